This design comes from an exercise in tuning for small area, a short achievable clock period and few clock cycles per item on the open sky130 flow, not from production work.
Where RTL was checked, it was by simulation tests only, not by an equivalence proof against the original.
Runs are listed by start time; runs that overlapped did not see each other's results, and the first one shown may already differ from the original design.
The series may have gaps, and a smaller design here may also do less where the tests do not look.
No functional check of the RTL was part of run 1.

[design/flow/run.sh]
#!/bin/bash
# synth_recipe.tcl (not shown) runs the flow's synth.tcl, then flattens the netlist and writes it again
# the make line also repeats each setting of config.mk as NAME=value (left out here)
make -C /OpenROAD-flow-scripts/flow DESIGN_CONFIG=/design/flow/config.mk WORK_HOME=/design/flow/orfs CLKGATE_MAP_FILE= SYNTH_SCRIPT=/design/flow/synth_recipe.tcl finish
[design/flow/config.mk]
export PLATFORM = sky130hd
export DESIGN_NAME = bme680_comp
export DESIGN_NICKNAME = bme680_comp
export VERILOG_FILES = /design/flow/design.v
export SDC_FILE = /design/flow/constraint.sdc
export NUM_CORES = 4
export LEC_CHECK = 0
export CAP_MARGIN = 20
export CORE_MARGIN = 2
export CORE_UTILIZATION = 40
export SLEW_MARGIN = 20
[design/flow/constraint.sdc]
create_clock -name core_clock -period 22.0 [get_ports {clk}]
set_input_delay 4.4000 -clock core_clock [delete_from_list [all_inputs] [get_ports {clk}]]
set_output_delay 4.4000 -clock core_clock [all_outputs]
set_load 0.01 [all_outputs]
[design/flow/design.v]
module bme680_div (
  input  wire        clk,
  input  wire        rst,
  input  wire        start,
  input  wire [31:0] dividend,
  input  wire [31:0] divisor,
  output reg         busy,
  output wire [31:0] quotient
);
  reg  [31:0] quo;       
  reg  [32:0] rem;
  reg  [31:0] dvs;
  reg  [4:0]  cnt;
  reg         neg;
  wire [31:0] abs_a = dividend[31] ? (~dividend + 32'd1) : dividend;
  wire [31:0] abs_b = divisor[31]  ? (~divisor  + 32'd1) : divisor;
  wire [32:0] rem_sh = {rem[31:0], quo[31]};
  wire        fits   = (rem_sh >= {1'b0, dvs});
  assign quotient = neg ? (~quo + 32'd1) : quo;
  always @(posedge clk) begin
    if (rst) begin
      busy <= 1'b0;
    end else if (start) begin
      quo  <= abs_a;
      dvs  <= abs_b;
      rem  <= 33'd0;
      cnt  <= 5'd0;
      neg  <= dividend[31] ^ divisor[31];
      busy <= 1'b1;
    end else if (busy) begin
      rem  <= fits ? (rem_sh - {1'b0, dvs}) : rem_sh;
      quo  <= {quo[30:0], fits};
      cnt  <= cnt + 5'd1;
      if (cnt == 5'd31)
        busy <= 1'b0;
    end
  end
endmodule
module bme680_comp (
  input  wire         clk,
  input  wire         rst,
  input  wire         start,
  output wire         ready,
  input  wire [335:0] cal_img,    
  input  wire [63:0]  burst,      
  output wire         done,
  output wire         fault,
  output wire         pbr,
  output wire [31:0]  tfine,
  output wire [31:0]  temp,
  output wire [31:0]  pres,
  output wire [31:0]  hum
);
  wire        [15:0] par_t1  = cal_img[8*31 +: 16];
  wire signed [15:0] par_t2  = cal_img[8*0  +: 16];
  wire signed [7:0]  par_t3  = cal_img[8*2  +: 8];
  wire        [15:0] par_p1  = cal_img[8*4  +: 16];
  wire signed [15:0] par_p2  = cal_img[8*6  +: 16];
  wire signed [7:0]  par_p3  = cal_img[8*8  +: 8];
  wire        [15:0] par_p4  = cal_img[8*10 +: 16];
  wire signed [15:0] par_p5  = cal_img[8*12 +: 16];
  wire signed [7:0]  par_p6  = cal_img[8*15 +: 8];
  wire signed [7:0]  par_p7  = cal_img[8*14 +: 8];
  wire signed [15:0] par_p8  = cal_img[8*18 +: 16];
  wire signed [15:0] par_p9  = cal_img[8*20 +: 16];
  wire        [7:0]  par_p10 = cal_img[8*22 +: 8];
  wire        [11:0] par_h1  = {cal_img[8*25 +: 8], cal_img[8*24 +: 4]};
  wire        [11:0] par_h2  = {cal_img[8*23 +: 8], cal_img[8*24+4 +: 4]};
  wire signed [7:0]  par_h3  = cal_img[8*26 +: 8];
  wire signed [7:0]  par_h4  = cal_img[8*27 +: 8];
  wire signed [7:0]  par_h5  = cal_img[8*28 +: 8];
  wire        [7:0]  par_h6  = cal_img[8*29 +: 8];
  wire signed [7:0]  par_h7  = cal_img[8*30 +: 8];
  wire [19:0] adc_p = {burst[8*0 +: 8], burst[8*1 +: 8], burst[8*2+4 +: 4]};
  wire [19:0] adc_t = {burst[8*3 +: 8], burst[8*4 +: 8], burst[8*5+4 +: 4]};
  wire [15:0] adc_h = {burst[8*6 +: 8], burst[8*7 +: 8]};
  reg  [4:0]         st;        
  reg                r_fault;
  reg                r_pbr;
  reg  signed [31:0] A;         
  reg  signed [28:0] B;
  reg  signed [22:0] S;         
  reg         [26:0] RA;        
  reg  signed [31:0] RB;        
  reg  signed [21:0] RC;        
  reg  signed [17:0] RD;        
  reg         [16:0] DV;        
  reg                DNEG;      
  reg                NNEG;      
  reg         [31:0] NQ;        
  reg         [15:0] REM;       
  reg         [3:0]  dcnt;      
  wire signed [33:0] prod = A * B;
  wire        [31:0] p32  = prod[31:0];
  wire signed [17:0] tv1 = $signed({1'b0, adc_t[19:3]}) - $signed({1'b0, par_t1, 1'b0});
  wire signed [16:0] tv1h = tv1[17:1];
  wire signed [23:0] tf  = S + 24'sd128000;
  wire signed [26:0] tf5 = $signed({tf, 2'b00}) + tf + 27'sd128;
  wire signed [18:0] ts  = tf5[26:8];
  wire signed [21:0] pv1 = S[22:1];
  wire signed [19:0] pa  = S[22:3];
  wire [32:0] q100y = {RA, 5'b0} + {RA, 3'b0} + RA;
  wire [42:0] q100w = {q100y, 10'b0} - q100y + q100y[32:10];
  wire [19:0] q100u = q100w[41:22];
  wire signed [19:0] q100 = {~q100u[19], q100u[18:0]};
  wire signed [25:0] x100 = (st == 5'd13) ? $signed(p32[31:6]) : $signed(prod[25:0]);
  wire        [26:0] x100o = $signed(x100) + (x100[25] ? 27'sd52428899 : 27'sd52428800);
  wire [15:0] nhi = {RA[17], RA[17], RA[17:4]} + par_p4;
  wire signed [19:0] pn  = {nhi, RA[3:0]};
  wire signed [21:0] pc0 = $signed({1'b0, 21'd1048576 - {1'b0, adc_p}}) - pn;
  wire signed [17:0] hah   = $signed({2'b00, adc_h}) - $signed({2'b00, par_h1, 4'b0000});
  wire signed [19:0] inner = RC[19:0] + q100;
  wire signed [31:0] hsum  = RB + $signed(p32[31:1]);
  wire        [31:0] hz    = hsum;    
  wire        nsgn   = NQ[31];
  wire [31:0] nabs   = nsgn ? (~NQ + 32'd1) : NQ;
  wire        dbig   = |DV[16:14];
  wire [31:0] n0     = dbig ? {nabs[17:0], 14'd0} : nabs;
  wire [15:0] r0     = dbig ? {2'b00, nabs[31:18]} : 16'd0;
  wire        first  = (st == 5'd11);
  wire [31:0] nin    = first ? n0 : NQ;
  wire [15:0] rin    = first ? r0 : REM;
  wire [16:0] t1     = {rin, nin[31]};
  wire [17:0] d1     = {1'b0, t1} - {1'b0, DV};
  wire        b1     = ~d1[17];
  wire [15:0] rm1    = b1 ? d1[15:0] : t1[15:0];
  wire [16:0] t2     = {rm1, nin[30]};
  wire [17:0] d2     = {1'b0, t2} - {1'b0, DV};
  wire        b2     = ~d2[17];
  wire [15:0] rm2    = b2 ? d2[15:0] : t2[15:0];
  wire [31:0] qs     = (NNEG ^ DNEG) ? (~NQ + 32'd1) : NQ;
  wire [31:0] pcq    = r_pbr ? {qs[30:0], 1'b0} : qs;
  wire signed [19:0] hraw = p32[31:12];
  wire [16:0] hcl = hraw[19] ? 17'd0 : (hraw > 20'sd100000) ? 17'd100000 : hraw[16:0];
  assign ready = (st == 5'd0) || (st == 5'd27);
  assign done  = (st == 5'd27);
  assign fault = r_fault;
  assign pbr   = r_pbr & ~r_fault;
  wire signed [31:0] pres_v = NQ + {{14{RC[21]}}, RC[21:4]};
  assign tfine = r_fault ? 32'd0 : {{8{tf[23]}}, tf};
  assign temp  = r_fault ? 32'd0 : {{16{ts[15]}}, ts[15:0]};
  assign pres  = r_fault ? 32'd0 : pres_v;
  assign hum   = r_fault ? 32'd0 : {15'd0, RD[16:0]};
  always @(posedge clk) begin
    if (rst) begin
      st      <= 5'd0;
      r_fault <= 1'b0;
    end else begin
      case (st)
        5'd0, 5'd27: if (start) begin
          st      <= 5'd1;
          r_fault <= 1'b0;
        end else begin
          st      <= 5'd0;
        end
        5'd10: if (DV == 17'd0) begin
          st      <= 5'd27;
          r_fault <= 1'b1;
        end else begin
          st <= 5'd11;
        end
        5'd20: if (dcnt == 4'd0) st <= 5'd21;
        default: st <= st + 5'd1;
      endcase
    end
  end
  always @(posedge clk) begin
    case (st)
      5'd0, 5'd27: begin
        A <= tv1h;
        B <= tv1h;
      end
      5'd1: begin                        
        A <= $signed({12'd0, p32[31:12]});
        B <= $signed({par_t3, 4'b0000});
      end
      5'd2: begin                        
        RA <= $signed(prod[32:14]) - 27'sd128000;
        A  <= tv1;
        B  <= par_t2;
      end
      5'd3: begin                        
        S <= $signed(prod[33:11]) + $signed(RA[19:0]);
        A <= ($signed(prod[33:11]) + $signed(RA[19:0])) >>> 3;
        B <= ($signed(prod[33:11]) + $signed(RA[19:0])) >>> 3;
      end
      5'd4: begin                        
        A <= $signed(p32[31:11]);
        B <= par_p6;
      end
      5'd5: begin                        
        RA <= prod[28:2];
        A  <= A >>> 2;
        B  <= $signed({par_p3, 5'd0});
      end
      5'd6: begin                        
        RB <= $signed(prod[31:3]);
        A  <= pv1;
        B  <= par_p5;
      end
      5'd7: begin                        
        RA <= ($signed(RA[26:0]) + $signed({p32[30:0], 1'b0})) >>> 14;
        B  <= par_p2;
      end
      5'd8: begin                        
        A <= {16'd0, ~hz[31], hz[31], hz[31:18]};
        B <= $signed({1'b0, par_p1});
      end
      5'd9: begin                        
        DV <= p32[31:15];
        A  <= pc0;
        B  <= 29'sd3125;
      end
      5'd10: begin                       
        NQ    <= (p32[31:30] == 2'b01) ? p32 : {p32[30:0], 1'b0};
        r_pbr <= (p32[31:30] == 2'b01);
        DNEG  <= DV[16];
        DV    <= DV[16] ? (~DV + 17'd1) : DV;
        A     <= ts;
        B     <= par_h5;
      end
      5'd11: begin                       
        RA <= x100o;
        B  <= par_h3;
      end
      5'd12: begin                       
        RA <= x100o;
        B  <= q100;
      end
      5'd13: begin                       
        RA <= x100o;
        RD <= hah - (q100 >>> 1);
        B  <= par_h4;
      end
      5'd14: begin                       
        RA <= x100o;
        RC <= q100 + 22'sd16384;
        B  <= par_h7;
      end
      5'd15: begin                       
        RA <= x100o;
        A  <= inner;
        B  <= $signed({1'b0, par_h2});
      end
      5'd16: begin                       
        RA <= (($signed({1'b0, par_h6, 7'd0}) + q100) >>> 4);
        A  <= $signed(p32[31:10]);
        B  <= RD;
      end
      5'd17: begin                       
        RB <= p32;
        A  <= $signed(p32[31:14]);
        B  <= $signed(p32[31:14]);
      end
      5'd18: begin                       
        A  <= $signed(p32[31:10]);
        B  <= $signed(RA[13:0]);
      end
      5'd19: begin                       
        A  <= hsum >>> 10;
        B  <= 29'sd1000;
      end
      5'd20: begin                       
        RD <= {1'b0, hcl};
        if (dcnt == 4'd0) begin
          NQ <= pcq;
          A  <= $signed(pcq) >>> 3;
          B  <= $signed(pcq) >>> 3;
        end
      end
      5'd21: begin                       
        A <= $signed(p32[31:13]);
        B <= par_p9;
      end
      5'd22: begin                       
        RC <= $signed(p32[31:12]) + $signed({par_p7, 7'd0});
        A  <= $signed(NQ) >>> 2;
        B  <= par_p8;
      end
      5'd23: begin                       
        RC <= RC + $signed(p32[31:13]);
        A  <= $signed(NQ) >>> 8;
        B  <= $signed(NQ) >>> 8;
      end
      5'd24: begin                       
        A <= p32;
      end
      5'd25: begin                       
        A <= p32;
        B <= $signed({1'b0, par_p10});
      end
      5'd26: begin                       
        RC <= RC + $signed(p32[31:17]);
      end
      default: ;
    endcase
    if (first) begin
      NNEG <= nsgn;
      NQ   <= {nin[29:0], b1, b2};
      REM  <= rm2;
      dcnt <= dbig ? 4'd8 : 4'd15;
    end else if (st > 5'd11 && dcnt != 4'd0) begin
      NQ   <= {nin[29:0], b1, b2};
      REM  <= rm2;
      dcnt <= dcnt - 4'd1;
    end
  end
endmodule
==> summary.md, run 1 <==
| Metric | Value |
|---|---|
| Outcome | timing/DRC/antenna clean |
| Core ar. | 139000 sq um |
| Slowest stage cell, crit path | edfxtp_1 |
| Resize count post-CTS | 0 |
| Most frequent cell after synthesis | inv_1 |
| Synth area leader | fa_1 |
| Max Cap Viol | 0 |
| Max Buffers Root-to-Sink | 3 |
| Multi-input gate area | 43800 sq um |
| Top cells by count, synth | inv_1 (768), nand2_1 (684), ha_1 (598), fa_1 (512), nor2_1 (419) |
| Fin crit share | 58.4% |
| CP startpoint kind | flip-flop |
| Root buf cell | clkbuf_16 |
| Initial Utilization | 40.2% |
| Slew Viols, Final | 0 |
| Clock slew at reported path FFs | 70 ps |
| Worst Setup SP | RA[2]$_DFFE_PP_ |
| R2R cell count | 39 |
| Die Y | 378 microns |
| CTS Sinks | 261 |
| Post-CTS Setup Bufs | 0 |
| Port buffer count | 404 |
| Starting DRT DRC Count | 6347 |
| Min-delay src | st[0]$_SDFFE_PP0P_ |
| Count of warnings emitted by yosys | 1 |
| Syn Area/Cell | 8.26 sq um |
| Vias in the first global route | 53000 |
| Sum Neg Setup Slack | 0 ps |
| Avg WL per Cell | 30.3 microns |
| Post-DP HPWL | 214000 microns |
| Synthesized area | 55800 sq um |
| RSZ-0062 raised after global routing | no |
| Min-Delay Path Class | reg -> reg |
| Total DRC errors in the routed layout | 0 |
| Cells after synthesis | 6758 |
| Final hold violation count | 0 |
| DR pass1 iterations | 6 |
| CP Capture Type | flip-flop |
| Drt total wl | 271000 microns |
| Asr flop ratio synth | 0% |
| Number of synthesized flops with an enable pin | 255 |
| Vias/cell | 6.09 |
| Relative slew slack | 19.1% |
| Period minus WS final | 12840 ps |
| First-pass GRT wire length | 383000 microns |
| Io pins | 535 |
| Min-Delay Path Depth | 1 |
| Slew @ Worst Pin | 1180 ps |
| Critical path class | reg -> reg |
| Die X | 378 microns |
| Largest net degree at the start of global routing | 68 |
| TritonCTS Buffers | 37 |
| Number of hold buffers added after CTS | 0 |
| Synthesis-stage register bit count | 261 |
| All-layer global routing usage | 37.4% |
| Gpl congestion | 1.05 |
| Routed vias | 54400 |
| F_max | 77.9 MHz |
| Largest cells by area after synthesis | fa_1 (18%), edfxtp_1 (14%), ha_1 (13%), inv_1 (5.2%), xnor2_1 (4.7%) |
| Final worst slack | 9160 ps |
| Arrival @ worst endpoint | 13160 ps |
| Worst R2R Start | RA[2]$_DFFE_PP_ |
| Layout fillers | 13800 |
| Overflow after GRT | 0 |
| Worst hold slack | 512 ps |
| FF+latch area | 7780 sq um |
| Yosys cell types | 103 |
| Crit path required time | 22320 ps |
| Setup violators final | 0 |
| Final #Nets | 8541 |
| Area growth, synth to finish | 13.8% |
| Share of the synthesized area in the top cell type | 18.4% |
| Antenna violations before repair | 20 |
| Primary FF master, synth | edfxtp_1 |
| Clock latency on the worst-skew pair | 610 ps |
| # rows | 137 |
| Final ANT Viol Nets | 0 |
| CTS H-tree depth | 2 |
| CTS tree | done |
| Worst-path maximum fanout | 9 |
| Register area share after synthesis | 13.9% |
| Clk_skew | 46.4 ps |
| Die area | 143000 sq um |
| Crit path largest cell delay | 930 ps |
| Fraction of layout instances using a drive strength above 1 | 5.34% |
| DP Worst Slack | 9550 ps |
## cells in the final DEF, fill, tap and decap left out, types with 36 or more instances in the layout
| master | netlist | final |
|---|---|---|
| fa_1 | 512 | 512 |
| a211oi_1 | 59 | 58 |
| nand2b_1 | 59 | 59 |
| a221oi_1 | 59 | 59 |
| nand4_1 | 46 | 46 |
| mux2i_1 | 49 | 49 |
| a22oi_1 | 68 | 68 |
| inv_1 | 768 | 768 |
| clkdlybuf4s50_1 | 0 | 404 |
| nand3_1 | 121 | 121 |
| o21bai_1 | 42 | 42 |
| nor2_1 | 419 | 406 |
| nor3_1 | 102 | 99 |
| edfxtp_1 | 255 | 255 |
| xor2_1 | 180 | 177 |
| o22ai_1 | 53 | 53 |
| mux2_2 | 36 | 36 |
| a21oi_1 | 368 | 368 |
| a21o_1 | 115 | 115 |
| a31oi_1 | 47 | 45 |
| nor2b_1 | 87 | 87 |
| nand2_1 | 684 | 684 |
| ha_1 | 598 | 597 |
| o21ai_0 | 363 | 359 |
| xnor2_1 | 298 | 295 |
| clkbuf_16 | 0 | 38 |
| o21a_1 | 44 | 44 |
| a222oi_1 | 37 | 37 |
| o211ai_1 | 39 | 39 |
| and2_1 | 364 | 363 |
| buf_4 | 40 | 186 |
## per-stage QoR
stage | cells | utilization (%) | instance area, sq um
2_1_floorplan | 6772 | - | 55900
3_3_place_gp | 8862 | 44.8 | 62300
3_5_place_dp | 8864 | 44.8 | 62300
4_1_cts | 8929 | 45.6 | 63500
5_1_grt | 8931 | 45.7 | 63500
6_report | 8935 | 45.7 | 63500
## sequential cells by signal, summed over array words and instances, names as in the netlist, 16 cells and up
name  cells
DV       17
B        29
REM      16
RA       27
A        32
RC       22
RB       32
RD       18
S        23
NQ       32
## area by class of cell
| cell class | count | area share [%] |
|---|---|---|
| multi-input combinational | 5353 | 68.9 |
| sequential | 261 | 12.3 |
| timing repair buffer | 593 | 8.64 |
| inverter | 782 | 4.62 |
| tap | 1876 | 3.70 |
| clock buffer | 45 | 1.54 |
| clock inverter | 20 | 0.280 |
| antenna | 5 | 0.0197 |
## critical path, delay by kind of cell (launching register included)
kind,cells,cell delay [ps]
and+or+nand+nor,7,1340
xor gates and xnor gates,3,1150
DFF,1,930
adders and majority gates,5,2200
muxes,1,140
buffers and inverters,1,360
AOI/OAI and AO/OA,22,6410
## cell families after synthesis
family                   synth area share, %
adder cells (fa/ha/maj)                 31.8
other                                0.00672
buffers and inverters                   8.10
AND/OR/NAND/NOR                         18.0
XOR/XNOR                                7.57
multiplexers                            1.60
AO/OA/AOI/OAI                           19.0
flip-flops                              13.9
## final timing paths
check	slack [ps]	end
worst max-delay path	9160	A[31]$_DFFE_PP_
worst min-delay path	510	st[0]$_SDFFE_PP0P_
worst max register to register	9160	A[31]$_DFFE_PP_
worst min register to register	510	st[0]$_SDFFE_PP0P_
## routing by layer
layer	global-route usage, %	wire (microns)	vias to the layer above
met1	48.5	108000	26700
met5	0	157	-
met4	21.1	18500	22
li1	-	-	23900
met3	8.73	28300	690
met2	57.1	116000	3101
Power of run 1 is not shown: default switching activity piles up to over one toggle a cycle in this logic, so the estimate is an artifact.
==> run 2: changes to the inputs <==
==> design/flow/design.v (replaced) <==
module bme680_div (
  input  wire        clk,
  input  wire        rst,
  input  wire        start,
  input  wire [31:0] dividend,
  input  wire [31:0] divisor,
  output reg         busy,
  output wire [31:0] quotient
);
  reg  [31:0] quo;       
  reg  [32:0] rem;
  reg  [31:0] dvs;
  reg  [4:0]  cnt;
  reg         neg;
  wire [31:0] abs_a = dividend[31] ? (~dividend + 32'd1) : dividend;
  wire [31:0] abs_b = divisor[31]  ? (~divisor  + 32'd1) : divisor;
  wire [32:0] rem_sh = {rem[31:0], quo[31]};
  wire        fits   = (rem_sh >= {1'b0, dvs});
  assign quotient = neg ? (~quo + 32'd1) : quo;
  always @(posedge clk) begin
    if (rst) begin
      busy <= 1'b0;
    end else if (start) begin
      quo  <= abs_a;
      dvs  <= abs_b;
      rem  <= 33'd0;
      cnt  <= 5'd0;
      neg  <= dividend[31] ^ divisor[31];
      busy <= 1'b1;
    end else if (busy) begin
      rem  <= fits ? (rem_sh - {1'b0, dvs}) : rem_sh;
      quo  <= {quo[30:0], fits};
      cnt  <= cnt + 5'd1;
      if (cnt == 5'd31)
        busy <= 1'b0;
    end
  end
endmodule
module bme680_comp (
  input  wire         clk,
  input  wire         rst,
  input  wire         start,
  output wire         ready,
  input  wire [335:0] cal_img,    
  input  wire [63:0]  burst,      
  output wire         done,
  output wire         fault,
  output wire         pbr,
  output wire [31:0]  tfine,
  output wire [31:0]  temp,
  output wire [31:0]  pres,
  output wire [31:0]  hum
);
  wire        [15:0] par_t1  = cal_img[8*31 +: 16];
  wire signed [15:0] par_t2  = cal_img[8*0  +: 16];
  wire signed [7:0]  par_t3  = cal_img[8*2  +: 8];
  wire        [15:0] par_p1  = cal_img[8*4  +: 16];
  wire signed [15:0] par_p2  = cal_img[8*6  +: 16];
  wire signed [7:0]  par_p3  = cal_img[8*8  +: 8];
  wire        [15:0] par_p4  = cal_img[8*10 +: 16];
  wire signed [15:0] par_p5  = cal_img[8*12 +: 16];
  wire signed [7:0]  par_p6  = cal_img[8*15 +: 8];
  wire signed [7:0]  par_p7  = cal_img[8*14 +: 8];
  wire signed [15:0] par_p8  = cal_img[8*18 +: 16];
  wire signed [15:0] par_p9  = cal_img[8*20 +: 16];
  wire        [7:0]  par_p10 = cal_img[8*22 +: 8];
  wire        [11:0] par_h1  = {cal_img[8*25 +: 8], cal_img[8*24 +: 4]};
  wire        [11:0] par_h2  = {cal_img[8*23 +: 8], cal_img[8*24+4 +: 4]};
  wire signed [7:0]  par_h3  = cal_img[8*26 +: 8];
  wire signed [7:0]  par_h4  = cal_img[8*27 +: 8];
  wire signed [7:0]  par_h5  = cal_img[8*28 +: 8];
  wire        [7:0]  par_h6  = cal_img[8*29 +: 8];
  wire signed [7:0]  par_h7  = cal_img[8*30 +: 8];
  wire [19:0] adc_p = {burst[8*0 +: 8], burst[8*1 +: 8], burst[8*2+4 +: 4]};
  wire [19:0] adc_t = {burst[8*3 +: 8], burst[8*4 +: 8], burst[8*5+4 +: 4]};
  wire [15:0] adc_h = {burst[8*6 +: 8], burst[8*7 +: 8]};
  reg  [4:0]         st;        
  reg                r_fault;
  reg                r_pbr;
  reg  signed [31:0] A;         
  reg  signed [28:0] B;
  reg  signed [22:0] S;         
  reg  signed [26:0] R1;        
  reg  signed [20:0] R2;        
  reg  signed [30:0] RA;        
  reg  signed [31:0] RB;        
  reg  signed [21:0] RC;        
  reg         [16:0] DV;        
  reg                DNEG;      
  reg                NNEG;      
  reg         [32:0] NQ;        
  reg         [15:0] REM;       
  reg         [3:0]  dcnt;      
  reg  signed [33:0] C;
  always @(*) begin
    case (st)
      5'd2:    C = -34'sd131072000;                
      5'd3:    C = r1sh;     
      5'd6:    C = R1;                             
      5'd8:    C = RB;                             
      default: C = 34'sd0;
    endcase
  end
  wire signed [33:0] P   = A * B + C;
  wire        [31:0] P32 = P[31:0];
  wire signed [23:0] ps_33_10 = P[33:10];
  wire signed [19:0] ps_33_14 = P[33:14];
  wire signed [20:0] ps_31_11 = P32[31:11];
  wire signed [19:0] ps_31_12 = P32[31:12];
  wire signed [18:0] ps_31_13 = P32[31:13];
  wire signed [17:0] ps_31_14 = P32[31:14];
  wire signed [14:0] ps_31_17 = P32[31:17];
  wire signed [21:0] ps_31_10 = P32[31:10];
  wire signed [25:0] ps_31_6  = P32[31:6];
  wire signed [30:0] ps_31_1  = P32[31:1];
  wire signed [16:0] p5x2  = {par_p5, 1'b0};
  wire signed [9:0]  p3x4  = {par_p3, 2'b00};
  wire signed [16:0] p1s   = {1'b0, par_p1};
  wire signed [12:0] h2s   = {1'b0, par_h2};
  wire signed [8:0]  p10s  = {1'b0, par_p10};
  wire signed [14:0] p7s   = {par_p7, 7'd0};
  wire signed [19:0] h6s   = {5'd0, par_h6, 7'd0};
  wire signed [17:0] r1h   = R1[17:0];
  wire signed [19:0] r1n   = R1[19:0];
  wire signed [13:0] r2h   = R2[13:0];
  wire signed [31:0] nqs   = NQ[31:0];
  wire signed [30:0] r1sh  = {R1[19:0], 11'd0};
  wire signed [17:0] tadc  = {1'b0, adc_t[19:3]};
  wire signed [17:0] tt1   = {1'b0, par_t1, 1'b0};
  wire signed [24:0] s4    = {S, 2'b00};
  wire signed [21:0] padc  = 22'd1048576 - {2'b00, adc_p};
  wire signed [17:0] hadc  = {2'b00, adc_h};
  wire signed [17:0] hh1   = {2'b00, par_h1, 4'b0000};
  wire signed [17:0] tv1  = tadc - tt1;
  wire signed [16:0] tv1h = tv1[17:1];
  wire signed [23:0] tf  = S + 24'sd128000;
  wire signed [26:0] tf5 = s4 + S + 27'sd640128;
  wire signed [18:0] ts  = tf5[26:8];
  wire signed [21:0] pv1 = S[22:1];
  wire signed [25:0] rx    = RA[25:0];
  wire signed [30:0] rx32  = {rx, 5'd0};
  wire signed [28:0] rx8   = {rx, 3'd0};
  wire signed [33:0] q100s = rx32 + rx8 + rx
                           + (rx[25] ? 34'sd2149584859 : 34'sd2149580800);
  wire        [32:0] q100y = q100s[32:0];
  wire        [42:0] q100w = {q100y, 10'd0} - q100y + q100y[32:10];
  wire signed [19:0] q100  = {~q100w[41], q100w[40:22]};
  wire        [15:0] nhi = {R1[17], R1[17], R1[17:4]} + par_p4;
  wire signed [19:0] nval = {nhi, R1[3:0]};
  wire signed [21:0] pc0 = padc - r1n;
  wire signed [17:0] hv1 = hadc - hh1
                         - (q100 >>> 1);
  wire signed [19:0] qadd_b = (st == 5'd14) ? 20'sd16384 :
                              (st == 5'd15) ? RC[19:0] :
                                              h6s;
  wire signed [19:0] qadd   = q100 + qadd_b;
  wire signed [21:0] uacc   = R2 + RC;
  wire signed [31:0] wadd_a = (st == 5'd20) ? RB : NQ[31:0];
  wire signed [31:0] wadd_b = (st == 5'd20) ? RA : (uacc >>> 4);
  wire signed [31:0] wadd   = wadd_a + wadd_b;
  wire        nsgn   = NQ[31];
  wire [31:0] nabs   = nsgn ? (~NQ[31:0] + 32'd1) : NQ[31:0];
  wire        dbig   = |DV[16:14];
  wire [16:0] t1     = {REM, NQ[32]};
  wire [17:0] d1     = {1'b0, t1} - {1'b0, DV};
  wire        b1     = ~d1[17];
  wire [15:0] rm1    = b1 ? d1[15:0] : t1[15:0];
  wire [16:0] t2     = {rm1, NQ[31]};
  wire [17:0] d2     = {1'b0, t2} - {1'b0, DV};
  wire        b2     = ~d2[17];
  wire [15:0] rm2    = b2 ? d2[15:0] : t2[15:0];
  wire [16:0] t3     = {rm2, NQ[30]};
  wire [17:0] d3     = {1'b0, t3} - {1'b0, DV};
  wire        b3     = ~d3[17];
  wire [15:0] rm3    = b3 ? d3[15:0] : t3[15:0];
  wire [31:0] qs     = (NNEG ^ DNEG) ? (~NQ[31:0] + 32'd1) : NQ[31:0];
  wire signed [31:0] pcq = r_pbr ? {qs[30:0], 1'b0} : qs;
  wire signed [19:0] hraw = R1[19:0];
  wire [16:0] hcl = hraw[19] ? 17'd0 : (hraw > 20'sd100000) ? 17'd100000 : hraw[16:0];
  assign ready = (st == 5'd0) || (st == 5'd27);
  assign done  = (st == 5'd27);
  assign fault = r_fault;
  assign pbr   = r_pbr & ~r_fault;
  assign tfine = r_fault ? 32'd0 : {{8{tf[23]}}, tf};
  assign temp  = r_fault ? 32'd0 : {{16{ts[15]}}, ts[15:0]};
  assign pres  = r_fault ? 32'd0 : NQ[31:0];
  assign hum   = r_fault ? 32'd0 : {15'd0, hcl};
  always @(posedge clk) begin
    if (rst) begin
      st      <= 5'd0;
      r_fault <= 1'b0;
    end else begin
      case (st)
        5'd0, 5'd27: if (start) begin
          st      <= 5'd1;
          r_fault <= 1'b0;
        end else begin
          st      <= 5'd0;
        end
        5'd10: if (DV == 17'd0) begin
          st      <= 5'd27;
          r_fault <= 1'b1;
        end else begin
          st <= 5'd11;
        end
        5'd19: if (dcnt == 4'd0) st <= 5'd20;
        default: st <= st + 5'd1;
      endcase
    end
  end
  always @(posedge clk) begin
    case (st)
      5'd0, 5'd27: begin
        A <= tv1h;
        B <= tv1h;
      end
      5'd1: begin                        
        A <= {12'd0, P32[31:12]};
        B <= par_t3;
      end
      5'd2: begin                        
        R1 <= ps_33_10;
        A  <= tv1;
        B  <= par_t2;
      end
      5'd3: begin                        
        S <= P[33:11];
        A <= ps_33_14;
        B <= ps_33_14;
      end
      5'd4: begin                        
        R2 <= ps_31_13;
        A  <= ps_31_11;
        B  <= par_p6;
      end
      5'd5: begin                        
        R1 <= P[28:2];
        A  <= pv1;
        B  <= p5x2;
      end
      5'd6: begin                        
        R1 <= ps_31_14;
        B  <= par_p2;
      end
      5'd7: begin                        
        RB <= ps_31_1;
        R1 <= nval;
        A  <= R2;
        B  <= p3x4;
      end
      5'd8: begin                        
        A <= {16'd0, ~P32[31], P32[31], P32[31:18]};
        B <= p1s;
      end
      5'd9: begin                        
        DV <= P32[31:15];
        A  <= pc0;
        B  <= 29'sd3125;
      end
      5'd10: begin                       
        NQ    <= {1'b0, (P32[31:30] == 2'b01) ? P32 : {P32[30:0], 1'b0}};
        r_pbr <= (P32[31:30] == 2'b01);
        DNEG  <= DV[16];
        DV    <= DV[16] ? (~DV + 17'd1) : DV;
        A     <= ts;
        B     <= par_h5;
      end
      5'd11: begin                       
        RA <= P[25:0];
        B  <= par_h3;
      end
      5'd12: begin                       
        RA <= P[25:0];
        B  <= q100;
      end
      5'd13: begin                       
        RA <= ps_31_6;
        R1 <= hv1;
        B  <= par_h4;
      end
      5'd14: begin                       
        RA <= P[25:0];
        RC <= qadd;
        B  <= par_h7;
      end
      5'd15: begin                       
        RA <= P[25:0];
        A  <= qadd;
        B  <= h2s;
      end
      5'd16: begin                       
        R2 <= qadd >>> 4;
        A  <= ps_31_10;
        B  <= r1h;
      end
      5'd17: begin                       
        RB <= P32;
        A  <= ps_31_14;
        B  <= ps_31_14;
      end
      5'd18: begin                       
        A  <= ps_31_10;
        B  <= r2h;
      end
      5'd19: begin                       
        RA <= P32[31:1];
        if (dcnt == 4'd0) begin
          NQ <= {1'b0, pcq};
          A  <= pcq >>> 3;
          B  <= pcq >>> 3;
        end
      end
      5'd20: begin                       
        RB <= wadd >>> 10;
        A  <= ps_31_13;
        B  <= par_p9;
      end
      5'd21: begin                       
        R2 <= ps_31_12;
        RC <= p7s;
        A  <= nqs >>> 8;
        B  <= nqs >>> 8;
      end
      5'd22: begin                       
        RC <= uacc;
        A  <= P32;
      end
      5'd23: begin                       
        A <= P32;
        B <= p10s;
      end
      5'd24: begin                       
        R2 <= ps_31_17;
        A  <= nqs >>> 2;
        B  <= par_p8;
      end
      5'd25: begin                       
        R2 <= ps_31_13;
        RC <= uacc;
        A  <= RB;
        B  <= 29'sd1000;
      end
      5'd26: begin                       
        R1 <= ps_31_12;
        NQ <= {1'b0, wadd};
      end
      default: ;
    endcase
    if (st == 5'd11) begin
      NNEG <= nsgn;
      NQ   <= dbig ? {nabs[17:0], 15'd0} : {1'b0, nabs};
      REM  <= dbig ? {2'b00, nabs[31:18]} : 16'd0;
      dcnt <= dbig ? 4'd6 : 4'd11;
    end else if (st > 5'd11 && dcnt != 4'd0) begin
      NQ   <= {NQ[29:0], b1, b2, b3};
      REM  <= rm3;
      dcnt <= dcnt - 4'd1;
    end
  end
endmodule
==> run 2 against run 1 <==
Critical path depth shrank 8. Die area shrank 0.60%. Sequential cell count grew 34. First-iteration DRC count grew 17%. Still clean. Non-clock buffer count shrank 20. Register-to-register slack gained 1300 ps. Sequential share of layout area grew 1.7 points. Worst setup slack gained 1300 ps. Final area shrank 0.62%. Synthesized cell count shrank 1.6%. Clock-buffer cell count grew 8.
==> summary.md, run 2 <==
| Metric | Value |
|---|---|
| Outcome | timing/DRC/antenna clean |
| Register area share after synthesis | 15.9% (+1.9 points) |
| Sum Neg Setup Slack | 0 ps (unchanged) |
| Number of synthesized flops with an enable pin | 289 (+13%) |
| All-layer global routing usage | 37.0% (-0.43 points) |
| Max Cap Viol | 0 (unchanged) |
| Top cells by count, synth | inv_1 (885), nand2_1 (876), fa_1 (547), ha_1 (542), nor2_1 (368) |
| Fraction of layout instances using a drive strength above 1 | 5.07% (-0.27 points) |
| Die area | 142000 sq um (-0.60%) |
| Final core utilization | 45.9% (+0.22 points) |
| Primary FF master, synth | edfxtp_1 |
| Worst Setup SP | st[2]$_SDFFE_PP0P_ |
| Crit path required time | 22290 ps (-30 ps) |
| Clock latency on the worst-skew pair | 610 ps (about the same) |
| Avg WL per Cell | 30.8 microns (+1.6%) |
| Relative slew slack | 7.92% (-11 points) |
| DR pass1 iterations | 13 (+7) |
| Synthesis-stage register bit count | 295 (+13%) |
| Slew @ Worst Pin | 1370 ps (+184 ps) |
| Yosys cell types | 104 (+0.97%) |
| # rows | 136 (-0.73%) |
| Synthesized area | 55500 sq um (-0.61%) |
| Count of warnings emitted by yosys | 1 (unchanged) |
| Slowest stage cell, crit path | clkinv_1 |
| TritonCTS Buffers | 40 (+8.1%) |
| Biggest regs | NQ: 33 flops, A: 32 flops, RB: 32 flops |
| CTS H-tree depth | 2 (unchanged) |
| Final #Nets | 8367 (-2.0%) |
| Io pins | 535 (unchanged) |
| Fin crit share | 52.5% (-5.9 points) |
| CP startpoint kind | flip-flop |
| Antenna violations before repair | 49 (+150%) |
| Overflow after GRT | 0 (unchanged) |
| Clk_skew | 42.4 ps (-3.93 ps) |
| Arrival @ worst endpoint | 11840 ps (-1320 ps) |
| Period minus WS final | 11540 ps (-1300 ps) |
| Setup violators final | 0 (unchanged) |
| F_max | 86.6 MHz (+11%) |
| Resize count post-CTS | 0 (unchanged) |
| Clock slew at reported path FFs | 60 ps (about the same) |
| Most frequent cell after synthesis | inv_1 |
| Total DRC errors in the routed layout | 0 (unchanged) |
| Root buf cell | clkbuf_16 |
| CP Capture Type | flip-flop |
| Min-delay src | st[1]$_SDFFE_PP0P_ |
| Synth area leader | fa_1 |
| Initial Utilization | 40.4% (+0.20 points) |
| Max Buffers Root-to-Sink | 3 (unchanged) |
| Slew Viols, Final | 0 (unchanged) |
| Final ANT Viol Nets | 0 (unchanged) |
| Critical path class | reg -> reg |
| Layout fillers | 13600 (-1.1%) |
| RSZ-0062 raised after global routing | no |
| Biggest register | NQ |
| Asr flop ratio synth | 0% (unchanged) |
| Routed vias | 55000 (+1.1%) |
| Die Y | 376 microns (-0.30%) |
| Gpl congestion | 1.04 (-0.58%) |
| Die X | 376 microns (-0.30%) |
| Most frequent cells in the layout | inv_1 (883), nand2_1 (874), fa_1 (547) |
| Multi-input gate area | 42000 sq um (-4.1%) |
| Finished Cell Area | 63100 sq um (-0.62%) |
| First-pass GRT wire length | 379000 microns (-0.88%) |
| Vias in the first global route | 53500 (+0.82%) |
| Vias/cell | 6.30 (+3.5%) |
| Max reg flops | 33 |
| Post-DP HPWL | 208000 microns (-2.7%) |
| Number of hold buffers added after CTS | 0 (unchanged) |
| CTS Sinks | 295 (+13%) |
| Largest cells by area after synthesis | fa_1 (20%), edfxtp_1 (16%), ha_1 (12%), inv_1 (6.0%), nand2_1 (5.9%) |
| Area growth, synth to finish | 13.7% (about the same) |
| Port buffer count | 404 (unchanged) |
| FF+latch area | 8800 sq um (+13%) |
| Cells after synthesis | 6652 (-1.6%) |
| Most common cell on crit path | inv_1 |
| Syn Area/Cell | 8.34 sq um (+0.98%) |
| Post-CTS Setup Bufs | 0 (unchanged) |
| Placed cell area | 61600 sq um (-1.0%) |
| Worst-path maximum fanout | 52 (+43) |
| Worst hold slack | 620 ps (+109 ps) |
| Min-Delay Path Class | reg -> reg |
| CTS tree | done |
| Crit path largest cell delay | 1050 ps (+120 ps) |
| Final hold violation count | 0 (unchanged) |
| Worst R2R Start | st[2]$_SDFFE_PP0P_ |
| Share of the synthesized area in the top cell type | 19.7% (+1.4 points) |
| Largest net degree at the start of global routing | 76 (+12%) |
| Drt total wl | 269000 microns (-0.83%) |
| Starting DRT DRC Count | 7455 (+17%) |
| Core ar. | 137000 sq um (-1.1%) |
| Most common library cell in the layout ignoring fill and taps | inv_1 |
==> run 2: cell count changes after synthesis, moves of 56 or more <==
cell	previous run	this run
o21ai_0	363	293
ha_1	598	542
inv_1	768	885
xnor2_1	298	237
and2_1	364	145
a22oi_1	68	129
nand2_1	684	876
==> run 2: cell families after synthesis <==
group | count (synthesis) | synth area share [%]
xor gates and xnor gates | 399 | 6.42
DFF | 295 | 15.9
muxes | 64 | 1.19
buffers and inverters | 1301 | 9.11
adders and majority gates | 1089 | 32.0
and+or+nand+nor | 1879 | 15.4
other | 1 | 0.00676
AOI/OAI and AO/OA | 1624 | 20.1
==> run 2: final timing paths <==
| kind | to | slack, ps | depth (start not counted) |
|---|---|---|---|
| setup / recovery | A[14]$_DFFE_PP_ | 10460 | 31 |
| hold / removal | st[1]$_SDFFE_PP0P_ | 620 | 2 |
| setup reg to reg | A[14]$_DFFE_PP_ | 10460 | 31 |
| hold reg to reg | st[1]$_SDFFE_PP0P_ | 620 | 2 |
==> run 2: area by class of cell <==
class,count,area share (%)
Antenna cell,26,0.103
Clock buffer,53,1.73
Clock inverter,18,0.367
Inverter,895,5.32
Multi-Input combinational cell,5070,66.5
Sequential cell,295,13.9
Tap cell,1794,3.56
Timing Repair Buffer,573,8.46
==> run 2: critical path, delay by kind of cell (launching register included) <==
kind            cells  cell delay [ps]
compound gates      8             3020
xor+xnor            1              160
fa+ha+maj           8             3250
buf+inv             9             2770
flops               1              880
simple gates        5             1130
==> run 2: per-stage QoR <==
step / instances / setup slack, ps
detailed placement: 8624 / 10820
finish: 8724 / 10460
global route: 8706 / 10020
global placement: 8624 / 10920
floorplan: 6666 / 12960
CTS: 8695 / 10820
==> run 2: layer usage <==
metal / part of all wire [%] / global-route usage (%)
met5: 0.14 / 0.789
met2: 42 / 55.2
met1: 37 / 45.6
met4: 7.2 / 22.0
met3: 13 / 13.4
Testbench counts for the RTL of run 2, summed over its fixed seeds: cycles 6,920, items 256.
Power of run 2 is left out for the same reason.
==> run 3: changes to the inputs <==
--- a/design/flow/design.v
+++ b/design/flow/design.v
@@ -94,14 +94,5 @@
   reg  signed [33:0] C;
-  always @(*) begin
-    case (st)
-      5'd2:    C = -34'sd131072000;                
-      5'd3:    C = r1sh;     
-      5'd6:    C = R1;                             
-      5'd8:    C = RB;                             
-      default: C = 34'sd0;
-    endcase
-  end
   wire signed [33:0] P   = A * B + C;
   wire        [31:0] P32 = P[31:0];
-  wire signed [23:0] ps_33_10 = P[33:10];
+  wire signed [30:0] c3       = {P[29:10], 11'd0};
   wire signed [19:0] ps_33_14 = P[33:14];
@@ -115,2 +106,3 @@
   wire signed [30:0] ps_31_1  = P32[31:1];
+  wire signed [26:0] ps_28_2  = P[28:2];
   wire signed [16:0] p5x2  = {par_p5, 1'b0};
@@ -126,3 +118,2 @@
   wire signed [31:0] nqs   = NQ[31:0];
-  wire signed [30:0] r1sh  = {R1[19:0], 11'd0};
   wire signed [17:0] tadc  = {1'b0, adc_t[19:3]};
@@ -137,3 +128,4 @@
   wire signed [26:0] tf5 = s4 + S + 27'sd640128;
-  wire signed [18:0] ts  = tf5[26:8];
+  wire signed [18:0] tsc = tf5[26:8];
+  reg  signed [18:0] ts;        
   wire signed [21:0] pv1 = S[22:1];
@@ -150,4 +142,4 @@
   wire signed [21:0] pc0 = padc - r1n;
-  wire signed [17:0] hv1 = hadc - hh1
-                         - (q100 >>> 1);
+  wire signed [17:0] hah = hadc - hh1;            
+  wire signed [17:0] hv1 = r1h - (q100 >>> 1);
   wire signed [19:0] qadd_b = (st == 5'd14) ? 20'sd16384 :
@@ -211,2 +203,3 @@
   always @(posedge clk) begin
+    C <= 34'sd0;
     case (st)
@@ -217,2 +210,3 @@
       5'd1: begin                        
+        C <= -34'sd131072000;            
         A <= {12'd0, P32[31:12]};
@@ -221,3 +215,3 @@
       5'd2: begin                        
-        R1 <= ps_33_10;
+        C  <= c3;                        
         A  <= tv1;
@@ -231,2 +225,3 @@
       5'd4: begin                        
+        ts <= tsc;
         R2 <= ps_31_13;
@@ -236,3 +231,3 @@
       5'd5: begin                        
-        R1 <= P[28:2];
+        C  <= ps_28_2;                   
         A  <= pv1;
@@ -245,3 +240,3 @@
       5'd7: begin                        
-        RB <= ps_31_1;
+        C  <= ps_31_1;                   
         R1 <= nval;
@@ -273,2 +268,3 @@
         RA <= P[25:0];
+        R1 <= hah;
         B  <= q100;
--- a/design/flow/config.mk
+++ b/design/flow/config.mk
@@ -7,2 +7,3 @@
 export LEC_CHECK = 0
+export ABC_AREA = 1
 export CAP_MARGIN = 20
==> run 3 against run 2 <==
Still clean. Via count rose by 11%. Non-clock buffer count is 25 lower. Sequential cell count is 43 higher. Worst setup slack improved by 1100 ps. Global-route usage increased by 1.8 points. Critical path type unchanged. Critical endpoint is now A[21]$_DFFE_PP_.
==> summary.md, run 3 <==
| Metric | Value |
|---|---|
| Min-Delay Path Class | reg -> reg |
| Resize count post-CTS | 0 (unchanged) |
| CP Capture Type | flip-flop |
| Synthesis-stage register bit count | 338 (+15%) |
| Synthesized area | 59400 sq um (+7.1%) |
| Fin crit share | 47.6% (-4.9 points) |
| Root buf cell | clkbuf_16 |
| Most common library cell in the layout ignoring fill and taps | nand2_1 |
| WL met2 | 134000 microns (+19%) |
| Starting DRT DRC Count | 6434 (-14%) |
| DR WL met3 | 28600 microns (-20%) |
| Slew Viols, Final | 0 (unchanged) |
| Worst Setup SP | RA[25]$_DFFE_PP_ |
| Cells after synthesis | 8309 (+25%) |
| DR pass1 iterations | 8 (-5) |
| Largest net degree at the start of global routing | 65 (-14%) |
| R2R setup slack | 11540 ps (+1080 ps) |
| Biggest regs | NQ: 33 flops, A: 32 flops, RB: 32 flops |
| Outcome | timing/DRC/antenna clean |
| Die X | 389 microns (+3.5%) |
| F_max | 95.6 MHz (+10%) |
| Compound-cell area share of the yosys netlist | 15.8% (-4.3 points) |
| Metal1 wirelength | 115000 microns (+14%) |
| Number of hold buffers added after CTS | 0 (unchanged) |
| Post-DP HPWL | 240000 microns (+16%) |
| Count of warnings emitted by yosys | 1 (unchanged) |
| CTS tree | done |
| Max Cap Viol | 0 (unchanged) |
| Synth area leader | fa_1 |
| Critical path endpoint | A[21]$_DFFE_PP_ |
| Slowest stage cell, crit path | xor2_1 |
| Avg WL per Cell | 28.5 microns (-7.6%) |
| Final hold violation count | 0 (unchanged) |
| Levels on crit path | 43 (+39%) |
| Most frequent cells in the layout | nand2_1 (1965), inv_1 (1534), fa_1 (547) |
| Drt total wl | 300000 microns (+12%) |
| Max reg flops | 33 (unchanged) |
| # rows | 141 (+3.7%) |
| Overflow after GRT | 0 (unchanged) |
| Crit path largest cell delay | 850 ps (-200 ps) |
| Yosys cell types | 76 (-27%) |
| Die Y | 389 microns (+3.5%) |
| Area growth, synth to finish | 13.0% |
| TritonCTS Buffers | 47 (+18%) |
| Syn Area/Cell | 7.15 sq um (-14%) |
| CTS Sinks | 338 (+15%) |
| Largest family of logic cells by synthesized area | adder cells |
| Min-Delay Path Depth | 0 (-2) |
| Clk_skew | 65.6 ps (+23.1 ps) |
| R2R cell count | 43 (+39%) |
| Top routing layer in use | met5 |
| Antenna violations before repair | 27 (-45%) |
| Period minus WS final | 10460 ps (-1080 ps) |
| Xor/xnor cell area share of the yosys netlist | 3.36% (-3.1 points) |
| Final core utilization | 45.5% (-0.39 points) |
| Routed vias | 61200 (+11%) |
| Final #Nets | 10100 (+20%) |
| CTS H-tree depth | 2 (unchanged) |
| Critical path class | reg -> reg |
| Fraction of layout instances using a drive strength above 1 | 4.12% (-0.95 points) |
| Slew @ Worst Pin | 1290 ps (-74.6 ps) |
| All-layer global routing usage | 38.8% (+1.8 points) |
| Biggest register | NQ |
| Sum Neg Setup Slack | 0 ps (unchanged) |
| Largest cells by area after synthesis | fa_1 (18%), edfxtp_1 (15%), nand2_1 (12%), ha_1 (11%), inv_1 (9.7%) |
| Top cells by count, synth | nand2_1 (1970), inv_1 (1535), fa_1 (547), ha_1 (543), o21ai_0 (532) |
| Crit path required time | 22310 ps (+20 ps) |
| Register area share after synthesis | 16.5% (+0.59 points) |
| Number of synthesized flops with an enable pin | 301 (+4.2%) |
| RSZ-0062 raised after global routing | no |
| Gpl congestion | 1.05 (+0.94%) |
| Core ar. | 148000 sq um (+7.4%) |
| Vias/cell | 5.80 (-8.0%) |
| R2R Path End | A[21]$_DFFE_PP_ |
| Port buffer count | 404 (unchanged) |
| Layout fillers | 15400 (+13%) |
| Final ANT Viol Nets | 0 (unchanged) |
| Asr flop ratio synth | 0% (unchanged) |
| Vias in the first global route | 59600 (+12%) |
| Worst R2R Start | RA[25]$_DFFE_PP_ |
| Setup violators final | 0 (unchanged) |
| CP startpoint kind | flip-flop |
| Post-CTS Setup Bufs | 0 (unchanged) |
| Initial Utilization | 40.3% (-0.099 points) |
| First-pass GRT wire length | 423000 microns (+12%) |
| Most frequent cell after synthesis | nand2_1 |
| Max Buffers Root-to-Sink | 3 (unchanged) |
| Primary FF master, synth | edfxtp_1 |
| Crit path max-delay family | simple AND/OR/NAND/NOR gates |
| Worst-path maximum fanout | 12 (-77%) |
| Arrival @ worst endpoint | 10770 ps (-1070 ps) |
| Adder-cell share of the synthesized area | 29.9% (-2.1 points) |
| Total DRC errors in the routed layout | 0 (unchanged) |
| Buf+Inv Stages, Crit Path | 7 (-2) |
| Relative slew slack | 13.8% (+5.9 points) |
| Io pins | 535 (unchanged) |
| Clock slew at reported path FFs | 60 ps (about the same) |
| Post-synthesis simple-gate area fraction | 21.9% (+6.5 points) |
| Share of the synthesized area in the top cell type | 18.4% (-1.3 points) |
| Die area | 152000 sq um (+7.1%) |
| Clock latency on the worst-skew pair | 670 ps (+60 ps) |
| Mux contribution to synthesized area | 0% (-1.2 points) |
## run 3: cell count changes after synthesis, moves of 142 or more
cell,before,now
nand2_1,876,1970
inv_1,885,1535
o21ai_0,293,532
nand3_1,85,291
xnor2_1,237,69
nor2_1,368,511
and2_1,145,3
## run 3: cell families after synthesis
family                     count (synthesis)
other                                      1
xor gates and xnor gates                 224
adders and majority gates               1090
DFF                                      338
buffers and inverters                   1933
AOI/OAI and AO/OA                       1581
and+or+nand+nor                         3142
## run 3: worst min-delay path by stage
stage	start	to	slack, ps
2_1_floorplan	DV[16]$_DFFE_PP_	DNEG$_DFFE_PP_	450
3_3_place_gp	DV[16]$_DFFE_PP_	DNEG$_DFFE_PP_	480
3_5_place_dp	DV[16]$_DFFE_PP_	DNEG$_DFFE_PP_	500
4_1_cts	DV[16]$_DFFE_PP_	DNEG$_DFFE_PP_	510
5_1_grt	DV[16]$_DFFE_PP_	DNEG$_DFFE_PP_	530
6_report	DV[16]$_DFFE_PP_	DNEG$_DFFE_PP_	500
## run 3: area by class of cell
cell class | count | area, sq um | share of cell area, %
Clock buffer | 62 | 1290 | 1.92
Timing Repair Buffer | 548 | 5140 | 7.66
Sequential cell | 338 | 9780 | 14.6
Multi-Input combinational cell | 6052 | 42300 | 63.0
Antenna cell | 22 | 55.1 | 0.0819
Tap cell | 1930 | 2410 | 3.59
Inverter | 1570 | 5890 | 8.77
Clock inverter | 25 | 287 | 0.426
## run 3: metrics by stage
step | setup slack [ps] | cell area [sq um] | cells | hold WS (ps)
after global routing | 10850 | 67200 | 10500 | 529
after CTS | 11660 | 67100 | 10500 | 509
after detailed placement | 11720 | 65600 | 10400 | 501
after global placement | 11920 | 65500 | 10400 | 478
final | 11540 | 67200 | 10500 | 504
after floorplan | 14510 | 59500 | 8323 | 452
## run 3: layer usage
layer  vias to the layer above  global-route usage [%]
met5                         -                       0
met4                        12                    24.2
met3                       811                    9.15
met2                      3135                    61.8
met1                     29700                    47.2
li1                      27500                       -
Testbench counts for the RTL of run 3, summed over its fixed seeds: cycles 6,920, items 256.
Power of run 3 is left out for the same reason.
==> run 4: changes to the inputs <==
--- a/design/flow/design.v
+++ b/design/flow/design.v
@@ -1,38 +1,95 @@
-module bme680_div (
-  input  wire        clk,
-  input  wire        rst,
-  input  wire        start,
-  input  wire [31:0] dividend,
-  input  wire [31:0] divisor,
-  output reg         busy,
-  output wire [31:0] quotient
+module bme680_add #(parameter W = 32) (
+  input  wire [W-1:0] a,
+  input  wire [W-1:0] b,
+  input  wire         ci,
+  output wire [W-1:0] s
 );
-  reg  [31:0] quo;       
-  reg  [32:0] rem;
-  reg  [31:0] dvs;
-  reg  [4:0]  cnt;
-  reg         neg;
-  wire [31:0] abs_a = dividend[31] ? (~dividend + 32'd1) : dividend;
-  wire [31:0] abs_b = divisor[31]  ? (~divisor  + 32'd1) : divisor;
-  wire [32:0] rem_sh = {rem[31:0], quo[31]};
-  wire        fits   = (rem_sh >= {1'b0, dvs});
-  assign quotient = neg ? (~quo + 32'd1) : quo;
-  always @(posedge clk) begin
-    if (rst) begin
-      busy <= 1'b0;
-    end else if (start) begin
-      quo  <= abs_a;
-      dvs  <= abs_b;
-      rem  <= 33'd0;
-      cnt  <= 5'd0;
-      neg  <= dividend[31] ^ divisor[31];
-      busy <= 1'b1;
-    end else if (busy) begin
-      rem  <= fits ? (rem_sh - {1'b0, dvs}) : rem_sh;
-      quo  <= {quo[30:0], fits};
-      cnt  <= cnt + 5'd1;
-      if (cnt == 5'd31)
-        busy <= 1'b0;
+  reg [W:0] g, p;
+  integer i, l;
+  always @(*) begin
+    g[0] = ci;
+    p[0] = 1'b0;
+    for (i = 0; i < W; i = i + 1) begin
+      g[i+1] = a[i] & b[i];
+      p[i+1] = a[i] ^ b[i];
     end
+    for (l = 1; l <= W; l = l * 2)
+      for (i = 2*l - 1; i <= W; i = i + 2*l) begin
+        g[i] = g[i] | (p[i] & g[i-l]);
+        p[i] = p[i] & p[i-l];
+      end
+    for (l = 64; l >= 1; l = l / 2)
+      for (i = 3*l - 1; i <= W; i = i + 2*l) begin
+        g[i] = g[i] | (p[i] & g[i-l]);
+        p[i] = p[i] & p[i-l];
+      end
   end
+  assign s = (a ^ b) ^ g[W-1:0];
+endmodule
+module bme680_mac (
+  input  wire [31:0] a,
+  input  wire [28:0] b,
+  input  wire [33:0] c,
+  output wire [33:0] p
+);
+  wire [34:0] ax = {{3{a[31]}}, a};
+  wire [31:0] bx = {{2{b[28]}}, b, 1'b0};
+  wire [33:0] r [0:16];
+  genvar j;
+  generate
+    for (j = 0; j < 15; j = j + 1) begin : g_pp
+      wire n   = bx[2*j+2];
+      wire one = bx[2*j+1] ^ bx[2*j];
+      wire two = (bx[2*j+2] & ~bx[2*j+1] & ~bx[2*j]) | (~bx[2*j+2] & bx[2*j+1] & bx[2*j]);
+      wire [33:0] sel = ({34{one}} & ax[33:0]) | ({34{two}} & {ax[32:0], 1'b0});
+      wire [33:0] pp  = sel ^ {34{n}};
+      if (j == 0) begin : g_r0
+        assign r[j] = pp;
+      end else begin : g_rj
+        assign r[j] = {pp[33-2*j:0], {(2*j){1'b0}}};
+      end
+    end
+    for (j = 0; j < 34; j = j + 1) begin : g_neg
+      if (j % 2 == 0 && j < 30) begin : g_e
+        assign r[15][j] = bx[j+2];
+      end else begin : g_o
+        assign r[15][j] = 1'b0;
+      end
+    end
+  endgenerate
+  assign r[16] = c;
+  wire [33:0] l1 [0:11];
+  wire [33:0] l2 [0:7];
+  wire [33:0] l3 [0:5];
+  wire [33:0] l4 [0:3];
+  wire [33:0] l5 [0:2];
+  wire [33:0] l6 [0:1];
+  generate
+    for (j = 0; j < 5; j = j + 1) begin : g_c1
+      assign l1[2*j]   = r[3*j] ^ r[3*j+1] ^ r[3*j+2];
+      assign l1[2*j+1] = {((r[3*j][32:0] & r[3*j+1][32:0]) | (r[3*j][32:0] & r[3*j+2][32:0]) | (r[3*j+1][32:0] & r[3*j+2][32:0])), 1'b0};
+    end
+    assign l1[10] = r[15];
+    assign l1[11] = r[16];
+    for (j = 0; j < 4; j = j + 1) begin : g_c2
+      assign l2[2*j]   = l1[3*j] ^ l1[3*j+1] ^ l1[3*j+2];
+      assign l2[2*j+1] = {((l1[3*j][32:0] & l1[3*j+1][32:0]) | (l1[3*j][32:0] & l1[3*j+2][32:0]) | (l1[3*j+1][32:0] & l1[3*j+2][32:0])), 1'b0};
+    end
+    for (j = 0; j < 2; j = j + 1) begin : g_c3
+      assign l3[2*j]   = l2[3*j] ^ l2[3*j+1] ^ l2[3*j+2];
+      assign l3[2*j+1] = {((l2[3*j][32:0] & l2[3*j+1][32:0]) | (l2[3*j][32:0] & l2[3*j+2][32:0]) | (l2[3*j+1][32:0] & l2[3*j+2][32:0])), 1'b0};
+    end
+    assign l3[4] = l2[6];
+    assign l3[5] = l2[7];
+    for (j = 0; j < 2; j = j + 1) begin : g_c4
+      assign l4[2*j]   = l3[3*j] ^ l3[3*j+1] ^ l3[3*j+2];
+      assign l4[2*j+1] = {((l3[3*j][32:0] & l3[3*j+1][32:0]) | (l3[3*j][32:0] & l3[3*j+2][32:0]) | (l3[3*j+1][32:0] & l3[3*j+2][32:0])), 1'b0};
+    end
+    assign l5[0] = l4[0] ^ l4[1] ^ l4[2];
+    assign l5[1] = {((l4[0][32:0] & l4[1][32:0]) | (l4[0][32:0] & l4[2][32:0]) | (l4[1][32:0] & l4[2][32:0])), 1'b0};
+    assign l5[2] = l4[3];
+    assign l6[0] = l5[0] ^ l5[1] ^ l5[2];
+    assign l6[1] = {((l5[0][32:0] & l5[1][32:0]) | (l5[0][32:0] & l5[2][32:0]) | (l5[1][32:0] & l5[2][32:0])), 1'b0};
+  endgenerate
+  assign p = l6[0] + l6[1];
 endmodule
@@ -81,3 +138,3 @@
   reg  signed [28:0] B;
-  reg  signed [22:0] S;         
+  reg  signed [23:0] S;         
   reg  signed [26:0] R1;        
@@ -94,3 +151,4 @@
   reg  signed [33:0] C;
-  wire signed [33:0] P   = A * B + C;
+  wire signed [33:0] P;
+  bme680_mac u_mac (.a(A), .b(B), .c(C), .p(P));
   wire        [31:0] P32 = P[31:0];
@@ -120,4 +178,3 @@
   wire signed [17:0] tt1   = {1'b0, par_t1, 1'b0};
-  wire signed [24:0] s4    = {S, 2'b00};
-  wire signed [21:0] padc  = 22'd1048576 - {2'b00, adc_p};
+  wire signed [25:0] s4    = {S, 2'b00};
   wire signed [17:0] hadc  = {2'b00, adc_h};
@@ -126,5 +183,12 @@
   wire signed [16:0] tv1h = tv1[17:1];
-  wire signed [23:0] tf  = S + 24'sd128000;
-  wire signed [26:0] tf5 = s4 + S + 27'sd640128;
+  wire        [26:0] t5a = s4;
+  wire        [26:0] t5b = S;
+  wire        [26:0] t5c = 27'd640128;
+  wire        [26:0] t5s = t5a ^ t5b ^ t5c;
+  wire        [26:0] t5k = {(t5a[25:0] & t5b[25:0]) | (t5a[25:0] & t5c[25:0]) | (t5b[25:0] & t5c[25:0]), 1'b0};
+  wire        [26:0] tf5;
+  bme680_add #(.W(27)) u_tf5 (.a(t5s), .b(t5k), .ci(1'b0), .s(tf5));
   wire signed [18:0] tsc = tf5[26:8];
+  wire        [23:0] tf;
+  bme680_add #(.W(24)) u_tf (.a(S), .b(24'd128000), .ci(1'b0), .s(tf));
   reg  signed [18:0] ts;        
@@ -137,19 +201,24 @@
   wire        [32:0] q100y = q100s[32:0];
-  wire        [42:0] q100w = {q100y, 10'd0} - q100y + q100y[32:10];
-  wire signed [19:0] q100  = {~q100w[41], q100w[40:22]};
+  reg         [19:0] BR;
+  wire        [42:0] q100w = {q100y, 10'd0} - q100y + q100y[32:10] + {1'b0, BR, 22'd0};
+  wire signed [19:0] q100  = q100w[41:22];
   wire        [15:0] nhi = {R1[17], R1[17], R1[17:4]} + par_p4;
   wire signed [19:0] nval = {nhi, R1[3:0]};
-  wire signed [21:0] pc0 = padc - r1n;
+  wire signed [21:0] adcp  = {2'b00, adc_p};
+  wire signed [21:0] pc0 = 22'sd1048576 - adcp - r1n;
   wire signed [17:0] hah = hadc - hh1;            
-  wire signed [17:0] hv1 = r1h - (q100 >>> 1);
-  wire signed [19:0] qadd_b = (st == 5'd14) ? 20'sd16384 :
-                              (st == 5'd15) ? RC[19:0] :
-                                              h6s;
-  wire signed [19:0] qadd   = q100 + qadd_b;
-  wire signed [21:0] uacc   = R2 + RC;
+  wire signed [17:0] hv1 = r1h - RC[17:0];
+  wire        [21:0] r2x    = R2;
+  wire signed [21:0] uacc;
+  bme680_add #(.W(22)) u_uacc (.a(r2x), .b(RC), .ci(1'b0), .s(uacc));
   wire signed [31:0] wadd_a = (st == 5'd20) ? RB : NQ[31:0];
   wire signed [31:0] wadd_b = (st == 5'd20) ? RA : (uacc >>> 4);
-  wire signed [31:0] wadd   = wadd_a + wadd_b;
+  wire signed [31:0] wadd;
+  bme680_add #(.W(32)) u_wadd (.a(wadd_a), .b(wadd_b), .ci(1'b0), .s(wadd));
   wire        nsgn   = NQ[31];
-  wire [31:0] nabs   = nsgn ? (~NQ[31:0] + 32'd1) : NQ[31:0];
+  wire [16:0] negdv;
+  bme680_add #(.W(17)) u_negdv (.a(~DV), .b(17'd0), .ci(1'b1), .s(negdv));
+  wire [31:0] negq;
+  bme680_add #(.W(32)) u_negq (.a(~NQ[31:0]), .b(32'd0), .ci(1'b1), .s(negq));
+  wire [31:0] nabs   = nsgn ? negq : NQ[31:0];
   wire        dbig   = |DV[16:14];
@@ -167,3 +236,3 @@
   wire [15:0] rm3    = b3 ? d3[15:0] : t3[15:0];
-  wire [31:0] qs     = (NNEG ^ DNEG) ? (~NQ[31:0] + 32'd1) : NQ[31:0];
+  wire [31:0] qs     = (NNEG ^ DNEG) ? negq : NQ[31:0];
   wire signed [31:0] pcq = r_pbr ? {qs[30:0], 1'b0} : qs;
@@ -175,3 +244,3 @@
   assign pbr   = r_pbr & ~r_fault;
-  assign tfine = r_fault ? 32'd0 : {{8{tf[23]}}, tf};
+  assign tfine = r_fault ? 32'd0 : {{8{S[23]}}, S};
   assign temp  = r_fault ? 32'd0 : {{16{ts[15]}}, ts[15:0]};
@@ -203,3 +272,4 @@
   always @(posedge clk) begin
-    C <= 34'sd0;
+    C  <= 34'sd0;
+    BR <= 20'h80000;
     case (st)
@@ -220,3 +290,3 @@
       5'd3: begin                        
-        S <= P[33:11];
+        S <= {P[33], P[33:11]};
         A <= ps_33_14;
@@ -236,2 +306,3 @@
       5'd6: begin                        
+        S  <= tf;                        
         R1 <= ps_31_14;
@@ -258,3 +329,3 @@
         DNEG  <= DV[16];
-        DV    <= DV[16] ? (~DV + 17'd1) : DV;
+        DV    <= DV[16] ? negdv : DV;
         A     <= ts;
@@ -273,3 +344,4 @@
         RA <= ps_31_6;
-        R1 <= hv1;
+        RC <= q100 >>> 1;
+        BR <= 20'h84000;                 
         B  <= par_h4;
@@ -278,3 +350,4 @@
         RA <= P[25:0];
-        RC <= qadd;
+        R1 <= hv1;
+        BR <= {~q100[19], q100[18:0]};   
         B  <= par_h7;
@@ -283,3 +356,4 @@
         RA <= P[25:0];
-        A  <= qadd;
+        A  <= q100;
+        BR <= {1'b1, 4'd0, par_h6, 7'd0};  
         B  <= h2s;
@@ -287,3 +361,3 @@
       5'd16: begin                       
-        R2 <= qadd >>> 4;
+        R2 <= q100 >>> 4;
         A  <= ps_31_10;
==> run 4 against run 3 <==
Final area down 6.5%. Non-clock buffer count shrank 21. Highest routed layer unchanged. Maximum frequency rose by 4.2%. Sequential share of layout area increased by 1.7 points. Still clean. Via count decreased by 3.3%. Synthesized cell count decreased by 9.4%.
==> summary.md, run 4 <==
| Metric | Value |
|---|---|
| Outcome | timing/DRC/antenna clean |
| Register area share after synthesis | 18.4% (+2.0 points) |
| Final ANT Viol Nets | 0 (unchanged) |
| Period minus WS final | 10040 ps (-417 ps) |
| Final worst slack | 11960 ps (+417 ps) |
| CP startpoint kind | flip-flop |
| Yosys cell types | 75 (-1.3%) |
| Multi-input gate area | 39200 sq um (-7.4%) |
| R2R Path End | A[9]$_DFFE_PP_ |
| Setup violators final | 0 (unchanged) |
| Primary FF master, synth | edfxtp_1 |
| Worst R2R Start | B[15]$_DFFE_PP_ |
| Clk_skew | 58.3 ps (-7.30 ps) |
| Min-Delay Path Class | reg -> reg |
| Cells after synthesis | 7532 (-9.4%) |
| Routed vias | 59100 (-3.3%) |
| Most common cell on crit path | fa_1 |
| Slowest stage cell, crit path | edfxtp_1 |
| Most common library cell in the layout ignoring fill and taps | nand2_1 |
| Max reg flops | 33 (unchanged) |
| Slew Viols, Final | 0 (unchanged) |
| Area growth, synth to finish | 13.4% |
| CTS Sinks | 359 (+6.2%) |
| Final hold violation count | 0 (unchanged) |
| Port buffer count | 404 (unchanged) |
| Total DRC errors in the routed layout | 0 (unchanged) |
| Slew @ Worst Pin | 1350 ps (+54.4 ps) |
| Largest cells by area after synthesis | edfxtp_1 (16%), fa_1 (13%), ha_1 (13%), nand2_1 (9.2%), inv_1 (7.6%) |
| Most frequent cell after synthesis | nand2_1 |
| Number of hold buffers added after CTS | 0 (unchanged) |
| Final #Nets | 9068 (-9.8%) |
| Clock latency on the worst-skew pair | 660 ps (about the same) |
| Antenna violations before repair | 30 (+11%) |
| Share of the synthesized area in the top cell type | 16.4% (-2.0 points) |
| Vias/cell | 6.15 (+6.1%) |
| Critical path class | reg -> reg |
| Fraction of layout instances using a drive strength above 1 | 4.71% (+0.59 points) |
| RSZ-0062 raised after global routing | no |
| Post-CTS Setup Bufs | 0 (unchanged) |
| CTS H-tree depth | 2 (unchanged) |
| FF+latch area | 10200 sq um (+4.4%) |
| Core ar. | 137000 sq um (-6.9%) |
| Mux contribution to synthesized area | 0% (unchanged) |
| Post-synthesis simple-gate area fraction | 19.4% (-2.5 points) |
| Count of warnings emitted by yosys | 7 (+6) |
| Adder-cell share of the synthesized area | 25.1% (-4.7 points) |
| Clock slew at reported path FFs | 70 ps (about the same) |
| Avg WL per Cell | 29.8 microns (+4.5%) |
| Arrival @ worst endpoint | 10380 ps (-390 ps) |
| TritonCTS Buffers | 46 (-2.1%) |
| Worst hold slack | 600 ps (+96.5 ps) |
| R2R setup slack | 11960 ps (+420 ps) |
| Largest net degree at the start of global routing | 65 (unchanged) |
| Starting DRT DRC Count | 8742 (+36%) |
| Biggest regs | NQ: 33 flops, A: 32 flops, RB: 32 flops |
| Top cells by count, synth | nand2_1 (1353), inv_1 (1124), ha_1 (554), o21ai_0 (513), nor2_1 (470) |
| Overflow after GRT | 0 (unchanged) |
| Gpl congestion | 1.09 (+3.9%) |
| Synthesis-stage register bit count | 359 (+6.2%) |
| Die X | 376 microns (-3.4%) |
| R2R cell count | 25 (-42%) |
| Critical path endpoint | A[9]$_DFFE_PP_ |
| Root buf cell | clkbuf_16 |
| First-pass GRT wire length | 402000 microns (-5.1%) |
| Io pins | 535 (unchanged) |
| Worst-path maximum fanout | 18 (+6) |
| Synthesized area | 55400 sq um (-6.8%) |
| Layout fillers | 14200 (-7.7%) |
| DR pass1 iterations | 10 (+2) |
| Biggest register | NQ |
| Xor/xnor cell area share of the yosys netlist | 7.34% (+4.0 points) |
| Compound-cell area share of the yosys netlist | 18.6% (+2.8 points) |
| Vias in the first global route | 56200 (-5.8%) |
| Crit path required time | 22340 ps (+30 ps) |
| Synth area leader | edfxtp_1 |
| Max Cap Viol | 0 (unchanged) |
| F_max | 99.6 MHz (+4.2%) |
| Die Y | 376 microns (-3.4%) |
| # rows | 136 (-3.5%) |
| CP Capture Type | flip-flop |
| Largest family of logic cells by synthesized area | adder cells |
| Fin crit share | 45.7% (-1.9 points) |
| Most frequent cells in the layout | nand2_1 (1351), inv_1 (1119), ha_1 (554) |
| Crit path largest cell delay | 890 ps (+40 ps) |
| Sum Neg Setup Slack | 0 ps (unchanged) |
| All-layer global routing usage | 39.3% (+0.50 points) |
| Die area | 141000 sq um (-6.8%) |
| Drt total wl | 286000 microns (-4.7%) |
| Worst Setup SP | B[15]$_DFFE_PP_ |
| CTS tree | done |
| Max Buffers Root-to-Sink | 3 (unchanged) |
| Initial Utilization | 40.3% (about the same) |
| Post-DP HPWL | 223000 microns (-7.3%) |
| DP Worst Slack | 12480 ps (+769 ps) |
| Relative slew slack | 10.0% (-3.8 points) |
| Syn Area/Cell | 7.35 sq um (+2.8%) |
| Number of synthesized flops with an enable pin | 302 (+0.33%) |
| Asr flop ratio synth | 0% (unchanged) |
| Resize count post-CTS | 0 (unchanged) |
==> run 4: area by class of cell <==
| class | count | share of cell area (%) |
|---|---|---|
| diodes | 20 | 0.0797 |
| multi-input cells | 5629 | 62.4 |
| inverters | 1199 | 7.18 |
| flip-flops and latches | 359 | 16.3 |
| repair buffers | 527 | 7.94 |
| clock buffers | 53 | 2.06 |
| clock inverters | 33 | 0.512 |
| well taps | 1794 | 3.57 |
==> run 4: metrics by stage <==
stage	area [sq um]	cells	util [%]
floorplan	55400	7546	-
global placement	61100	9505	44.4
detailed placement	61100	9505	44.4
CTS	62700	9591	45.6
global route	62800	9595	45.6
finish	62800	9614	45.7
==> run 4: how the worst min path moves through the flow <==
stage,start,endpoint,slack (ps),cells after the start
after floorplan,NQ[31]$_DFFE_PP_,NNEG$_DFFE_PP_,490,0
after global placement,st[0]$_SDFFE_PP0P_,st[0]$_SDFFE_PP0P_,560,2
after detailed placement,st[0]$_SDFFE_PP0P_,st[0]$_SDFFE_PP0P_,570,2
after CTS,st[0]$_SDFFE_PP0P_,st[0]$_SDFFE_PP0P_,580,2
after global routing,st[0]$_SDFFE_PP0P_,st[0]$_SDFFE_PP0P_,620,2
final,st[0]$_SDFFE_PP0P_,st[0]$_SDFFE_PP0P_,600,2
==> run 4: kinds of logic (layout without fill, tap and decap cells) <==
| kind of cell | count (synthesis) | after routing |
|---|---|---|
| compound gates | 1734 | 1734 |
| xor+xnor | 462 | 462 |
| fa+ha+maj | 903 | 903 |
| buf+inv | 1558 | 1812 |
| flops | 359 | 359 |
| other cells | 1 | 35 |
| simple gates | 2515 | 2515 |
==> run 4: worst max-delay path: cells and delay by family (launching register included) <==
| kind | cells | cell delay [ps] |
|---|---|---|
| compound gates | 4 | 1020 |
| xor+xnor | 1 | 230 |
| fa+ha+maj | 7 | 3490 |
| buf+inv | 3 | 1020 |
| flops | 1 | 890 |
| simple gates | 10 | 3070 |
==> run 4: per-layer routing <==
layer / wire, microns / part of all wire (%) / GRT usage (%) / vias up
li1: - / - / - / 25800
met1: 107000 / 37 / 48.7 / 28200
met4: 23400 / 8.2 / 26.5 / 16
met3: 32500 / 11 / 9.94 / 984
met2: 123000 / 43 / 60.1 / 4083
met5: 108 / 0.038 / 0 / -
Testbench counts for the RTL of run 4, summed over its fixed seeds: cycles 6,920, items 256.
Power of run 4 is left out for the same reason.

-- port drivers added, routing unchanged --
The flow's constraints put no driver on any port. The routed layouts listed below were extracted and timed again, unchanged, in two steps. Step 1 assumes that a clkbuf_16 drives the clock port and a buf_2 every other input. Step 2, shift: input delay + t, output delay - t, t = (earliest + latest rising clock arrival at the registers) / 2. This alone moves slack from input paths to output paths. Three values: ideal ports, drivers, drivers and shift; two values: the first two.
run | t (ns) | setup slack, ns | worst hold slack (ns) | cell pins on the clock port's net
run 1 | 0.659 | 9.161 / 9.161 / 9.161 | 0.512 / 0.512 / 0.512 | 1
run 2 | 0.669 | 10.457 / 10.457 / 10.457 | 0.620 / 0.620 / 0.620 | 1
run 3 | 0.702 | 11.538 / 11.538 / 11.538 | 0.504 / 0.504 / 0.504 | 1
run 4 | 0.700 | 11.955 / 11.955 / 11.955 | 0.600 / 0.600 / 0.600 | 1
After both steps every run listed still meets setup and hold.
